What follows belongs to an exercise in optimizing a design on an open flow for small area, a short achievable clock period and few clock cycles; a production flow would make more cautious choices. The RTL was checked by simulation tests, not by an equivalence proof against the original design. Order is by start time. A run may have started before the one above it ended, and the first run may already hold edits. Some runs may be left out. An edit can pass the tests and still lose a function that they never use. Power is estimated from default activity; no workload was simulated.

==> flow/run.sh <==
#!/bin/bash
# synth_recipe.tcl (not shown) runs the flow's synth.tcl, then flattens the netlist and writes it again
# the make line also repeats each setting of config.mk as NAME=value (left out here)
make -C /OpenROAD-flow-scripts/flow DESIGN_CONFIG=/design/flow/config.mk WORK_HOME=/design/flow/orfs CLKGATE_MAP_FILE= SYNTH_SCRIPT=/design/flow/synth_recipe.tcl finish
==> flow/constraint.sdc <==
create_clock -name core_clock -period 10.0 [get_ports {clk}]
set_input_delay 2.0000 -clock core_clock [delete_from_list [all_inputs] [get_ports {clk}]]
set_output_delay 2.0000 -clock core_clock [all_outputs]
set_load 0.01 [all_outputs]
==> flow/config.mk <==
export PLATFORM = sky130hd
export DESIGN_NAME = denc
export DESIGN_NICKNAME = denc
export VERILOG_FILES = /design/flow/design.v
export SDC_FILE = /design/flow/constraint.sdc
export NUM_CORES = 4
export LEC_CHECK = 0
export CAP_MARGIN = 20
export CORE_MARGIN = 2
export CORE_UTILIZATION = 40
export SLEW_MARGIN = 20
==> flow/design.v <==
module denc (
  input  wire       clk,
  input  wire       rst,          
  input  wire       wr_en,
  input  wire       wr_sel,       
  input  wire [5:0] wr_addr,
  input  wire [7:0] wr_data,
  input  wire [6:0] nlen,
  input  wire       start,
  output wire       busy,
  output wire       done,
  output reg        err_cfg,
  output reg        err_busywr,
  input  wire [6:0] rd_idx,
  output wire [7:0] rd_cost,
  output wire [6:0] rd_trans,
  output wire [6:0] rd_toklen,
  output wire [1:0] rd_kind,
  output wire [5:0] rd_addr
);
  localparam [1:0] K_LIT = 2'd0, K_EXACT = 2'd2, K_APPROX = 2'd3;
  localparam [2:0] ST_IDLE   = 3'd0,
                   ST_DONE   = 3'd1,
                   ST_STEP   = 3'd2,    
                   ST_RUNLEN = 3'd3,    
                   ST_CAND   = 3'd4,    
                   ST_EXACT  = 3'd5,    
                   ST_COMMIT = 3'd6;
  reg [2:0] state;
  reg [7:0] ref_mem [0:63];
  reg [7:0] tgt_mem [0:63];
  reg [7:0] cost_mem   [0:64];
  reg [6:0] trans_mem  [0:63];
  reg [6:0] toklen_mem [0:63];
  reg [1:0] kind_mem   [0:63];
  reg [5:0] addr_mem   [0:63];
  reg [6:0] n;        
  reg [6:0] cur;      
  reg [5:0] j;        
  reg [6:0] p;        
  reg [6:0] k;        
  reg [6:0] d;        
  reg [6:0] bestm;
  reg [5:0] bestj;
  reg [7:0] c;
  reg [6:0] t;
  reg [6:0] w_toklen;
  reg [1:0] w_kind;
  reg [5:0] w_addr;
  wire running = (state != ST_IDLE) && (state != ST_DONE);
  assign busy = running;
  assign done = (state == ST_DONE);
  wire [5:0] i = cur[5:0] - 6'd1;    
  wire [6:0] rem_i = n - {1'b0, i};
  wire [6:0] rem_j = n - {1'b0, j};
  wire [6:0] lim   = (rem_i < rem_j) ? rem_i : rem_j;
  wire [6:0] pos    = (state == ST_RUNLEN) ? p : k;
  wire [5:0] ti     = i + pos[5:0];
  wire [5:0] rj     = j + pos[5:0];
  wire       bytes_eq = (tgt_mem[ti] == ref_mem[rj]);
  wire [6:0] ik        = {1'b0, i} + k;
  wire [7:0] cost_ik   = cost_mem[ik];
  wire [6:0] k_plus7   = k + 7'd7;
  wire [3:0] bm_bytes  = k_plus7[6:3];
  wire [6:0] asize     = 7'd3 + {3'd0, bm_bytes} + d;
  wire [8:0] s_approx  = {2'b0, asize} + {1'b0, cost_ik};
  wire [8:0] s_exact   = 9'd3 + {1'b0, cost_ik};
  wire [6:0] emax      = (bestm > 7'd63) ? 7'd63 : bestm;
  wire       last_j    = ({1'b0, j} == n - 7'd1);
  always @(posedge clk) begin
    if (rst) begin
      state      <= ST_IDLE;
      cur        <= 7'd0;
      err_cfg    <= 1'b0;
      err_busywr <= 1'b0;
    end else begin
      case (state)
        ST_IDLE, ST_DONE: begin
          if (wr_en) begin
            if (wr_sel) tgt_mem[wr_addr] <= wr_data;
            else        ref_mem[wr_addr] <= wr_data;
            state <= ST_IDLE;
          end else if (start) begin
            if (nlen > 7'd64) begin
              err_cfg <= 1'b1;
            end else begin
              n              <= nlen;
              cur            <= nlen;
              cost_mem[nlen] <= 8'd0;
              state          <= ST_STEP;
            end
          end
        end
        ST_STEP: begin
          if (cur == 7'd0) begin
            state <= ST_DONE;
          end else begin
            c        <= 8'd2 + cost_mem[cur];
            t        <= cur;
            w_toklen <= 7'd2;
            w_kind   <= K_LIT;
            w_addr   <= 6'd0;
            j        <= 6'd0;
            p        <= 7'd0;
            bestm    <= 7'd0;
            state    <= ST_RUNLEN;
          end
        end
        ST_RUNLEN: begin
          if (p < lim && bytes_eq) begin
            p <= p + 7'd1;
          end else begin
            if (p > bestm) begin
              bestm <= p;
              bestj <= j;
            end
            if (p == 7'd0) begin
              if (last_j) begin
                k     <= 7'd1;
                state <= ST_EXACT;
              end else begin
                j <= j + 6'd1;
                p <= 7'd0;
              end
            end else begin
              k     <= p;
              d     <= 7'd0;
              state <= ST_CAND;
            end
          end
        end
        ST_CAND: begin
          if (s_approx < {1'b0, c}) begin
            c        <= s_approx[7:0];
            t        <= ik;
            w_toklen <= asize;
            w_kind   <= K_APPROX;
            w_addr   <= j;
          end
          if (k == lim) begin
            if (last_j) begin
              k     <= 7'd1;
              state <= ST_EXACT;
            end else begin
              j     <= j + 6'd1;
              p     <= 7'd0;
              state <= ST_RUNLEN;
            end
          end else begin
            k <= k + 7'd1;
            d <= d + {6'd0, ~bytes_eq};
          end
        end
        ST_EXACT: begin
          if (k > emax) begin
            state <= ST_COMMIT;
          end else begin
            if (s_exact < {1'b0, c}) begin
              c        <= s_exact[7:0];
              t        <= ik;
              w_toklen <= 7'd3;
              w_kind   <= K_EXACT;
              w_addr   <= bestj;
            end
            if (k == emax) state <= ST_COMMIT;
            k <= k + 7'd1;
          end
        end
        ST_COMMIT: begin
          cost_mem[{1'b0, i}] <= c;
          trans_mem[i]  <= t;
          toklen_mem[i] <= w_toklen;
          kind_mem[i]   <= w_kind;
          addr_mem[i]   <= w_addr;
          cur           <= {1'b0, i};
          state         <= ST_STEP;
        end
        default: state <= ST_IDLE;
      endcase
      if (running && (wr_en || start))
        err_busywr <= 1'b1;
    end
  end
  wire in_tab  = ~rd_idx[6];
  wire in_cost = (rd_idx <= 7'd64);
  assign rd_cost   = in_cost ? cost_mem[rd_idx] : 8'd0;
  assign rd_trans  = in_tab ? trans_mem[rd_idx[5:0]]  : 7'd0;
  assign rd_toklen = in_tab ? toklen_mem[rd_idx[5:0]] : 7'd0;
  assign rd_kind   = in_tab ? kind_mem[rd_idx[5:0]]   : 2'd0;
  assign rd_addr   = in_tab ? addr_mem[rd_idx[5:0]]   : 6'd0;
endmodule
==> results of run 1 <==
where the power goes:
part           switching, W  internal [W]
clock               0.00504       0.00675
sequential         0.000103        0.0145
combinational       0.00493       0.00338
total                0.0101        0.0246
final cells by class:
cell class / instances / area share
flip-flops and latches: 3048 / 0.620
clock buffers: 408 / 0.0588
clock inverters: 190 / 0.0117
inverters: 85 / 0.00217
well taps: 4325 / 0.0367
diodes: 8 / 0.000136
multi-input cells: 2555 / 0.253
repair buffers: 282 / 0.0178
synth_stat cells, drive strengths merged, types with 4 or more instances:
cell	count
mux4	1231
nor2b	43
and3	14
a21boi	10
a211o	7
a41oi	4
a22oi	6
o21a	7
and2	13
inv	84
a211oi	15
nor3b	5
nand4	10
fa	7
nand2b	12
xnor2	54
nor4	9
a21o	29
a31oi	9
clkbuf	227
xor2	28
or3	11
nand2	142
o211ai	9
nand3b	15
edfxtp	3029
buf	114
dfxtp	19
nor3	16
mux2i	181
o21ai	58
nor2	351
ha	96
a21oi	49
o21bai	5
o221ai	7
o22ai	12
nand3	37
mux2	18
logic make-up after synthesis:
logic type | Yosys count
AOI/OAI and AO/OA | 246
other | 1
buffers and inverters | 426
adders and majority gates | 103
DFF | 3048
xor gates and xnor gates | 83
muxes | 1430
and+or+nand+nor | 692
through the flow:
stage | utilization | setup slack, ns | area (um2)
CTS | 0.456 | 1.31 | 147000
global placement | 0.423 | 1.42 | 137000
finish | 0.456 | 1.28 | 147000
detailed placement | 0.423 | 1.31 | 137000
floorplan | - | 2.04 | 130000
global route | 0.456 | 0.805 | 147000
metal layers:
metal,GRT usage,part of all wire,wire length [um],vias to the layer above
li1,-,-,-,26240
met1,0.291,0.41,140000,35543
met2,0.326,0.48,164000,3068
met3,0.0361,0.082,28100,545
met4,0.0619,0.032,10900,4
met5,0,0.000067,23,-
sequential cells by signal, indices dropped and copies added (netlist names), 8 cells and up, named ones only:
| name | flops |
|---|---|
| addr_mem | 384 |
| c | 8 |
| kind_mem | 128 |
| toklen_mem | 448 |
| cost_mem | 520 |
| trans_mem | 448 |
| tgt_mem | 512 |
| ref_mem | 512 |
worst max-delay path, delay by kind of cell, from the launching register on:
| kind | cells | cell delay, ns |
|---|---|---|
| DFF | 1 | 0.51 |
| muxes | 5 | 2.18 |
| AOI/OAI and AO/OA | 6 | 1.63 |
| xor gates and xnor gates | 3 | 0.92 |
| adders and majority gates | 5 | 1.76 |
| and+or+nand+nor | 3 | 0.35 |
| buffers and inverters | 3 | 0.95 |
worst paths after layout:
check	startpoint	to	slack (ns)	cells past startpoint
worst max-delay path	cur[0]	w_toklen[3]	1.28	25
worst min-delay path	err_busywr	err_busywr	0.45	2
worst min register to register	err_busywr	err_busywr	0.45	2
worst max register to register	cur[0]	w_toklen[3]	1.28	25
==> flow_summary.yaml, run 1 <==
timing:
  tns_ns: 0
  maxSlewViolCount: 0
  min_period_ns: 8.72
  timing.fmax_ghz: 0.115
  finalClockSkew_ns: 0.109
  grt_setup_unrepaired: "false"
  period_share: 0.872
  tightest_slew_ns: 1.13
  setup_violations: 0
  hold_ws_ns: 0.446
  final_hold_viol_count: 0
  max_slew_margin: 0.242
synthesis:
  synth_area_um2: 130000
  async_flop_share: 0
  syn_area_per_cell_um2: 21.5
  synth_comb_area_leader: "multiplexers"
  synth_top_area_frac: 0.702
  synth_mux_area_frac: 0.229
  ys_warn_count: 1
  synth_edf_count: 3029
  yosysTopAreaCell: "edfxtp_1"
  synthXorXnorAreaFrac: 0.00598
  yosys.area_share.adder: 0.0103
  synth_seq_cells: 3048
  synth_compound_area_frac: 0.0125
  synth-simple-area-share: 0.0241
  yosys-top-cells-area: "edfxtp_1, mux4_2, mux2i_1"
  yosysSeqAreaShare: 0.705
  synth.distinct_cells: 74
  syn-instance-count: 6029
  synth_ff_type: "edfxtp_1"
clock_network:
  cts_buffers: 331
  clk_latency_ns: 0.95
  htree_levels: 5
  cts_tree: "done"
  postCtsHoldBufs: 0
  cts.root.buffer_cell: "clkbuf_16"
  clockBufferDepth: 4
  cts_sinks: 3048
  post-cts-setup-buffer-count: 0
  cts-resized-gates: 0
  cts.reportedPaths.clkPinSlew_ns: 0.07
place:
  dp_hpwl_mm: 203
  gp_congestion: 0.874
  io_buffers: 66
  place_inst: 10291
finish:
  final_common_cell: "edfxtp_1"
  layout.nets: 6439
  regArea_um2: 91300
  final_cell_mix: "edfxtp_1, mux4_2, clkbuf_16"
  drive_gt1_frac: 0.311
  nFillCells: 26997
  instances_no_fill: 10901
  syn_to_final_growth_pct: 13.7
  multi_input_area_um2: 37200
die:
  core_region_area_um2: 323000
  die_y_um: 573
  io_pins: 67
  rows: 209
  die_area_um2: 329000
  die_w_um: 573
  start_util: 0.401
global_routing:
  grt_max_degree: 101
  grtUsageTotal: 0.205
  grt_pass1_wl_mm: 490
  overflow: 0
  antenna_found_initial: 18
  grt_pass1_vias: 66371
worst_setup_path:
  path_common_cell: "ha_1"
  critPathRequiredTime_ns: 10.49
  critPathKind: "reg -> reg"
  worst_setup_path_start_kind: "register"
  cp.arrival_ns: 9.21
  slowest_stage: "o22ai_4"
  critPathCaptureType: "register"
  max_stage_delay_ns: 0.80
  cp_max_fo: 30
hold_path:
  hold_path.class: "reg -> reg"
status:
  status: "timing/DRC/antenna clean"
pwr:
  p_leak_nw: 46.8
  power_w: 0.0347
  peakVddDrop_mv: 0.221
  p_per_area_nw_per_um2: 235
drt:
  wl_mm: 342
  antenna_violating_nets_post_route: 0
  dr_total_vias: 65400
  drt_first_iter_violations: 8105
  via_per_inst: 6.00
  dr.pass1.iters: 6
  route.detailed.drc: 0
  wl_per_cell_um: 31.4
job:
  cap_violations: 0
Testbench counts, summed over its fixed seeds: cycles 1,034,349.
==> inputs of run 2 (changes only) <==
==> flow/design.v (replaced) <==
module denc (
  input  wire       clk,
  input  wire       rst,          
  input  wire       wr_en,
  input  wire       wr_sel,       
  input  wire [5:0] wr_addr,
  input  wire [7:0] wr_data,
  input  wire [6:0] nlen,
  input  wire       start,
  output wire       busy,
  output wire       done,
  output reg        err_cfg,
  output reg        err_busywr,
  input  wire [6:0] rd_idx,
  output wire [7:0] rd_cost,
  output wire [6:0] rd_trans,
  output wire [6:0] rd_toklen,
  output wire [1:0] rd_kind,
  output wire [5:0] rd_addr
);
  localparam [1:0] K_LIT = 2'd0, K_EXACT = 2'd2, K_APPROX = 2'd3;
  localparam [1:0] ST_IDLE = 2'd0, ST_DONE = 2'd1, ST_RUN = 2'd2;
  reg [1:0] state;
  assign busy = (state == ST_RUN);
  assign done = (state == ST_DONE);
  reg [7:0] ref_mem [0:63];
  reg [7:0] tgt_mem [0:63];
  reg [7:0] cost_mem   [0:63];
  reg [6:0] trans_mem  [0:63];
  reg [6:0] toklen_mem [0:63];
  reg [1:0] kind_mem   [0:63];
  reg [5:0] addr_mem   [0:63];
  reg [6:0] n;
  genvar g, w;
  reg        pf;         
  reg        s0_on;      
  reg [5:0]  s0_i;       
  reg [4:0]  s0_c;       
  reg [6:0]  s0_base;    
  reg [31:0] tw;         
  reg [63:0] la;         
  reg [383:0] ld;        
  wire first0 = (s0_c == 5'd0);
  wire [3:0] endt;
  wire [67:0] endr;
  generate
    for (w = 0; w < 4; w = w + 1) begin : g_endt
      assign endt[w] = ({1'b0, s0_base} + w) >= {1'b0, n};
    end
    for (g = 0; g < 68; g = g + 1) begin : g_endr
      assign endr[g] = (g >= n);
    end
  endgenerate
  wire [63:0]   a_out;
  wire [383:0]  d_out;
  wire [255:0]  cv;           
  wire [1535:0] cd;           
  wire [255:0]  rn;           
  generate
    for (g = 0; g < 64; g = g + 1) begin : g_lane
      wire       a_in;
      wire [5:0] d_in;
      if (g >= 4) begin : g_sh
        assign a_in = first0 | la[g - 4];
        assign d_in = first0 ? 6'd0 : ld[6*(g-4) +: 6];
      end else begin : g_nosh
        assign a_in = first0;
        assign d_in = 6'd0;
      end
      wire [4:0]  a;
      wire [29:0] d;
      assign a[0] = a_in;
      assign d[5:0] = d_in;
      for (w = 0; w < 4; w = w + 1) begin : g_slot
        wire eq;
        if (g + w < 64) begin : g_cmp
          assign eq = (ref_mem[g + w] == tw[8*w +: 8]);
        end else begin : g_nocmp
          assign eq = 1'b0;
        end
        wire en  = endr[g + w] | endt[w];
        wire q2  = (w >= 2) ? 1'b1 : ~first0;    
        wire q0  = (w == 0) ? first0 : 1'b0;     
        wire [5:0] dw = d[6*w +: 6];
        wire nz  = (dw != 6'd0);
        assign cv[4*g + w] = a[w] & q2 & (nz | ~eq | en);
        assign rn[4*g + w] = a[w] & q2 & ~nz;
        assign cd[6*(4*g + w) +: 6] = dw;
        assign a[w+1] = a[w] & ~en & (eq | ~q0);
        assign d[6*(w+1) +: 6] = dw + {5'd0, (~eq & ~q0)};
      end
      assign a_out[g] = a[4];
      assign d_out[6*g +: 6] = d[29:24];
    end
  endgenerate
  wire any_alive = |a_out;
  wire end_step  = ~first0 & ~any_alive;
  wire [3:0]  r_tv;           
  wire [23:0] r_tk;           
  wire [23:0] r_ti;           
  wire [3:0]  r_rv;           
  wire [23:0] r_ri;           
  reg        s1_v, s1_first, s1_last;
  reg        x64_v, x64_r;    
  reg [5:0]  x64_d;
  reg [5:0]  s1_i;
  reg [4:0]  s1_c;
  reg [6:0]  s1_base;
  generate
    for (w = 0; w < 4; w = w + 1) begin : g_tree
      wire [127:0] tv;
      wire [767:0] tk;
      wire [767:0] ti;
      wire [127:0] rv;
      wire [767:0] ri;
      reg  [7:0]   p_tv;
      reg  [47:0]  p_tk, p_ti;
      reg  [7:0]   p_rv;
      reg  [47:0]  p_ri;
      for (g = 0; g < 64; g = g + 1) begin : g_leaf
        assign tv[64 + g] = cv[4*g + w];
        assign tk[6*(64 + g) +: 6] = cd[6*(4*g + w) +: 6];
        assign ti[6*(64 + g) +: 6] = g;
        assign rv[64 + g] = rn[4*g + w];
        assign ri[6*(64 + g) +: 6] = g;
      end
      for (g = 8; g < 64; g = g + 1) begin : g_n0
        wire [5:0] lk = tk[6*(2*g) +: 6];
        wire [5:0] rk = tk[6*(2*g+1) +: 6];
        wire pr = tv[2*g+1] & (~tv[2*g] | (rk < lk));
        assign tv[g] = tv[2*g] | tv[2*g+1];
        assign tk[6*g +: 6] = pr ? rk : lk;
        assign ti[6*g +: 6] = pr ? ti[6*(2*g+1) +: 6] : ti[6*(2*g) +: 6];
        assign rv[g] = rv[2*g] | rv[2*g+1];
        assign ri[6*g +: 6] = rv[2*g] ? ri[6*(2*g) +: 6] : ri[6*(2*g+1) +: 6];
      end
      always @(posedge clk) begin
        p_tv <= tv[15:8];
        p_tk <= tk[6*8 +: 48];
        p_ti <= ti[6*8 +: 48];
        p_rv <= rv[15:8];
        p_ri <= ri[6*8 +: 48];
      end
      for (g = 0; g < 8; g = g + 1) begin : g_n1
        if (g == 0) begin : g_none
          assign tv[0] = 1'b0;
          assign tk[5:0] = 6'd0;
          assign ti[5:0] = 6'd0;
          assign rv[0] = 1'b0;
          assign ri[5:0] = 6'd0;
        end else begin : g_node
          wire       lv, rV, lr, rr;
          wire [5:0] lk, rk, li, rI, lri, rri;
          if (g >= 4) begin : g_fromreg
            assign lv  = p_tv[2*g - 8];      assign rV  = p_tv[2*g + 1 - 8];
            assign lk  = p_tk[6*(2*g-8) +: 6]; assign rk  = p_tk[6*(2*g+1-8) +: 6];
            assign li  = p_ti[6*(2*g-8) +: 6]; assign rI  = p_ti[6*(2*g+1-8) +: 6];
            assign lr  = p_rv[2*g - 8];      assign rr  = p_rv[2*g + 1 - 8];
            assign lri = p_ri[6*(2*g-8) +: 6]; assign rri = p_ri[6*(2*g+1-8) +: 6];
          end else begin : g_fromnode
            assign lv  = tv[2*g];            assign rV  = tv[2*g+1];
            assign lk  = tk[6*(2*g) +: 6];   assign rk  = tk[6*(2*g+1) +: 6];
            assign li  = ti[6*(2*g) +: 6];   assign rI  = ti[6*(2*g+1) +: 6];
            assign lr  = rv[2*g];            assign rr  = rv[2*g+1];
            assign lri = ri[6*(2*g) +: 6];   assign rri = ri[6*(2*g+1) +: 6];
          end
          wire pr = rV & (~lv | (rk < lk));
          assign tv[g] = lv | rV;
          assign tk[6*g +: 6] = pr ? rk : lk;
          assign ti[6*g +: 6] = pr ? rI : li;
          assign rv[g] = lr | rr;
          assign ri[6*g +: 6] = lr ? lri : rri;
        end
      end
      if (w == 0) begin : g_x64
        wire pr = x64_v & (~tv[1] | (x64_d < tk[6 +: 6]));
        assign r_tv[w] = tv[1] | x64_v;
        assign r_tk[6*w +: 6] = pr ? x64_d : tk[6 +: 6];
        assign r_ti[6*w +: 6] = pr ? 6'd0 : ti[6 +: 6];
        assign r_rv[w] = rv[1] | x64_r;
        assign r_ri[6*w +: 6] = rv[1] ? ri[6 +: 6] : 6'd0;
      end else begin : g_nox64
        assign r_tv[w] = tv[1];
        assign r_tk[6*w +: 6] = tk[6 +: 6];
        assign r_ti[6*w +: 6] = ti[6 +: 6];
        assign r_rv[w] = rv[1];
        assign r_ri[6*w +: 6] = ri[6 +: 6];
      end
    end
  endgenerate
  wire [7:0] cbank [0:3];
  wire [7:0] tbank [0:3];
  wire [6:0] nb_next;         
  generate
    for (g = 0; g < 4; g = g + 1) begin : g_bank
      wire [4:0] cr = s1_base[6:2] + ((g < s1_base[1:0]) ? 5'd1 : 5'd0);
      assign cbank[g] = cr[4] ? 8'd0 : cost_mem[{cr[3:0], g[1:0]}];
      wire [4:0] tr = nb_next[6:2] + ((g < nb_next[1:0]) ? 5'd1 : 5'd0);
      assign tbank[g] = tgt_mem[{tr[3:0], g[1:0]}];
    end
  endgenerate
  wire [31:0] cw;             
  wire [31:0] tw_next;        
  generate
    for (w = 0; w < 4; w = w + 1) begin : g_rot
      wire [1:0] cs = s1_base[1:0] + w;
      assign cw[8*w +: 8] = cbank[cs];
      wire [1:0] ts = nb_next[1:0] + w;
      assign tw_next[8*w +: 8] = tbank[ts];
    end
  endgenerate
  reg        s2_v, s2_first, s2_last;
  reg [5:0]  s2_i;
  reg [3:0]  s2_av;           
  reg [31:0] s2_as;           
  reg [23:0] s2_aj;           
  reg [23:0] s2_ad;           
  reg [27:0] s2_k;            
  reg [3:0]  s2_ev;           
  reg [31:0] s2_ex;           
  reg [3:0]  s2_rv;           
  reg [23:0] s2_rj;           
  generate
    for (w = 0; w < 4; w = w + 1) begin : g_s1
      wire [6:0] kq = {s1_c, 2'b00} + w;
      wire [6:0] k7 = kq + 7'd7;
      wire [7:0] sc = 8'd3 + {4'd0, k7[6:3]} + cw[8*w +: 8] + {2'd0, r_tk[6*w +: 6]};
      always @(posedge clk) begin
        s2_k[7*w +: 7]  <= kq;
        s2_av[w]        <= r_tv[w];
        s2_as[8*w +: 8] <= sc;
        s2_aj[6*w +: 6] <= r_ti[6*w +: 6] - {s1_c[3:0], 2'b00};
        s2_ad[6*w +: 6] <= r_tk[6*w +: 6];
        s2_ev[w]        <= r_rv[w] & (kq <= 7'd63);
        s2_ex[8*w +: 8] <= cw[8*w +: 8];
        s2_rv[w]        <= r_rv[w];
        s2_rj[6*w +: 6] <= r_ri[6*w +: 6] - {s1_c[3:0], 2'b00};
      end
    end
  endgenerate
  reg        b_v;
  reg [7:0]  b_s;
  reg [5:0]  b_j, b_d;
  reg [6:0]  b_k;
  reg        e_v;
  reg [7:0]  e_x;
  reg [6:0]  e_k;
  reg [5:0]  e_j;             
  function better;            
    input v1; input [7:0] s1; input [5:0] j1;
    input v0; input [7:0] s0; input [5:0] j0;
    begin
      better = v1 & (~v0 | (s1 < s0) | ((s1 == s0) & (j1 < j0)));
    end
  endfunction
  wire p01 = better(s2_av[1], s2_as[15:8], s2_aj[11:6], s2_av[0], s2_as[7:0], s2_aj[5:0]);
  wire p23 = better(s2_av[3], s2_as[31:24], s2_aj[23:18], s2_av[2], s2_as[23:16], s2_aj[17:12]);
  wire       x_v = p01 ? s2_av[1]     : s2_av[0];
  wire [7:0] x_s = p01 ? s2_as[15:8]  : s2_as[7:0];
  wire [5:0] x_j = p01 ? s2_aj[11:6]  : s2_aj[5:0];
  wire [5:0] x_d = p01 ? s2_ad[11:6]  : s2_ad[5:0];
  wire [6:0] x_k = p01 ? s2_k[13:7]   : s2_k[6:0];
  wire       y_v = p23 ? s2_av[3]     : s2_av[2];
  wire [7:0] y_s = p23 ? s2_as[31:24] : s2_as[23:16];
  wire [5:0] y_j = p23 ? s2_aj[23:18] : s2_aj[17:12];
  wire [5:0] y_d = p23 ? s2_ad[23:18] : s2_ad[17:12];
  wire [6:0] y_k = p23 ? s2_k[27:21]  : s2_k[20:14];
  wire pxy = better(y_v, y_s, y_j, x_v, x_s, x_j);
  wire       z_v = pxy ? y_v : x_v;
  wire [7:0] z_s = pxy ? y_s : x_s;
  wire [5:0] z_j = pxy ? y_j : x_j;
  wire [5:0] z_d = pxy ? y_d : x_d;
  wire [6:0] z_k = pxy ? y_k : x_k;
  wire       c_v = s2_first ? 1'b0 : b_v;
  wire pz  = better(z_v, z_s, z_j, c_v, b_s, b_j);
  wire       nb_v = pz ? z_v : c_v;
  wire [7:0] nb_s = pz ? z_s : b_s;
  wire [5:0] nb_j = pz ? z_j : b_j;
  wire [5:0] nb_d = pz ? z_d : b_d;
  wire [6:0] nb_k = pz ? z_k : b_k;
  wire q01 = s2_ev[1] & (~s2_ev[0] | (s2_ex[15:8] < s2_ex[7:0]));
  wire q23 = s2_ev[3] & (~s2_ev[2] | (s2_ex[31:24] < s2_ex[23:16]));
  wire       u_v = q01 ? s2_ev[1]     : s2_ev[0];
  wire [7:0] u_x = q01 ? s2_ex[15:8]  : s2_ex[7:0];
  wire [6:0] u_k = q01 ? s2_k[13:7]   : s2_k[6:0];
  wire       t_v = q23 ? s2_ev[3]     : s2_ev[2];
  wire [7:0] t_x = q23 ? s2_ex[31:24] : s2_ex[23:16];
  wire [6:0] t_k = q23 ? s2_k[27:21]  : s2_k[20:14];
  wire qut = t_v & (~u_v | (t_x < u_x));
  wire       o_v = qut ? t_v : u_v;
  wire [7:0] o_x = qut ? t_x : u_x;
  wire [6:0] o_k = qut ? t_k : u_k;
  wire       ce_v = s2_first ? 1'b0 : e_v;
  wire qo = o_v & (~ce_v | (o_x < e_x));
  wire       ne_v = qo ? o_v : ce_v;
  wire [7:0] ne_x = qo ? o_x : e_x;
  wire [6:0] ne_k = qo ? o_k : e_k;
  wire [5:0] ne_j = s2_rv[3] ? s2_rj[23:18] : s2_rv[2] ? s2_rj[17:12] :
                    s2_rv[1] ? s2_rj[11:6]  : s2_rv[0] ? s2_rj[5:0] : e_j;
  reg        f_v;
  reg [5:0]  f_i;
  reg        f_av;
  reg [7:0]  f_as;
  reg [5:0]  f_aj, f_ad;
  reg [6:0]  f_ak;
  reg        f_ev;
  reg [7:0]  f_ex;
  reg [6:0]  f_ek;
  reg [5:0]  f_ej;
  reg [7:0]  last_c;          
  wire [7:0] lit    = last_c + 8'd2;
  wire       use_a  = f_av & (f_as < lit);
  wire [7:0] c1     = use_a ? f_as : lit;
  wire [7:0] es     = f_ex + 8'd3;
  wire       use_e  = f_ev & (es < c1);
  wire [7:0] c_new  = use_e ? es : c1;
  wire [6:0] k_new  = use_e ? f_ek : use_a ? f_ak : 7'd1;
  wire [3:0] a_bm   = f_ak[6:3] + {3'd0, (f_ak[2:0] != 3'd0)};
  wire [6:0] a_tl   = 7'd3 + {3'd0, a_bm} + {1'b0, f_ad};
  wire [6:0] tl_new = use_e ? 7'd3 : use_a ? a_tl : 7'd2;
  wire [1:0] kd_new = use_e ? K_EXACT : use_a ? K_APPROX : K_LIT;
  wire [5:0] ad_new = use_e ? f_ej : use_a ? f_aj : 6'd0;
  assign nb_next = pf ? n - 7'd1 :
                   end_step ? {1'b0, s0_i} - 7'd1 : s0_base + 7'd4;
  wire start_ok = (state != ST_RUN) && !wr_en && start && (nlen <= 7'd64);
  always @(posedge clk) begin
    if (rst) begin
      state      <= ST_IDLE;
      err_cfg    <= 1'b0;
      err_busywr <= 1'b0;
      pf         <= 1'b0;
      s0_on      <= 1'b0;
      s1_v       <= 1'b0;
      s2_v       <= 1'b0;
      f_v        <= 1'b0;
    end else begin
      case (state)
        ST_IDLE, ST_DONE: begin
          if (wr_en) begin
            state <= ST_IDLE;
          end else if (start) begin
            if (nlen > 7'd64) begin
              err_cfg <= 1'b1;
            end else begin
              state <= ST_RUN;
              pf    <= 1'b1;
            end
          end
        end
        default: begin
          if (wr_en || start) err_busywr <= 1'b1;
          if (pf && n == 7'd0) state <= ST_DONE;
          if (f_v && f_i == 6'd0) state <= ST_DONE;
        end
      endcase
      if (pf) begin
        pf      <= 1'b0;
        s0_on   <= (n != 7'd0);
        s0_i    <= n[5:0] - 6'd1;
        s0_c    <= 5'd0;
      end else if (s0_on) begin
        if (end_step) begin
          s0_on <= (s0_i != 6'd0);
          s0_i  <= s0_i - 6'd1;
          s0_c  <= 5'd0;
        end else begin
          s0_c  <= s0_c + 5'd1;
        end
      end
      s1_v     <= s0_on;
      s2_v     <= s1_v;
      f_v      <= s2_v & s2_last;
    end
  end
  always @(posedge clk) begin
    if (start_ok)
      n <= nlen;
    s0_base <= nb_next;
    tw      <= tw_next;
    la      <= a_out;
    ld      <= d_out;
    x64_v    <= ~first0 & la[60];
    x64_r    <= ~first0 & la[60] & (ld[6*60 +: 6] == 6'd0);
    x64_d    <= ld[6*60 +: 6];
    s1_first <= first0;
    s1_last  <= end_step;
    s1_i     <= s0_i;
    s1_c     <= s0_c;
    s1_base  <= s0_base;
    s2_first <= s1_first;
    s2_last  <= s1_last;
    s2_i     <= s1_i;
    if (s2_v) begin
      b_v <= nb_v; b_s <= nb_s; b_j <= nb_j; b_d <= nb_d; b_k <= nb_k;
      e_v <= ne_v; e_x <= ne_x; e_k <= ne_k; e_j <= ne_j;
    end
    if (s2_v && s2_last) begin
      f_i  <= s2_i;
      f_av <= nb_v; f_as <= nb_s; f_aj <= nb_j; f_ad <= nb_d; f_ak <= nb_k;
      f_ev <= ne_v; f_ex <= ne_x; f_ek <= ne_k; f_ej <= ne_j;
    end
    if (pf)
      last_c <= 8'd0;
    else if (f_v)
      last_c <= c_new;
  end
  always @(posedge clk) begin
    if (!rst && state != ST_RUN && wr_en) begin
      if (wr_sel) tgt_mem[wr_addr] <= wr_data;
      else        ref_mem[wr_addr] <= wr_data;
    end
  end
  always @(posedge clk) begin
    if (!rst && start_ok) begin
      if (!nlen[6]) cost_mem[nlen[5:0]] <= 8'd0;
    end else if (!rst && f_v) begin
      cost_mem[f_i]   <= c_new;
      trans_mem[f_i]  <= {1'b0, f_i} + k_new;
      toklen_mem[f_i] <= tl_new;
      kind_mem[f_i]   <= kd_new;
      addr_mem[f_i]   <= ad_new;
    end
  end
  assign rd_cost   = rd_idx[6] ? 8'd0 : cost_mem[rd_idx[5:0]];
  assign rd_trans  = trans_mem[rd_idx[5:0]];
  assign rd_toklen = toklen_mem[rd_idx[5:0]];
  assign rd_kind   = kind_mem[rd_idx[5:0]];
  assign rd_addr   = addr_mem[rd_idx[5:0]];
endmodule
==> run 2 against run 1 <==
Against the previous run:
- largest cell class is now multi-input gates
- largest power group is now combinational logic
- total power increased to 2.7 times the previous value
- highest routed layer unchanged
- critical path type unchanged
- first-iteration DRC count rose to 3.2 times the previous value
- routed wire length grew to 3.5 times the previous value
- via count increased to 3.3 times the previous value
- sequential power grew 55%
- die area is 110% higher
- clock power up 48%
==> flow_summary.yaml, run 2 <==
finish:
  layout.nets: 28104
  post-route-util: 0.454
  regArea_um2: 114000
  drive_gt1_frac: 0.153
  instances_no_fill: 35578
  final_cell_mix: "edfxtp_1, ha_1, xor2_1"
  syn_to_final_growth_pct: 13.0
  multi_input_area_um2: 150000
  largest_registers: "cost_mem (512), ref_mem (512), tgt_mem (512)"
  final_common_cell: "edfxtp_1"
  stdcell_area_um2: 309000
  nFillCells: 63045
drt:
  dr.pass1.iters: 9
  antenna_violating_nets_post_route: 0
  via_per_inst: 6.06
  route.detailed.drc: 0
  wl_per_cell_um: 33.2
  dr_total_vias: 215536
  wl_mm: 1180
  drt_first_iter_violations: 26098
pwr:
  p_leak_nw: 121
  netSwitchingPower_w: 0.0414
  p_int_w: 0.0507
  clockPowerShare: 0.190
  peakVddDrop_mv: 0.216
  p_per_area_nw_per_um2: 298
  seq_power_share: 0.245
  p_comb_frac: 0.565
  p_sw_frac: 0.449
timing:
  period_share: 0.959
  final_hold_viol_count: 0
  min_period_ns: 9.59
  tightest_slew_ns: 1.37
  hold_ws_ns: 0.305
  final.setup.worst_slack_ns: 0.411
  maxSlewViolCount: 0
  finalClockSkew_ns: 0.145
  timing.fmax_ghz: 0.104
  setup_violations: 0
  max_slew_margin: 0.0836
worst_setup_path:
  timing.rr.start: "s0_c[0]"
  critPathKind: "reg -> reg"
  crit_end: "g_tree[1].p_tk[31]"
  reg2reg_depth: 33
  crit_start: "s0_c[0]"
  rrSetupSlack_ns: 0.41
  critPathCaptureType: "register"
  path_common_cell: "ha_1"
  max_stage_delay_ns: 0.67
  critPathRequiredTime_ns: 10.83
  worst_setup_path_start_kind: "register"
  slowest_stage: "o21ai_0"
  cp_max_fo: 45
  reg2reg_to: "g_tree[1].p_tk[31]"
  cp.arrival_ns: 10.42
synthesis:
  synth.distinct_cells: 151
  yosys-top-cells-count: "edfxtp_1, ha_1, nor2_1, xor2_1, nand2_1"
  synth_area_um2: 273000
  synth_edf_count: 3068
  syn_area_per_cell_um2: 10.8
  yosysSeqAreaShare: 0.418
  syn-instance-count: 25322
  post-synth-top-count-cell: "edfxtp_1"
  ys_warn_count: 1
  synth_seq_cells: 4176
  synth_top_area_frac: 0.337
  synth_ff_type: "edfxtp_1"
  async_flop_share: 0
  yosysTopAreaCell: "edfxtp_1"
  yosys-top-cells-area: "edfxtp_1, ha_1, dfxtp_1"
clock_network:
  postCtsHoldBufs: 0
  clockBufferDepth: 4
  cts_sinks: 4176
  clk_latency_ns: 1.16
  cts.root.buffer_cell: "clkbuf_16"
  cts_tree: "done"
  cts.reportedPaths.clkPinSlew_ns: 0.06
  htree_levels: 5
  cts_buffers: 457
global_routing:
  overflow: 0
  grt_pass1_wl_mm: 1620
  grt_max_degree: 89
  antenna_found_initial: 163
  grtUsageTotal: 0.330
  grt_pass1_vias: 204068
die:
  die_area_um2: 690000
  start_util: 0.401
  io_pins: 67
  rows: 303
  die_y_um: 831
  core_region_area_um2: 681000
  die_w_um: 831
hold_path:
  hold_path.class: "reg -> reg"
place:
  io_buffers: 66
  placed_cell_area_um2: 293000
  dp_hpwl_mm: 912
  place_inst: 34629
  gp_congestion: 1.05
  dp_slack_ns: 0.0773
status:
  status: "timing/DRC/antenna clean"
job:
  cap_violations: 0
[run 2: changes by cell type after synthesis, moves of 1054 or more]
cell	delta
dfxtp_1	+1089
ha_1	+1835
inv_1	+1262
nand2_1	+1619
nor2_1	+1451
xnor2_1	+1054
xor2_1	+1772
[run 2: routing by layer]
layer / vias to the layer above / routed length, um / part of all wire / track usage
li1: 95202 / - / - / -
met1: 107210 / 489000 / 0.41 / 0.446
met2: 10663 / 509000 / 0.43 / 0.499
met3: 2343 / 112000 / 0.095 / 0.0746
met4: 118 / 71100 / 0.060 / 0.162
met5: - / 787 / 0.00067 / 0
[run 2: cell families after synthesis]
group	after synthesis	share of synthesized area
AOI/OAI and AO/OA	4398	0.107
adders and majority gates	1968	0.0910
buffers and inverters	2499	0.0372
and+or+nand+nor	7204	0.130
xor gates and xnor gates	2956	0.0971
other	2	0.0000275
DFF	4176	0.418
muxes	2119	0.120
[run 2: worst min-delay path by stage]
stage | end | cells after the start | slack [ns] | startpoint
global placement | s2_last | 0 | 0.31 | s1_last
CTS | s2_i[0] | 0 | 0.31 | s1_i[0]
detailed placement | s2_i[5] | 0 | 0.32 | s1_i[5]
floorplan | s2_first | 0 | 0.31 | s1_first
finish | s2_i[0] | 0 | 0.31 | s1_i[0]
global route | s2_i[0] | 0 | 0.30 | s1_i[0]
[run 2: layout make-up]
class,count,share of cell area
multi-input combinational,18653,0.486
sequential,4176,0.371
timing repair buffer,1452,0.0395
clock buffer,556,0.0389
tap,8997,0.0365
inverter,1366,0.0167
clock inverter,305,0.0111
antenna,73,0.000592
[run 2: metrics by stage]
| stage | TNS, ns | total power, W |
|---|---|---|
| finish | 0 | 0.0921 |
| floorplan | -0.0588 | 0.0549 |
| global route | -0.0103 | 0.0978 |
| global placement | -0.356 | 0.0731 |
| detailed placement | 0 | 0.0733 |
| CTS | 0 | 0.0910 |
[run 2: worst max-delay path: cells and delay by family (launching register included)]
| family | cells | cell delay (ns) |
|---|---|---|
| flops | 1 | 0.46 |
| xor+xnor | 1 | 0.59 |
| fa+ha+maj | 6 | 1.77 |
| compound gates | 13 | 3.18 |
| mux | 1 | 0.59 |
| buf+inv | 7 | 1.31 |
| simple gates | 5 | 1.27 |
[run 2: repair_timing]
| action | in CTS | in global routing |
|---|---|---|
| gates resized for setup | 1 | 53 |
| pin swaps | 0 | 2 |
| setup endpoints to repair | 1 | 64 |
| setup buffers | 0 | 11 |
[run 2: power groups by stage]
stage | logic, W | registers [W] | clock network [W]
CTS | 0.0509 | 0.0224 | 0.0177
detailed placement | 0.0505 | 0.0228 | 0
finish | 0.0520 | 0.0226 | 0.0175
floorplan | 0.0340 | 0.0209 | 0
global route | 0.0569 | 0.0226 | 0.0183
global placement | 0.0503 | 0.0228 | 0
Testbench counts for the RTL of run 2, summed over its fixed seeds: cycles 34,792.
==> inputs of run 3 (changes only) <==
==> flow/design.v (replaced) <==
module denc (
  input  wire       clk,
  input  wire       rst,          
  input  wire       wr_en,
  input  wire       wr_sel,       
  input  wire [5:0] wr_addr,
  input  wire [7:0] wr_data,
  input  wire [6:0] nlen,
  input  wire       start,
  output wire       busy,
  output wire       done,
  output reg        err_cfg,
  output reg        err_busywr,
  input  wire [6:0] rd_idx,
  output wire [7:0] rd_cost,
  output wire [6:0] rd_trans,
  output wire [6:0] rd_toklen,
  output wire [1:0] rd_kind,
  output wire [5:0] rd_addr
);
  localparam [1:0] K_LIT = 2'd0, K_EXACT = 2'd2, K_APPROX = 2'd3;
  localparam [1:0] ST_IDLE = 2'd0, ST_DONE = 2'd1, ST_RUN = 2'd2;
  reg [1:0] state;
  assign busy = (state == ST_RUN);
  assign done = (state == ST_DONE);
  reg [7:0] ref_mem [0:63];
  reg [7:0] tgt_mem [0:63];
  reg [7:0] cost_mem   [0:63];
  reg [6:0] trans_mem  [0:63];
  reg [6:0] toklen_mem [0:63];
  reg [1:0] kind_mem   [0:63];
  reg [5:0] addr_mem   [0:63];
  reg [6:0] n;
  genvar g, w;
  reg        pf;         
  reg        s0_on;      
  reg        s0_first;   
  reg [5:0]  s0_i;       
  reg [4:0]  s0_c;       
  reg [6:0]  s0_base;    
  reg [6:0]  rem;        
  reg [31:0] tw;         
  reg [63:0] la;         
  reg [63:0] la2;        
  reg [383:0] ld;        
  wire [3:0] endt;
  wire [71:0] endr;
  generate
    for (w = 0; w < 4; w = w + 1) begin : g_endt
      assign endt[w] = (rem <= w);
    end
    for (g = 0; g < 72; g = g + 1) begin : g_endr
      assign endr[g] = (g >= n);
    end
  endgenerate
  wire [63:0]   a_out;
  wire [383:0]  d_out;
  wire [1791:0] ck;           
  wire [255:0]  rn;           
  wire [63:0]   alive_c;      
  generate
    for (g = 0; g < 64; g = g + 1) begin : g_lane
      wire       a_in;
      wire [5:0] d_in;
      if (g >= 4) begin : g_sh
        assign a_in = s0_first | la[g - 4];
        assign d_in = s0_first ? 6'd0 : ld[6*(g-4) +: 6];
        assign alive_c[g] = la2[g - 4];
      end else begin : g_nosh
        assign a_in = s0_first;
        assign d_in = 6'd0;
        assign alive_c[g] = 1'b0;
      end
      wire [3:0] eq, en, m;
      wire [4:0] a;
      assign a[0] = a_in;
      for (w = 0; w < 4; w = w + 1) begin : g_cmp
        if (g + w < 64) begin : g_ref
          assign eq[w] = (ref_mem[g + w] == tw[8*w +: 8]);
        end else begin : g_noref
          assign eq[w] = 1'b0;
        end
        assign en[w] = endr[g + w] | endt[w];
        assign m[w] = ~eq[w] & ((w != 0) | ~s0_first);
        assign a[w+1] = a[w] & ~en[w] & (eq[w] | (w != 0) | ~s0_first);
      end
      wire [5:0] dw0 = d_in;
      wire [5:0] dw1 = d_in + {5'd0, m[0]};
      wire [5:0] dw2 = d_in + {4'd0, {1'b0, m[0]} + {1'b0, m[1]}};
      wire [5:0] dw3 = d_in + {4'd0, {1'b0, m[0]} + {1'b0, m[1]} + {1'b0, m[2]}};
      wire [5:0] dw4 = d_in + {3'd0, {2'b0, m[0]} + {2'b0, m[1]} + {2'b0, m[2]} + {2'b0, m[3]}};
      wire [23:0] dws = {dw3, dw2, dw1, dw0};
      for (w = 0; w < 4; w = w + 1) begin : g_slot
        wire [5:0] dw = dws[6*w +: 6];
        wire q2  = (w >= 2) ? 1'b1 : ~s0_first;    
        wire nz  = (dw != 6'd0);
        wire cv  = a[w] & q2 & (nz | ~eq[w] | en[w]);
        assign ck[7*(4*g + w) +: 7] = {~cv, dw};
        assign rn[4*g + w] = a[w] & q2 & ~nz;
      end
      assign a_out[g] = a[4];
      assign d_out[6*g +: 6] = dw4;
    end
  endgenerate
  wire end_step = ~s0_first & (endt[3] | ~(|alive_c));
  function lt16;              
    input [15:0] a; input [15:0] b;
    reg [15:0] g0, e0;
    reg [7:0]  g1, e1;
    reg [3:0]  g2, e2;
    reg [1:0]  g3, e3;
    integer i;
    begin
      g0 = ~a & b;
      e0 = ~(a ^ b);
      for (i = 0; i < 8; i = i + 1) begin
        g1[i] = g0[2*i+1] | (e0[2*i+1] & g0[2*i]);
        e1[i] = e0[2*i+1] & e0[2*i];
      end
      for (i = 0; i < 4; i = i + 1) begin
        g2[i] = g1[2*i+1] | (e1[2*i+1] & g1[2*i]);
        e2[i] = e1[2*i+1] & e1[2*i];
      end
      for (i = 0; i < 2; i = i + 1) begin
        g3[i] = g2[2*i+1] | (e2[2*i+1] & g2[2*i]);
        e3[i] = e2[2*i+1] & e2[2*i];
      end
      lt16 = g3[1] | (e3[1] & g3[0]);
    end
  endfunction
  function lt7;               
    input [6:0] a; input [6:0] b;
    reg [6:0] g, e;
    reg ga, gb, gc, ea, eb;
    begin
      g = ~a & b;
      e = ~(a ^ b);
      ga = g[6] | (e[6] & g[5]) | (e[6] & e[5] & g[4]);
      ea = e[6] & e[5] & e[4];
      gb = g[3] | (e[3] & g[2]);
      eb = e[3] & e[2];
      gc = g[1] | (e[1] & g[0]);
      lt7 = ga | (ea & gb) | (ea & eb & gc);
    end
  endfunction
  function [3:0] sel4;
    input [6:0] k0, k1, k2, k3;
    reg l10, l20, l30, l21, l31, l32;
    begin
      l10 = lt7(k1, k0); l20 = lt7(k2, k0); l30 = lt7(k3, k0);
      l21 = lt7(k2, k1); l31 = lt7(k3, k1); l32 = lt7(k3, k2);
      sel4[0] = ~l10 & ~l20 & ~l30;
      sel4[1] = l10 & ~l21 & ~l31;
      sel4[2] = l20 & l21 & ~l32;
      sel4[3] = l30 & l31 & l32;
    end
  endfunction
  wire [27:0] r_tk;           
  wire [23:0] r_ti;           
  wire [3:0]  r_rv;           
  reg        s1_v, s1_first, s1_last;
  reg        x64_v;           
  reg [5:0]  x64_d;
  reg        x64_r;
  reg [5:0]  s1_i;
  reg [4:0]  s1_c;
  reg [6:0]  s1_base;
  generate
    for (w = 0; w < 4; w = w + 1) begin : g_tree
      wire [895:0] tk;
      wire [767:0] ti;
      wire [127:0] rv;
      reg  [111:0] p_tk;
      reg  [95:0]  p_ti;
      reg  [15:0]  p_rv;
      for (g = 0; g < 64; g = g + 1) begin : g_leaf
        assign tk[7*(64 + g) +: 7] = ck[7*(4*g + w) +: 7];
        assign ti[6*(64 + g) +: 6] = g;
        assign rv[64 + g] = rn[4*g + w];
      end
      for (g = 16; g < 64; g = g + 1) begin : g_n0
        wire [6:0] lk = tk[7*(2*g) +: 7];
        wire [6:0] rk = tk[7*(2*g+1) +: 7];
        wire pr = lt7(rk, lk);
        assign tk[7*g +: 7] = pr ? rk : lk;
        assign ti[6*g +: 6] = pr ? ti[6*(2*g+1) +: 6] : ti[6*(2*g) +: 6];
        assign rv[g] = rv[2*g] | rv[2*g+1];
      end
      always @(posedge clk) begin
        p_tk <= tk[7*16 +: 112];
        p_ti <= ti[6*16 +: 96];
        p_rv <= rv[31:16];
      end
      wire [27:0] qk;
      wire [23:0] qi;
      wire [3:0]  qr;
      for (g = 0; g < 4; g = g + 1) begin : g_q
        wire [3:0] s = sel4(p_tk[7*(4*g) +: 7], p_tk[7*(4*g+1) +: 7],
                            p_tk[7*(4*g+2) +: 7], p_tk[7*(4*g+3) +: 7]);
        assign qk[7*g +: 7] = ({7{s[0]}} & p_tk[7*(4*g) +: 7])   | ({7{s[1]}} & p_tk[7*(4*g+1) +: 7]) |
                              ({7{s[2]}} & p_tk[7*(4*g+2) +: 7]) | ({7{s[3]}} & p_tk[7*(4*g+3) +: 7]);
        assign qi[6*g +: 6] = ({6{s[0]}} & p_ti[6*(4*g) +: 6])   | ({6{s[1]}} & p_ti[6*(4*g+1) +: 6]) |
                              ({6{s[2]}} & p_ti[6*(4*g+2) +: 6]) | ({6{s[3]}} & p_ti[6*(4*g+3) +: 6]);
        assign qr[g] = |p_rv[4*g +: 4];
      end
      wire [3:0] s = sel4(qk[6:0], qk[13:7], qk[20:14], qk[27:21]);
      wire [6:0] rk = ({7{s[0]}} & qk[6:0])   | ({7{s[1]}} & qk[13:7]) |
                      ({7{s[2]}} & qk[20:14]) | ({7{s[3]}} & qk[27:21]);
      wire [5:0] ri = ({6{s[0]}} & qi[5:0])   | ({6{s[1]}} & qi[11:6]) |
                      ({6{s[2]}} & qi[17:12]) | ({6{s[3]}} & qi[23:18]);
      if (w == 0) begin : g_x64
        wire xw = x64_v & (rk[6] | lt16({10'd0, x64_d}, {10'd0, rk[5:0]}));
        assign r_tk[7*w +: 7] = xw ? {1'b0, x64_d} : rk;
        assign r_ti[6*w +: 6] = xw ? 6'd0 : ri;
        assign r_rv[w] = (|qr) | x64_r;
      end else begin : g_nox64
        assign r_tk[7*w +: 7] = rk;
        assign r_ti[6*w +: 6] = ri;
        assign r_rv[w] = |qr;
      end
    end
  endgenerate
  wire [7:0] cbank [0:3];
  wire [7:0] tbank [0:3];
  wire [6:0] nb_next;         
  generate
    for (g = 0; g < 4; g = g + 1) begin : g_bank
      wire [4:0] cr = s1_base[6:2] + ((g < s1_base[1:0]) ? 5'd1 : 5'd0);
      assign cbank[g] = cr[4] ? 8'd0 : cost_mem[{cr[3:0], g[1:0]}];
      wire [4:0] tr = nb_next[6:2] + ((g < nb_next[1:0]) ? 5'd1 : 5'd0);
      assign tbank[g] = tgt_mem[{tr[3:0], g[1:0]}];
    end
  endgenerate
  wire [31:0] cw;             
  wire [31:0] tw_next;        
  generate
    for (w = 0; w < 4; w = w + 1) begin : g_rot
      wire [1:0] cs = s1_base[1:0] + w;
      assign cw[8*w +: 8] = cbank[cs];
      wire [1:0] ts = nb_next[1:0] + w;
      assign tw_next[8*w +: 8] = tbank[ts];
    end
  endgenerate
  reg        s2_v, s2_first, s2_last;
  reg [5:0]  s2_i;
  reg [4:0]  s2_c;
  reg [27:0] s2_tk;           
  reg [23:0] s2_ti;           
  reg [31:0] s2_b;            
  reg [3:0]  s2_ev;           
  reg [31:0] s2_ex;           
  wire [27:0] s2_k;           
  assign s2_k = {{s2_c, 2'd3}, {s2_c, 2'd2}, {s2_c, 2'd1}, {s2_c, 2'd0}};
  generate
    for (w = 0; w < 4; w = w + 1) begin : g_s1
      wire [6:0] kq = {s1_c, 2'b00} + w;
      wire [6:0] k7 = kq + 7'd7;
      always @(posedge clk) begin
        s2_tk[7*w +: 7] <= r_tk[7*w +: 7];
        s2_ti[6*w +: 6] <= r_ti[6*w +: 6];
        s2_b[8*w +: 8]  <= 8'd3 + {4'd0, k7[6:3]} + cw[8*w +: 8];
        s2_ev[w]        <= r_rv[w] & (kq <= 7'd63);
        s2_ex[8*w +: 8] <= cw[8*w +: 8] + 8'd3;
      end
    end
  endgenerate
  reg        b_v;
  reg [7:0]  b_s;
  reg [5:0]  b_j, b_d;
  reg [6:0]  b_k;
  reg        e_v;
  reg [7:0]  e_x;
  reg [6:0]  e_k;
  reg [5:0]  e_j;             
  wire [27:0] m_tk = s2_tk;
  wire [23:0] m_ti = s2_ti;
  function [7:0] add8;        
    input [7:0] a; input [7:0] b;
    reg [7:0] p, g, p1, g1, p2, g2, g3;
    integer i;
    begin
      p = a ^ b;
      g = a & b;
      for (i = 0; i < 8; i = i + 1) begin
        g1[i] = (i >= 1) ? g[i] | (p[i] & g[i-1]) : g[i];
        p1[i] = (i >= 1) ? p[i] & p[i-1] : p[i];
      end
      for (i = 0; i < 8; i = i + 1) begin
        g2[i] = (i >= 2) ? g1[i] | (p1[i] & g1[i-2]) : g1[i];
        p2[i] = (i >= 2) ? p1[i] & p1[i-2] : p1[i];
      end
      for (i = 0; i < 8; i = i + 1)
        g3[i] = (i >= 4) ? g2[i] | (p2[i] & g2[i-4]) : g2[i];
      add8 = p ^ {g3[6:0], 1'b0};
    end
  endfunction
  wire [4:0]  ea_v;
  wire [39:0] ea_s;
  wire [29:0] ea_j, ea_d;
  wire [34:0] ea_k;
  assign ea_v[0] = ~s2_first & b_v;
  assign ea_s[7:0] = b_s;
  assign ea_j[5:0] = b_j;
  assign ea_d[5:0] = b_d;
  assign ea_k[6:0] = b_k;
  generate
    for (w = 0; w < 4; w = w + 1) begin : g_ea
      assign ea_v[w+1]          = ~m_tk[7*w + 6];
      assign ea_d[6*(w+1) +: 6] = m_tk[7*w +: 6];
      assign ea_s[8*(w+1) +: 8] = add8(s2_b[8*w +: 8], {2'd0, m_tk[7*w +: 6]});
      assign ea_j[6*(w+1) +: 6] = m_ti[6*w +: 6] - {s2_c[3:0], 2'b00};
      assign ea_k[7*(w+1) +: 7] = s2_k[7*w +: 7];
    end
  endgenerate
  wire [24:0] bt;
  generate
    for (g = 0; g < 5; g = g + 1) begin : g_btx
      for (w = 0; w < 5; w = w + 1) begin : g_bty
        if (g != w) begin : g_b
          assign bt[5*g + w] = ea_v[g] & (~ea_v[w] |
              lt16({2'd0, ea_s[8*g +: 8], ea_j[6*g +: 6]}, {2'd0, ea_s[8*w +: 8], ea_j[6*w +: 6]}));
        end else begin : g_nb
          assign bt[5*g + w] = 1'b0;
        end
      end
    end
  endgenerate
  wire [4:0] asel;
  generate
    for (g = 0; g < 5; g = g + 1) begin : g_asel
      wire [4:0] ok;
      for (w = 0; w < 5; w = w + 1) begin : g_ok
        if (w < g) begin : g_e
          assign ok[w] = bt[5*g + w];
        end else if (w > g) begin : g_l
          assign ok[w] = ~bt[5*w + g];
        end else begin : g_s
          assign ok[w] = 1'b1;
        end
      end
      assign asel[g] = &ok;
    end
  endgenerate
  reg        nb_v;
  reg [7:0]  nb_s;
  reg [5:0]  nb_j, nb_d;
  reg [6:0]  nb_k;
  integer xa;
  always @(*) begin
    nb_v = 1'b0; nb_s = 8'd0; nb_j = 6'd0; nb_d = 6'd0; nb_k = 7'd0;
    for (xa = 0; xa < 5; xa = xa + 1) begin
      nb_v = nb_v | (asel[xa] & ea_v[xa]);
      nb_s = nb_s | ({8{asel[xa]}} & ea_s[8*xa +: 8]);
      nb_j = nb_j | ({6{asel[xa]}} & ea_j[6*xa +: 6]);
      nb_d = nb_d | ({6{asel[xa]}} & ea_d[6*xa +: 6]);
      nb_k = nb_k | ({7{asel[xa]}} & ea_k[7*xa +: 7]);
    end
  end
  wire [4:0]  ee_v;
  wire [39:0] ee_x;
  wire [34:0] ee_k;
  assign ee_v[0] = ~s2_first & e_v;
  assign ee_x[7:0] = e_x;
  assign ee_k[6:0] = e_k;
  generate
    for (w = 0; w < 4; w = w + 1) begin : g_ee
      assign ee_v[w+1] = s2_ev[w];
      assign ee_x[8*(w+1) +: 8] = s2_ex[8*w +: 8];
      assign ee_k[7*(w+1) +: 7] = s2_k[7*w +: 7];
    end
  endgenerate
  wire [24:0] et;
  generate
    for (g = 0; g < 5; g = g + 1) begin : g_etx
      for (w = 0; w < 5; w = w + 1) begin : g_ety
        if (g != w) begin : g_b
          assign et[5*g + w] = ee_v[g] & (~ee_v[w] |
              lt16({8'd0, ee_x[8*g +: 8]}, {8'd0, ee_x[8*w +: 8]}));
        end else begin : g_nb
          assign et[5*g + w] = 1'b0;
        end
      end
    end
  endgenerate
  wire [4:0] esel;
  generate
    for (g = 0; g < 5; g = g + 1) begin : g_esel
      wire [4:0] ok;
      for (w = 0; w < 5; w = w + 1) begin : g_ok
        if (w < g) begin : g_e
          assign ok[w] = et[5*g + w];
        end else if (w > g) begin : g_l
          assign ok[w] = ~et[5*w + g];
        end else begin : g_s
          assign ok[w] = 1'b1;
        end
      end
      assign esel[g] = &ok;
    end
  endgenerate
  reg        ne_v;
  reg [7:0]  ne_x;
  reg [6:0]  ne_k;
  always @(*) begin
    ne_v = 1'b0; ne_x = 8'd0; ne_k = 7'd0;
    for (xa = 0; xa < 5; xa = xa + 1) begin
      ne_v = ne_v | (esel[xa] & ee_v[xa]);
      ne_x = ne_x | ({8{esel[xa]}} & ee_x[8*xa +: 8]);
      ne_k = ne_k | ({7{esel[xa]}} & ee_k[7*xa +: 7]);
    end
  end
  wire [3:0] z0;
  generate
    for (w = 0; w < 4; w = w + 1) begin : g_z0
      assign z0[w] = (m_tk[7*w +: 7] == 7'd0);
    end
  endgenerate
  wire [5:0] ne_j = z0[3] ? ea_j[29:24] : z0[2] ? ea_j[23:18] :
                    z0[1] ? ea_j[17:12] : z0[0] ? ea_j[11:6]  : e_j;
  reg        f_v;
  reg [5:0]  f_i;
  reg        f_av;
  reg [7:0]  f_as;
  reg [5:0]  f_aj, f_ad;
  reg [6:0]  f_ak;
  reg        f_ev;
  reg [7:0]  f_ex;
  reg [6:0]  f_ek;
  reg [5:0]  f_ej;
  reg [7:0]  lit;             
  wire       a_lt_l = lt16({8'd0, f_as}, {8'd0, lit});
  wire       e_lt_l = lt16({8'd0, f_ex}, {8'd0, lit});
  wire       e_lt_a = lt16({8'd0, f_ex}, {8'd0, f_as});
  wire       use_a  = f_av & a_lt_l;
  wire       use_e  = f_ev & e_lt_l & (~use_a | e_lt_a);
  wire [7:0] c_new  = use_e ? f_ex : use_a ? f_as : lit;
  wire [6:0] t_a    = {1'b0, f_i} + f_ak;
  wire [6:0] t_e    = {1'b0, f_i} + f_ek;
  wire [6:0] t_l    = {1'b0, f_i} + 7'd1;
  wire [6:0] tr_new = use_e ? t_e : use_a ? t_a : t_l;
  wire [3:0] a_bm   = f_ak[6:3] + {3'd0, (f_ak[2:0] != 3'd0)};
  wire [6:0] a_tl   = 7'd3 + {3'd0, a_bm} + {1'b0, f_ad};
  wire [6:0] tl_new = use_e ? 7'd3 : use_a ? a_tl : 7'd2;
  wire [1:0] kd_new = use_e ? K_EXACT : use_a ? K_APPROX : K_LIT;
  wire [5:0] ad_new = use_e ? f_ej : use_a ? f_aj : 6'd0;
  assign nb_next = pf ? n - 7'd1 :
                   end_step ? {1'b0, s0_i} - 7'd1 : s0_base + 7'd4;
  wire start_ok = (state != ST_RUN) && !wr_en && start && (nlen <= 7'd64);
  always @(posedge clk) begin
    if (rst) begin
      state      <= ST_IDLE;
      err_cfg    <= 1'b0;
      err_busywr <= 1'b0;
      pf         <= 1'b0;
      s0_on      <= 1'b0;
      s1_v       <= 1'b0;
      s2_v       <= 1'b0;
      f_v        <= 1'b0;
    end else begin
      case (state)
        ST_IDLE, ST_DONE: begin
          if (wr_en) begin
            state <= ST_IDLE;
          end else if (start) begin
            if (nlen > 7'd64) begin
              err_cfg <= 1'b1;
            end else begin
              state <= ST_RUN;
              pf    <= 1'b1;
            end
          end
        end
        default: begin
          if (wr_en || start) err_busywr <= 1'b1;
          if (pf && n == 7'd0) state <= ST_DONE;
          if (f_v && f_i == 6'd0) state <= ST_DONE;
        end
      endcase
      if (pf) begin
        pf      <= 1'b0;
        s0_on   <= (n != 7'd0);
      end else if (s0_on && end_step && s0_i == 6'd0) begin
        s0_on   <= 1'b0;
      end
      s1_v     <= s0_on;
      s2_v     <= s1_v;
      f_v      <= s2_v & s2_last;
    end
  end
  always @(posedge clk) begin
    if (start_ok)
      n <= nlen;
    if (pf) begin
      s0_i     <= n[5:0] - 6'd1;
      s0_c     <= 5'd0;
      s0_first <= 1'b1;
    end else if (end_step) begin
      s0_i     <= s0_i - 6'd1;
      s0_c     <= 5'd0;
      s0_first <= 1'b1;
    end else begin
      s0_c     <= s0_c + 5'd1;
      s0_first <= 1'b0;
    end
    s0_base <= nb_next;
    if (pf)
      rem <= 7'd1;
    else if (end_step)
      rem <= n - {1'b0, s0_i} + 7'd1;
    else
      rem <= (rem < 7'd4) ? 7'd0 : rem - 7'd4;
    tw      <= tw_next;
    la      <= a_out;
    la2     <= a_out & ~endr[70:7];
    ld      <= d_out;
    x64_v    <= ~s0_first & la[60];
    x64_r    <= ~s0_first & la[60] & (ld[6*60 +: 6] == 6'd0);
    x64_d    <= ld[6*60 +: 6];
    s1_first <= s0_first;
    s1_last  <= end_step;
    s1_i     <= s0_i;
    s1_c     <= s0_c;
    s1_base  <= s0_base;
    s2_first <= s1_first;
    s2_last  <= s1_last;
    s2_i     <= s1_i;
    s2_c     <= s1_c;
    if (s2_v) begin
      b_v <= nb_v; b_s <= nb_s; b_j <= nb_j; b_d <= nb_d; b_k <= nb_k;
      e_v <= ne_v; e_x <= ne_x; e_k <= ne_k; e_j <= ne_j;
    end
    if (s2_v && s2_last) begin
      f_i  <= s2_i;
      f_av <= nb_v; f_as <= nb_s; f_aj <= nb_j; f_ad <= nb_d; f_ak <= nb_k;
      f_ev <= ne_v; f_ex <= ne_x; f_ek <= ne_k; f_ej <= ne_j;
    end
    if (pf)
      lit <= 8'd2;
    else if (f_v)
      lit <= c_new + 8'd2;
  end
  always @(posedge clk) begin
    if (!rst && state != ST_RUN && wr_en) begin
      if (wr_sel) tgt_mem[wr_addr] <= wr_data;
      else        ref_mem[wr_addr] <= wr_data;
    end
  end
  always @(posedge clk) begin
    if (!rst && start_ok) begin
      if (!nlen[6]) cost_mem[nlen[5:0]] <= 8'd0;
    end else if (!rst && f_v) begin
      cost_mem[f_i]   <= c_new;
      trans_mem[f_i]  <= tr_new;
      toklen_mem[f_i] <= tl_new;
      kind_mem[f_i]   <= kd_new;
      addr_mem[f_i]   <= ad_new;
    end
  end
  assign rd_cost   = rd_idx[6] ? 8'd0 : cost_mem[rd_idx[5:0]];
  assign rd_trans  = trans_mem[rd_idx[5:0]];
  assign rd_toklen = toklen_mem[rd_idx[5:0]];
  assign rd_kind   = kind_mem[rd_idx[5:0]];
  assign rd_addr   = addr_mem[rd_idx[5:0]];
endmodule
--- a/flow/config.mk
+++ b/flow/config.mk
@@ -8,4 +8,5 @@
 export CAP_MARGIN = 20
 export CORE_MARGIN = 2
 export CORE_UTILIZATION = 40
+export SETUP_SLACK_MARGIN = 3.0
 export SLEW_MARGIN = 20
==> run 3 against run 2 <==
Against the previous run:
- still clean on timing, DRC and antenna
- routed wire length is 5.0% lower
- clock-buffer cell count grew 48
- register-to-register slack improved by 2.5 ns
==> flow_summary.yaml, run 3 <==
hold_path:
  min_to: "s2_i[0]"
  worstHoldStart: "s1_i[0]"
  hold_path.class: "reg -> reg"
  holdPathStages: 0
worst_setup_path:
  reg2reg_to: "g_tree[3].p_tk[79]"
  cp_max_fo: 27
  cp.arrival_ns: 7.99
  critPathCaptureType: "register"
  reg2reg_depth: 22
  critPathKind: "reg -> reg"
  crit_start: "s0_first"
  rrSetupSlack_ns: 2.94
  worst_setup_path_start_kind: "register"
  timing.rr.start: "s0_first"
  critPathRequiredTime_ns: 10.93
place:
  dp_slack_ns: 1.77
  placed_cell_area_um2: 295000
  io_buffers: 66
  dp_hpwl_mm: 827
  gp_congestion: 1.02
clock_network:
  cts.reportedPaths.clkPinSlew_ns: 0.06
  cts_buffers: 471
  cts.root.buffer_cell: "clkbuf_16"
  cts_tree: "done"
  cts_sinks: 4358
  htree_levels: 5
  clk_latency_ns: 1.12
  postCtsHoldBufs: 0
  clockBufferDepth: 4
status:
  status: "timing/DRC/antenna clean"
synthesis:
  async_flop_share: 0
  yosys.area_share.adder: 0.139
  synth_mux_area_frac: 0.114
  synth_top_area_frac: 0.327
  post-synth-top-count-cell: "edfxtp_1"
  synth_comb_area_leader: "adder cells"
  synth_ff_type: "edfxtp_1"
  synth_compound_area_frac: 0.0823
  synth_area_um2: 281000
  synth_edf_count: 3063
  yosysSeqAreaShare: 0.419
  yosysTopAreaCell: "edfxtp_1"
  yosys-top-cells-area: "edfxtp_1, ha_1, dfxtp_1"
  syn-instance-count: 25320
  ys_warn_count: 1
  synth.distinct_cells: 114
  synthXorXnorAreaFrac: 0.0892
  yosys-top-cells-count: "edfxtp_1, ha_1, inv_1, xnor2_1, nor2_1"
  synth_seq_cells: 4358
  syn_area_per_cell_um2: 11.1
  synth-simple-area-share: 0.108
die:
  die_area_um2: 710000
  io_pins: 67
  die_y_um: 843
  rows: 308
  start_util: 0.401
  core_region_area_um2: 702000
  die_w_um: 843
global_routing:
  overflow: 0
  antenna_found_initial: 86
  grtUsageTotal: 0.305
  grt_max_degree: 109
  grt_pass1_vias: 203143
  grt_pass1_wl_mm: 1560
timing:
  setup_violations: 0
  final.setup.worst_slack_ns: 2.94
  period_share: 0.706
  timing.fmax_ghz: 0.142
  tns_ns: 0
  maxSlewViolCount: 0
  grt_setup_unrepaired: "true"
  final_hold_viol_count: 0
  finalClockSkew_ns: 0.108
  max_slew_margin: 0.133
  tightest_slew_ns: 1.29
  min_period_ns: 7.06
finish:
  syn_to_final_growth_pct: 12.1
  largest_registers: "cost_mem (512), ref_mem (512), tgt_mem (512)"
  layout.nets: 28282
  drive_gt1_frac: 0.130
  final_common_cell: "edfxtp_1"
  regArea_um2: 118000
  multi_input_area_um2: 153000
  final_cell_mix: "edfxtp_1, ha_1, inv_1"
  stdcell_area_um2: 315000
  nFillCells: 64383
drt:
  dr.pass1.iters: 9
  wl_per_cell_um: 32.0
  dr_total_vias: 209080
  drt_first_iter_violations: 24290
  wl_mm: 1120
  antenna_violating_nets_post_route: 0
  route.detailed.drc: 0
  via_per_inst: 5.96
job:
  cap_violations: 0
run 3: cell types whose count changed after synthesis, sizes merged, moves of 289 or more:
cell,before,now
xor2,1803,877
nand2,1774,1253
inv,1359,2180
nor2b,170,561
xnor2,1111,1981
nor2,1815,1526
fa,34,367
ha,1931,2543
run 3: what timing repair did:
| action | 4_1_cts | 5_1_grt |
|---|---|---|
| setup buffers | 121 | 75 |
| pin swaps | 10 | 25 |
| gates cloned | 12 | 2 |
| resized for setup | 208 | 260 |
| setup endpoints to repair | 459 | 399 |
run 3: logic make-up after synthesis:
group,Yosys count
AO/OA/AOI/OAI,3547
other,2
XOR/XNOR,2858
AND/OR/NAND/NOR,6019
buffers and inverters,3526
flip-flops,4358
multiplexers,2098
adder cells (fa/ha/maj),2912
run 3: critical path, cell delays in order, from the launching register on:
cell and delay, ns:
dfxtp_4 0.49, inv_16 0.34, buf_6 0.35, o21ai_0 0.21, buf_4 0.22, fa_1 0.48, inv_1 0.04, ha_1 0.23
fa_1 0.46, xor2_1 0.21, or4_1 0.54, nor3_2 0.27, a31oi_1 0.20, inv_1 0.14, ha_1 0.23, a21o_2 0.28
mux2i_1 0.32, inv_1 0.09, ha_1 0.29, and3_1 0.21, a2111oi_2 0.48, o2bb2ai_4 0.28, mux2_2 0.38
run 3: layout make-up:
cell class,count,area share
Timing Repair inverter,1,0.0000278
Clock inverter,278,0.00952
Multi-Input combinational cell,17444,0.484
Sequential cell,4358,0.374
Antenna cell,60,0.000476
Timing Repair Buffer,873,0.0276
Inverter,2190,0.0262
Tap cell,9300,0.0369
Clock buffer,604,0.0407
run 3: per-layer routing:
| layer | part of all wire | global-route usage |
|---|---|---|
| met1 | 0.39 | 0.392 |
| met2 | 0.44 | 0.471 |
| met3 | 0.090 | 0.0602 |
| met4 | 0.079 | 0.199 |
| met5 | 0.00024 | 0 |
run 3: stage by stage:
stage | util | hold WS (ns) | cells
floorplan | - | 0.310 | 25327
global placement | 0.420 | 0.314 | 33946
detailed placement | 0.420 | 0.316 | 33952
CTS | 0.446 | 0.319 | 34967
global route | 0.449 | 0.333 | 35061
finish | 0.449 | 0.330 | 35108
run 3: how the worst max path moves through the flow:
stage	depth (start not counted)	slack, ns	endpoint
final	22	2.94	g_tree[3].p_tk[79]
after global routing	22	2.86	g_tree[3].p_ti[66]
after CTS	25	2.98	g_tree[2].p_ti[48]
after detailed placement	25	1.77	g_tree[2].p_ti[78]
after global placement	17	1.52	tw[14]
after floorplan	31	2.90	g_tree[3].p_ti[54]
Testbench counts for the RTL of run 3, summed over its fixed seeds: cycles 34,792.
Power of run 3 is not shown: the default activity estimate is doubtful for this run.
==> inputs of run 4 (changes only) <==
--- a/flow/design.v
+++ b/flow/design.v
@@ -32,6 +32,22 @@
   reg [5:0] addr_mem   [0:63];
   reg [6:0] n;
   genvar g, w;
+  function [5:0] addc;
+    input [5:0] d; input [2:0] c;
+    reg k0, l1, cy, inc;
+    begin
+      k0  = d[0] & c[0];
+      l1  = d[1] ^ c[1];
+      cy  = (d[1] & c[1]) | (k0 & l1);
+      inc = cy | c[2];
+      addc = {d[5] ^ (inc & d[2] & d[3] & d[4]),
+              d[4] ^ (inc & d[2] & d[3]),
+              d[3] ^ (inc & d[2]),
+              d[2] ^ inc,
+              l1 ^ k0,
+              d[0] ^ c[0]};
+    end
+  endfunction
   reg        pf;         
   reg        s0_on;      
   reg        s0_first;   
@@ -85,15 +101,18 @@
         assign a[w+1] = a[w] & ~en[w] & (eq[w] | (w != 0) | ~s0_first);
       end
       wire [5:0] dw0 = d_in;
-      wire [5:0] dw1 = d_in + {5'd0, m[0]};
-      wire [5:0] dw2 = d_in + {4'd0, {1'b0, m[0]} + {1'b0, m[1]}};
-      wire [5:0] dw3 = d_in + {4'd0, {1'b0, m[0]} + {1'b0, m[1]} + {1'b0, m[2]}};
-      wire [5:0] dw4 = d_in + {3'd0, {2'b0, m[0]} + {2'b0, m[1]} + {2'b0, m[2]} + {2'b0, m[3]}};
+      wire [2:0] c2 = {1'b0, m[0]} + {1'b0, m[1]};
+      wire [2:0] c3 = c2 + {2'b0, m[2]};
+      wire [2:0] c4 = c3 + {2'b0, m[3]};
+      wire [5:0] dw1 = addc(d_in, {2'd0, m[0]});
+      wire [5:0] dw2 = addc(d_in, c2);
+      wire [5:0] dw3 = addc(d_in, c3);
+      wire [5:0] dw4 = addc(d_in, c4);
       wire [23:0] dws = {dw3, dw2, dw1, dw0};
       for (w = 0; w < 4; w = w + 1) begin : g_slot
         wire [5:0] dw = dws[6*w +: 6];
         wire q2  = (w >= 2) ? 1'b1 : ~s0_first;    
-        wire nz  = (dw != 6'd0);
+        wire nz  = (d_in != 6'd0) | ((w >= 1) & m[0]) | ((w >= 2) & m[1]) | ((w >= 3) & m[2]);
         wire cv  = a[w] & q2 & (nz | ~eq[w] | en[w]);
         assign ck[7*(4*g + w) +: 7] = {~cv, dw};
         assign rn[4*g + w] = a[w] & q2 & ~nz;
@@ -102,7 +121,7 @@
       assign d_out[6*g +: 6] = dw4;
     end
   endgenerate
-  wire end_step = ~s0_first & (endt[3] | ~(|alive_c));
+  wire end_step = s0_first ? ~(|a_out) : (endt[3] | ~(|alive_c));
   function lt16;              
     input [15:0] a; input [15:0] b;
     reg [15:0] g0, e0;
@@ -170,15 +189,15 @@
       wire [895:0] tk;
       wire [767:0] ti;
       wire [127:0] rv;
-      reg  [111:0] p_tk;
-      reg  [95:0]  p_ti;
-      reg  [15:0]  p_rv;
+      reg  [223:0] p_tk;
+      reg  [191:0] p_ti;
+      reg  [31:0]  p_rv;
       for (g = 0; g < 64; g = g + 1) begin : g_leaf
         assign tk[7*(64 + g) +: 7] = ck[7*(4*g + w) +: 7];
         assign ti[6*(64 + g) +: 6] = g;
         assign rv[64 + g] = rn[4*g + w];
       end
-      for (g = 16; g < 64; g = g + 1) begin : g_n0
+      for (g = 32; g < 64; g = g + 1) begin : g_n0
         wire [6:0] lk = tk[7*(2*g) +: 7];
         wire [6:0] rk = tk[7*(2*g+1) +: 7];
         wire pr = lt7(rk, lk);
@@ -187,39 +206,70 @@
         assign rv[g] = rv[2*g] | rv[2*g+1];
       end
       always @(posedge clk) begin
-        p_tk <= tk[7*16 +: 112];
-        p_ti <= ti[6*16 +: 96];
-        p_rv <= rv[31:16];
+        p_tk <= tk[7*32 +: 224];
+        p_ti <= ti[6*32 +: 192];
+        p_rv <= rv[63:32];
+      end
+      wire [111:0] hk;
+      wire [95:0]  hi;
+      wire [15:0]  hr;
+      for (g = 0; g < 16; g = g + 1) begin : g_n1
+        wire [6:0] lk = p_tk[7*(2*g) +: 7];
+        wire [6:0] rk = p_tk[7*(2*g+1) +: 7];
+        wire pr = lt7(rk, lk);
+        assign hk[7*g +: 7] = pr ? rk : lk;
+        assign hi[6*g +: 6] = pr ? p_ti[6*(2*g+1) +: 6] : p_ti[6*(2*g) +: 6];
+        assign hr[g] = p_rv[2*g] | p_rv[2*g+1];
       end
       wire [27:0] qk;
       wire [23:0] qi;
       wire [3:0]  qr;
       for (g = 0; g < 4; g = g + 1) begin : g_q
-        wire [3:0] s = sel4(p_tk[7*(4*g) +: 7], p_tk[7*(4*g+1) +: 7],
-                            p_tk[7*(4*g+2) +: 7], p_tk[7*(4*g+3) +: 7]);
-        assign qk[7*g +: 7] = ({7{s[0]}} & p_tk[7*(4*g) +: 7])   | ({7{s[1]}} & p_tk[7*(4*g+1) +: 7]) |
-                              ({7{s[2]}} & p_tk[7*(4*g+2) +: 7]) | ({7{s[3]}} & p_tk[7*(4*g+3) +: 7]);
-        assign qi[6*g +: 6] = ({6{s[0]}} & p_ti[6*(4*g) +: 6])   | ({6{s[1]}} & p_ti[6*(4*g+1) +: 6]) |
-                              ({6{s[2]}} & p_ti[6*(4*g+2) +: 6]) | ({6{s[3]}} & p_ti[6*(4*g+3) +: 6]);
-        assign qr[g] = |p_rv[4*g +: 4];
+        wire [3:0] s = sel4(hk[7*(4*g) +: 7], hk[7*(4*g+1) +: 7],
+                            hk[7*(4*g+2) +: 7], hk[7*(4*g+3) +: 7]);
+        assign qk[7*g +: 7] = ({7{s[0]}} & hk[7*(4*g) +: 7])   | ({7{s[1]}} & hk[7*(4*g+1) +: 7]) |
+                              ({7{s[2]}} & hk[7*(4*g+2) +: 7]) | ({7{s[3]}} & hk[7*(4*g+3) +: 7]);
+        assign qi[6*g +: 6] = ({6{s[0]}} & hi[6*(4*g) +: 6])   | ({6{s[1]}} & hi[6*(4*g+1) +: 6]) |
+                              ({6{s[2]}} & hi[6*(4*g+2) +: 6]) | ({6{s[3]}} & hi[6*(4*g+3) +: 6]);
+        assign qr[g] = |hr[4*g +: 4];
       end
       wire [3:0] s = sel4(qk[6:0], qk[13:7], qk[20:14], qk[27:21]);
       wire [6:0] rk = ({7{s[0]}} & qk[6:0])   | ({7{s[1]}} & qk[13:7]) |
                       ({7{s[2]}} & qk[20:14]) | ({7{s[3]}} & qk[27:21]);
       wire [5:0] ri = ({6{s[0]}} & qi[5:0])   | ({6{s[1]}} & qi[11:6]) |
                       ({6{s[2]}} & qi[17:12]) | ({6{s[3]}} & qi[23:18]);
+      assign r_tk[7*w +: 7] = rk;
+      assign r_ti[6*w +: 6] = ri;
       if (w == 0) begin : g_x64
-        wire xw = x64_v & (rk[6] | lt16({10'd0, x64_d}, {10'd0, rk[5:0]}));
-        assign r_tk[7*w +: 7] = xw ? {1'b0, x64_d} : rk;
-        assign r_ti[6*w +: 6] = xw ? 6'd0 : ri;
         assign r_rv[w] = (|qr) | x64_r;
       end else begin : g_nox64
-        assign r_tk[7*w +: 7] = rk;
-        assign r_ti[6*w +: 6] = ri;
         assign r_rv[w] = |qr;
       end
     end
   endgenerate
+  reg        f_v;
+  reg [5:0]  f_i;
+  reg        f_av;
+  reg [7:0]  f_as;
+  reg [5:0]  f_aj;
+  reg [6:0]  f_ad;            
+  reg [6:0]  f_ak;            
+  reg [6:0]  f_lt;            
+  reg        f_ev;
+  reg [7:0]  f_ex;
+  reg [6:0]  f_ek;            
+  reg [5:0]  f_ej;
+  reg [7:0]  lit;             
+  wire       a_lt_l = lt16({8'd0, f_as}, {8'd0, lit});
+  wire       e_lt_l = lt16({8'd0, f_ex}, {8'd0, lit});
+  wire       e_lt_a = lt16({8'd0, f_ex}, {8'd0, f_as});
+  wire       use_a  = f_av & a_lt_l;
+  wire       use_e  = f_ev & e_lt_l & (~use_a | e_lt_a);
+  wire [7:0] c_new  = use_e ? f_ex : use_a ? f_as : lit;
+  wire [6:0] tr_new = use_e ? f_ek : use_a ? f_ak : f_lt;
+  wire [6:0] tl_new = use_e ? 7'd3 : use_a ? f_ad : 7'd2;
+  wire [1:0] kd_new = use_e ? K_EXACT : use_a ? K_APPROX : K_LIT;
+  wire [5:0] ad_new = use_e ? f_ej : use_a ? f_aj : 6'd0;
   wire [7:0] cbank [0:3];
   wire [7:0] tbank [0:3];
   wire [6:0] nb_next;         
@@ -236,7 +286,8 @@
   generate
     for (w = 0; w < 4; w = w + 1) begin : g_rot
       wire [1:0] cs = s1_base[1:0] + w;
-      assign cw[8*w +: 8] = cbank[cs];
+      wire [6:0] ci = s1_base + w;
+      assign cw[8*w +: 8] = (f_v && ci == {1'b0, f_i}) ? c_new : cbank[cs];
       wire [1:0] ts = nb_next[1:0] + w;
       assign tw_next[8*w +: 8] = tbank[ts];
     end
@@ -249,6 +300,8 @@
   reg [31:0] s2_b;            
   reg [3:0]  s2_ev;           
   reg [31:0] s2_ex;           
+  reg        s2_x64_v;
+  reg [5:0]  s2_x64_d;
   wire [27:0] s2_k;           
   assign s2_k = {{s2_c, 2'd3}, {s2_c, 2'd2}, {s2_c, 2'd1}, {s2_c, 2'd0}};
   generate
@@ -266,14 +319,16 @@
   endgenerate
   reg        b_v;
   reg [7:0]  b_s;
-  reg [5:0]  b_j, b_d;
-  reg [6:0]  b_k;
+  reg [5:0]  b_j;
+  reg [6:0]  b_d;             
+  reg [6:0]  b_k;             
   reg        e_v;
   reg [7:0]  e_x;
-  reg [6:0]  e_k;
+  reg [6:0]  e_k;             
   reg [5:0]  e_j;             
-  wire [27:0] m_tk = s2_tk;
-  wire [23:0] m_ti = s2_ti;
+  wire x64_win = s2_x64_v & (s2_tk[6] | lt16({10'd0, s2_x64_d}, {10'd0, s2_tk[5:0]}));
+  wire [27:0] m_tk = {s2_tk[27:7], x64_win ? {1'b0, s2_x64_d} : s2_tk[6:0]};
+  wire [23:0] m_ti = {s2_ti[23:6], x64_win ? 6'd0 : s2_ti[5:0]};
   function [7:0] add8;        
     input [7:0] a; input [7:0] b;
     reg [7:0] p, g, p1, g1, p2, g2, g3;
@@ -296,20 +351,21 @@
   endfunction
   wire [4:0]  ea_v;
   wire [39:0] ea_s;
-  wire [29:0] ea_j, ea_d;
-  wire [34:0] ea_k;
+  wire [29:0] ea_j;
+  wire [34:0] ea_d, ea_k;
   assign ea_v[0] = ~s2_first & b_v;
   assign ea_s[7:0] = b_s;
   assign ea_j[5:0] = b_j;
-  assign ea_d[5:0] = b_d;
+  assign ea_d[6:0] = b_d;
   assign ea_k[6:0] = b_k;
   generate
     for (w = 0; w < 4; w = w + 1) begin : g_ea
       assign ea_v[w+1]          = ~m_tk[7*w + 6];
-      assign ea_d[6*(w+1) +: 6] = m_tk[7*w +: 6];
+      wire [6:0] k7 = s2_k[7*w +: 7] + 7'd7;
+      assign ea_d[7*(w+1) +: 7] = 7'd3 + {3'd0, k7[6:3]} + {1'b0, m_tk[7*w +: 6]};
       assign ea_s[8*(w+1) +: 8] = add8(s2_b[8*w +: 8], {2'd0, m_tk[7*w +: 6]});
       assign ea_j[6*(w+1) +: 6] = m_ti[6*w +: 6] - {s2_c[3:0], 2'b00};
-      assign ea_k[7*(w+1) +: 7] = s2_k[7*w +: 7];
+      assign ea_k[7*(w+1) +: 7] = {1'b0, s2_i} + s2_k[7*w +: 7];
     end
   endgenerate
   wire [24:0] bt;
@@ -343,16 +399,17 @@
   endgenerate
   reg        nb_v;
   reg [7:0]  nb_s;
-  reg [5:0]  nb_j, nb_d;
+  reg [5:0]  nb_j;
+  reg [6:0]  nb_d;
   reg [6:0]  nb_k;
   integer xa;
   always @(*) begin
-    nb_v = 1'b0; nb_s = 8'd0; nb_j = 6'd0; nb_d = 6'd0; nb_k = 7'd0;
+    nb_v = 1'b0; nb_s = 8'd0; nb_j = 6'd0; nb_d = 7'd0; nb_k = 7'd0;
     for (xa = 0; xa < 5; xa = xa + 1) begin
       nb_v = nb_v | (asel[xa] & ea_v[xa]);
       nb_s = nb_s | ({8{asel[xa]}} & ea_s[8*xa +: 8]);
       nb_j = nb_j | ({6{asel[xa]}} & ea_j[6*xa +: 6]);
-      nb_d = nb_d | ({6{asel[xa]}} & ea_d[6*xa +: 6]);
+      nb_d = nb_d | ({7{asel[xa]}} & ea_d[7*xa +: 7]);
       nb_k = nb_k | ({7{asel[xa]}} & ea_k[7*xa +: 7]);
     end
   end
@@ -366,7 +423,7 @@
     for (w = 0; w < 4; w = w + 1) begin : g_ee
       assign ee_v[w+1] = s2_ev[w];
       assign ee_x[8*(w+1) +: 8] = s2_ex[8*w +: 8];
-      assign ee_k[7*(w+1) +: 7] = s2_k[7*w +: 7];
+      assign ee_k[7*(w+1) +: 7] = {1'b0, s2_i} + s2_k[7*w +: 7];
     end
   endgenerate
   wire [24:0] et;
@@ -417,32 +474,6 @@
   endgenerate
   wire [5:0] ne_j = z0[3] ? ea_j[29:24] : z0[2] ? ea_j[23:18] :
                     z0[1] ? ea_j[17:12] : z0[0] ? ea_j[11:6]  : e_j;
-  reg        f_v;
-  reg [5:0]  f_i;
-  reg        f_av;
-  reg [7:0]  f_as;
-  reg [5:0]  f_aj, f_ad;
-  reg [6:0]  f_ak;
-  reg        f_ev;
-  reg [7:0]  f_ex;
-  reg [6:0]  f_ek;
-  reg [5:0]  f_ej;
-  reg [7:0]  lit;             
-  wire       a_lt_l = lt16({8'd0, f_as}, {8'd0, lit});
-  wire       e_lt_l = lt16({8'd0, f_ex}, {8'd0, lit});
-  wire       e_lt_a = lt16({8'd0, f_ex}, {8'd0, f_as});
-  wire       use_a  = f_av & a_lt_l;
-  wire       use_e  = f_ev & e_lt_l & (~use_a | e_lt_a);
-  wire [7:0] c_new  = use_e ? f_ex : use_a ? f_as : lit;
-  wire [6:0] t_a    = {1'b0, f_i} + f_ak;
-  wire [6:0] t_e    = {1'b0, f_i} + f_ek;
-  wire [6:0] t_l    = {1'b0, f_i} + 7'd1;
-  wire [6:0] tr_new = use_e ? t_e : use_a ? t_a : t_l;
-  wire [3:0] a_bm   = f_ak[6:3] + {3'd0, (f_ak[2:0] != 3'd0)};
-  wire [6:0] a_tl   = 7'd3 + {3'd0, a_bm} + {1'b0, f_ad};
-  wire [6:0] tl_new = use_e ? 7'd3 : use_a ? a_tl : 7'd2;
-  wire [1:0] kd_new = use_e ? K_EXACT : use_a ? K_APPROX : K_LIT;
-  wire [5:0] ad_new = use_e ? f_ej : use_a ? f_aj : 6'd0;
   assign nb_next = pf ? n - 7'd1 :
                    end_step ? {1'b0, s0_i} - 7'd1 : s0_base + 7'd4;
   wire start_ok = (state != ST_RUN) && !wr_en && start && (nlen <= 7'd64);
@@ -516,6 +547,8 @@
     x64_v    <= ~s0_first & la[60];
     x64_r    <= ~s0_first & la[60] & (ld[6*60 +: 6] == 6'd0);
     x64_d    <= ld[6*60 +: 6];
+    s2_x64_v <= x64_v;
+    s2_x64_d <= x64_d;
     s1_first <= s0_first;
     s1_last  <= end_step;
     s1_i     <= s0_i;
@@ -531,6 +564,7 @@
     end
     if (s2_v && s2_last) begin
       f_i  <= s2_i;
+      f_lt <= {1'b0, s2_i} + 7'd1;
       f_av <= nb_v; f_as <= nb_s; f_aj <= nb_j; f_ad <= nb_d; f_ak <= nb_k;
       f_ev <= ne_v; f_ex <= ne_x; f_ek <= ne_k; f_ej <= ne_j;
     end
--- a/flow/config.mk
+++ b/flow/config.mk
@@ -8,5 +8,5 @@
 export CAP_MARGIN = 20
 export CORE_MARGIN = 2
 export CORE_UTILIZATION = 40
-export SETUP_SLACK_MARGIN = 3.0
+export SETUP_SLACK_MARGIN = 3.5
 export SLEW_MARGIN = 20
==> run 4 against run 3 <==
Against the previous run:
- via count grew 3.5%
- global-route usage grew 0.17 points
- critical path depth grew 1
- clock-buffer cell count grew 88
- non-clock buffer count grew 799
- synthesized cell count shrank 1.9%
- die area grew 3.0%
- largest cell class unchanged
- still clean
==> flow_summary.yaml, run 4 <==
die:
  die_y_um: 855
  start_util: 0.401
  core_region_area_um2: 722000
  io_pins: 67
  die_w_um: 855
  die_area_um2: 732000
  rows: 312
finish:
  layout.nets: 29821
  final_common_cell: "ha_1"
  post-route-util: 0.473
  drive_gt1_frac: 0.200
  largest_register: "g_tree.p_tk"
  largest_reg_flops: 828
  final_cell_mix: "ha_1, edfxtp_1, inv_1"
  syn_to_final_growth_pct: 17.9
place:
  gp_congestion: 1.08
  io_buffers: 66
  dp_hpwl_mm: 851
timing:
  min_period_ns: 6.75
  timing.fmax_ghz: 0.148
  tightest_slew_ns: 1.43
  final_hold_viol_count: 0
  tns_ns: 0
  maxSlewViolCount: 0
  grt_setup_unrepaired: "true"
  finalClockSkew_ns: 0.0534
  max_slew_margin: 0.0435
  period_share: 0.675
  setup_violations: 0
clock_network:
  cts_tree: "done"
  postCtsHoldBufs: 0
  cts.root.buffer_cell: "clkbuf_16"
  clk_latency_ns: 1.13
  clockBufferDepth: 4
  cts_buffers: 551
  cts_sinks: 4851
  cts.reportedPaths.clkPinSlew_ns: 0.06
  htree_levels: 6
synthesis:
  yosysSeqAreaShare: 0.441
  syn-instance-count: 24831
  synth_area_um2: 290000
  synth_ff_type: "edfxtp_1"
  post-synth-top-count-cell: "ha_1"
  synth_edf_count: 3072
  synth_seq_cells: 4851
  syn_area_per_cell_um2: 11.7
  yosys-top-cells-area: "edfxtp_1, ha_1, dfxtp_1"
  async_flop_share: 0
  yosys-top-cells-count: "ha_1, edfxtp_1, inv_1, dfxtp_1, xor2_1"
  yosysTopAreaCell: "edfxtp_1"
  ys_warn_count: 1
  synth.distinct_cells: 104
  synth_top_area_frac: 0.318
drt:
  route.detailed.drc: 0
  via_per_inst: 5.97
  wl_mm: 1170
  antenna_violating_nets_post_route: 0
  dr.pass1.iters: 9
  dr_total_vias: 216389
  wl_per_cell_um: 32.3
  drt_first_iter_violations: 25997
global_routing:
  grtUsageTotal: 0.307
  antenna_found_initial: 111
  grt_max_degree: 91
  grt_pass1_wl_mm: 1600
  overflow: 0
  grt_pass1_vias: 208489
worst_setup_path:
  critPathRequiredTime_ns: 10.98
  cp_max_fo: 20
  critPathKind: "reg -> reg"
  rrSetupSlack_ns: 3.25
  critPathCaptureType: "register"
  worst_setup_path_start_kind: "register"
  cp.arrival_ns: 7.72
hold_path:
  hold_path.class: "reg -> reg"
pwr:
  p_comb_frac: 0.561
  peakVddDrop_mv: 0.503
  seq_power_share: 0.240
  p_int_w: 0.0589
  clockPowerShare: 0.199
  p_leak_nw: 139
  netSwitchingPower_w: 0.0464
  p_sw_frac: 0.440
  p_per_area_nw_per_um2: 308
job:
  cap_violations: 0
status:
  status: "timing/DRC/antenna clean"
-- run 4: cell count changes in the layout (fill, tap and decap cells not counted), moves of 162 or more --
cell,previous run,this run
xnor2_1,1972,656
xor2_1,869,1698
mux2i_1,999,286
ha_1,2536,3247
buf_4,652,1280
dfxtp_1,1254,1720
mux2_2,205,597
nand4_1,530,237
nor2_1,1348,1099
o21ai_0,759,547
nor4_1,256,457
a21o_1,304,138
o22ai_1,29,191
-- run 4: cell type report --
| cell class | count | area [um2] |
|---|---|---|
| Fill cell | 64687 | 380000 |
| Sequential cell | 4851 | 128000 |
| Clock buffer | 692 | 14900 |
| Tap cell | 9577 | 12000 |
| Clock inverter | 316 | 3560 |
| Timing Repair inverter | 1 | 7.51 |
| Inverter | 2162 | 8170 |
| Multi-Input combinational cell | 16925 | 158000 |
| Antenna cell | 71 | 178 |
| Timing Repair Buffer | 1672 | 16500 |
-- run 4: final timing paths --
check                           startpoint          end  cells past startpoint
worst max register to register        n[6]       tw[27]                     23
worst min-delay path              x64_d[5]  s2_x64_d[5]                      0
worst max-delay path                  n[6]       tw[27]                     23
worst min register to register    x64_d[5]  s2_x64_d[5]                      0
-- run 4: cells by family after synthesis --
logic type | after synthesis | synth area share
buffers and inverters | 3066 | 0.0405
adder cells (fa/ha/maj) | 3624 | 0.165
other | 2 | 0.0000259
XOR/XNOR | 2366 | 0.0716
AND/OR/NAND/NOR | 5541 | 0.0967
AO/OA/AOI/OAI | 3430 | 0.0781
flip-flops | 4851 | 0.441
multiplexers | 1951 | 0.107
-- run 4: stage by stage --
| stage | setup WS [ns] | power, W | instance area [um2] | instances | hold WS (ns) |
|---|---|---|---|---|---|
| after detailed placement | 0.558 | 0.0737 | 306000 | 34318 | 0.313 |
| final | 3.25 | 0.105 | 342000 | 36267 | 0.320 |
| after global routing | 3.24 | 0.109 | 342000 | 36202 | 0.323 |
| after global placement | 0.719 | 0.0732 | 306000 | 34313 | 0.311 |
| after CTS | 3.28 | 0.0998 | 334000 | 35800 | 0.323 |
| after floorplan | 3.50 | 0.0558 | 290000 | 24839 | 0.310 |
-- run 4: worst max-delay path: stages (launching register included) --
cell       delay (ns)
edfxtp_1         0.49
buf_6            0.23
or4bb_4          0.56
nor3_4           0.40
nand2b_4         0.25
nor4b_4          0.07
a311oi_4         0.68
o2111ai_2        0.26
or4_4            0.55
nor2_4           0.17
nor2_4           0.09
clkinv_4         0.14
a21oi_2          0.08
o21ai_4          0.31
buf_6            0.20
nor2_4           0.05
ha_4             0.15
ha_2             0.37
buf_12           0.17
mux4_2           0.33
mux4_2           0.52
mux2_2           0.30
nor2_1           0.12
a221oi_1         0.07
-- run 4: per-layer routing --
layer  track usage  share of wire
met4         0.184          0.076
met5             0        0.00034
met3        0.0770           0.10
met1         0.395           0.39
met2         0.467           0.43
-- run 4: timing repair --
item                                    in CTS  in global routing
pin swaps                                  105                214
cloned                                      42                  9
endpoints found under the setup margin     217                228
resized for setup                         1021                742
setup buffers                              432                384
-- run 4: power by group through the flow --
stage               clock network (W)  registers, W  logic, W
CTS                            0.0211        0.0252    0.0535
global placement                    0        0.0258    0.0474
global route                   0.0219        0.0252    0.0624
floorplan                           0        0.0239    0.0319
finish                         0.0210        0.0252    0.0591
detailed placement                  0        0.0258    0.0479
Testbench counts for the RTL of run 4, summed over its fixed seeds: cycles 33,571.
==> inputs of run 5 (changes only) <==
--- a/flow/design.v
+++ b/flow/design.v
@@ -40,8 +40,8 @@
       l1  = d[1] ^ c[1];
       cy  = (d[1] & c[1]) | (k0 & l1);
       inc = cy | c[2];
-      addc = {d[5] ^ (inc & d[2] & d[3] & d[4]),
-              d[4] ^ (inc & d[2] & d[3]),
+      addc = {d[5] ^ (inc & (d[2] & d[3] & d[4])),
+              d[4] ^ (inc & (d[2] & d[3])),
               d[3] ^ (inc & d[2]),
               d[2] ^ inc,
               l1 ^ k0,
@@ -56,9 +56,9 @@
   reg [6:0]  s0_base;    
   reg [6:0]  rem;        
   reg [31:0] tw;         
-  reg [63:0] la;         
+  reg [64:0] lin;        
+  reg [389:0] din;       
   reg [63:0] la2;        
-  reg [383:0] ld;        
   wire [3:0] endt;
   wire [71:0] endr;
   generate
@@ -78,13 +78,11 @@
     for (g = 0; g < 64; g = g + 1) begin : g_lane
       wire       a_in;
       wire [5:0] d_in;
+      assign a_in = lin[g];
+      assign d_in = din[6*g +: 6];
       if (g >= 4) begin : g_sh
-        assign a_in = s0_first | la[g - 4];
-        assign d_in = s0_first ? 6'd0 : ld[6*(g-4) +: 6];
         assign alive_c[g] = la2[g - 4];
       end else begin : g_nosh
-        assign a_in = s0_first;
-        assign d_in = 6'd0;
         assign alive_c[g] = 1'b0;
       end
       wire [3:0] eq, en, m;
@@ -101,9 +99,11 @@
         assign a[w+1] = a[w] & ~en[w] & (eq[w] | (w != 0) | ~s0_first);
       end
       wire [5:0] dw0 = d_in;
-      wire [2:0] c2 = {1'b0, m[0]} + {1'b0, m[1]};
-      wire [2:0] c3 = c2 + {2'b0, m[2]};
-      wire [2:0] c4 = c3 + {2'b0, m[3]};
+      wire s01 = m[0] ^ m[1], a01 = m[0] & m[1];
+      wire s23 = m[2] ^ m[3], a23 = m[2] & m[3];
+      wire [2:0] c2 = {1'b0, a01, s01};
+      wire [2:0] c3 = {1'b0, a01 | (s01 & m[2]), s01 ^ m[2]};
+      wire [2:0] c4 = {a01 & a23, (a01 ^ a23) | (s01 & s23), s01 ^ s23};
       wire [5:0] dw1 = addc(d_in, {2'd0, m[0]});
       wire [5:0] dw2 = addc(d_in, c2);
       wire [5:0] dw3 = addc(d_in, c3);
@@ -189,15 +189,15 @@
       wire [895:0] tk;
       wire [767:0] ti;
       wire [127:0] rv;
-      reg  [223:0] p_tk;
-      reg  [191:0] p_ti;
-      reg  [31:0]  p_rv;
+      reg  [111:0] p_tk;
+      reg  [95:0]  p_ti;
+      reg  [15:0]  p_rv;
       for (g = 0; g < 64; g = g + 1) begin : g_leaf
         assign tk[7*(64 + g) +: 7] = ck[7*(4*g + w) +: 7];
         assign ti[6*(64 + g) +: 6] = g;
         assign rv[64 + g] = rn[4*g + w];
       end
-      for (g = 32; g < 64; g = g + 1) begin : g_n0
+      for (g = 16; g < 64; g = g + 1) begin : g_n0
         wire [6:0] lk = tk[7*(2*g) +: 7];
         wire [6:0] rk = tk[7*(2*g+1) +: 7];
         wire pr = lt7(rk, lk);
@@ -206,21 +206,13 @@
         assign rv[g] = rv[2*g] | rv[2*g+1];
       end
       always @(posedge clk) begin
-        p_tk <= tk[7*32 +: 224];
-        p_ti <= ti[6*32 +: 192];
-        p_rv <= rv[63:32];
-      end
-      wire [111:0] hk;
-      wire [95:0]  hi;
-      wire [15:0]  hr;
-      for (g = 0; g < 16; g = g + 1) begin : g_n1
-        wire [6:0] lk = p_tk[7*(2*g) +: 7];
-        wire [6:0] rk = p_tk[7*(2*g+1) +: 7];
-        wire pr = lt7(rk, lk);
-        assign hk[7*g +: 7] = pr ? rk : lk;
-        assign hi[6*g +: 6] = pr ? p_ti[6*(2*g+1) +: 6] : p_ti[6*(2*g) +: 6];
-        assign hr[g] = p_rv[2*g] | p_rv[2*g+1];
-      end
+        p_tk <= tk[7*16 +: 112];
+        p_ti <= ti[6*16 +: 96];
+        p_rv <= rv[31:16];
+      end
+      wire [111:0] hk = p_tk;
+      wire [95:0]  hi = p_ti;
+      wire [15:0]  hr = p_rv;
       wire [27:0] qk;
       wire [23:0] qi;
       wire [3:0]  qr;
@@ -271,25 +263,35 @@
   wire [1:0] kd_new = use_e ? K_EXACT : use_a ? K_APPROX : K_LIT;
   wire [5:0] ad_new = use_e ? f_ej : use_a ? f_aj : 6'd0;
   wire [7:0] cbank [0:3];
-  wire [7:0] tbank [0:3];
   wire [6:0] nb_next;         
+  wire [6:0] nb_cont;         
+  wire [6:0] nb_new;          
+  wire       go_new;          
   generate
     for (g = 0; g < 4; g = g + 1) begin : g_bank
       wire [4:0] cr = s1_base[6:2] + ((g < s1_base[1:0]) ? 5'd1 : 5'd0);
       assign cbank[g] = cr[4] ? 8'd0 : cost_mem[{cr[3:0], g[1:0]}];
-      wire [4:0] tr = nb_next[6:2] + ((g < nb_next[1:0]) ? 5'd1 : 5'd0);
-      assign tbank[g] = tgt_mem[{tr[3:0], g[1:0]}];
     end
   endgenerate
   wire [31:0] cw;             
   wire [31:0] tw_next;        
+  wire [31:0] bkc, bkn;       
+  generate
+    for (g = 0; g < 4; g = g + 1) begin : g_tbank
+      wire [4:0] trc = nb_cont[6:2] + ((g < nb_cont[1:0]) ? 5'd1 : 5'd0);
+      wire [4:0] trn = nb_new[6:2]  + ((g < nb_new[1:0])  ? 5'd1 : 5'd0);
+      assign bkc[8*g +: 8] = tgt_mem[{trc[3:0], g[1:0]}];
+      assign bkn[8*g +: 8] = tgt_mem[{trn[3:0], g[1:0]}];
+    end
+  endgenerate
   generate
     for (w = 0; w < 4; w = w + 1) begin : g_rot
       wire [1:0] cs = s1_base[1:0] + w;
       wire [6:0] ci = s1_base + w;
       assign cw[8*w +: 8] = (f_v && ci == {1'b0, f_i}) ? c_new : cbank[cs];
-      wire [1:0] ts = nb_next[1:0] + w;
-      assign tw_next[8*w +: 8] = tbank[ts];
+      wire [1:0] tsc = nb_cont[1:0] + w;
+      wire [1:0] tsn = nb_new[1:0] + w;
+      assign tw_next[8*w +: 8] = go_new ? bkn[8*tsn +: 8] : bkc[8*tsc +: 8];
     end
   endgenerate
   reg        s2_v, s2_first, s2_last;
@@ -474,8 +476,10 @@
   endgenerate
   wire [5:0] ne_j = z0[3] ? ea_j[29:24] : z0[2] ? ea_j[23:18] :
                     z0[1] ? ea_j[17:12] : z0[0] ? ea_j[11:6]  : e_j;
-  assign nb_next = pf ? n - 7'd1 :
-                   end_step ? {1'b0, s0_i} - 7'd1 : s0_base + 7'd4;
+  assign go_new  = pf | end_step;
+  assign nb_new  = pf ? n - 7'd1 : {1'b0, s0_i} - 7'd1;
+  assign nb_cont = s0_base + 7'd4;
+  assign nb_next = go_new ? nb_new : nb_cont;
   wire start_ok = (state != ST_RUN) && !wr_en && start && (nlen <= 7'd64);
   always @(posedge clk) begin
     if (rst) begin
@@ -541,12 +545,12 @@
     else
       rem <= (rem < 7'd4) ? 7'd0 : rem - 7'd4;
     tw      <= tw_next;
-    la      <= a_out;
+    lin     <= go_new ? {1'b0, {64{1'b1}}} : {a_out[60:0], 4'd0};
+    din     <= go_new ? 390'd0 : {d_out[365:0], 24'd0};
     la2     <= a_out & ~endr[70:7];
-    ld      <= d_out;
-    x64_v    <= ~s0_first & la[60];
-    x64_r    <= ~s0_first & la[60] & (ld[6*60 +: 6] == 6'd0);
-    x64_d    <= ld[6*60 +: 6];
+    x64_v    <= lin[64];
+    x64_r    <= lin[64] & (din[6*64 +: 6] == 6'd0);
+    x64_d    <= din[6*64 +: 6];
     s2_x64_v <= x64_v;
     s2_x64_d <= x64_d;
     s1_first <= s0_first;
==> run 5 against run 4 <==
Against the previous run:
- die area decreased by 2.0%
- register-to-register slack improved by 0.07 ns
- largest cell class unchanged
- still clean
- sequential share of layout area decreased by 0.77 points
- critical path depth decreased by 8
==> flow_summary.yaml, run 5 <==
status:
  status: "timing/DRC/antenna clean"
synthesis:
  syn_area_per_cell_um2: 11.2
  synth_seq_cells: 4379
  yosys-top-cells-count: "edfxtp_1, ha_1, inv_1, nand2_1, xor2_1"
  synth_area_um2: 284000
  post-synth-top-count-cell: "edfxtp_1"
  yosysTopAreaCell: "edfxtp_1"
  async_flop_share: 0
  yosys-top-cells-area: "edfxtp_1, ha_1, dfxtp_1"
  synth_edf_count: 3074
  syn-instance-count: 25257
  synth_top_area_frac: 0.325
  synth_ff_type: "edfxtp_1"
  ys_warn_count: 1
  synth.distinct_cells: 103
  yosysSeqAreaShare: 0.417
drt:
  drt_first_iter_violations: 27625
  dr_total_vias: 218492
  via_per_inst: 6.14
  dr.pass1.iters: 11
  wl_per_cell_um: 32.6
  route.detailed.drc: 0
  wl_mm: 1160
  antenna_violating_nets_post_route: 0
die:
  die_w_um: 847
  core_region_area_um2: 708000
  die_area_um2: 717000
  start_util: 0.401
  io_pins: 67
  rows: 309
  die_y_um: 847
hold_path:
  worstHoldStart: "x64_d[4]"
  min_to: "s2_x64_d[4]"
  holdPathStages: 0
  hold_path.class: "reg -> reg"
worst_setup_path:
  reg2reg_to: "s2_ti[14]"
  worst_setup_path_start_kind: "register"
  reg2reg_depth: 15
  timing.rr.start: "g_tree[2].p_tk[29]"
  critPathKind: "reg -> reg"
  rrSetupSlack_ns: 3.32
  critPathCaptureType: "register"
  cp.arrival_ns: 7.66
  cp_max_fo: 12
  critPathRequiredTime_ns: 10.99
job:
  cap_violations: 0
finish:
  final_cell_mix: "edfxtp_1, ha_1, inv_1"
  final_common_cell: "edfxtp_1"
  layout.nets: 28815
  syn_to_final_growth_pct: 13.7
  nFillCells: 64600
  largest_registers: "cost_mem (512), ref_mem (512), tgt_mem (512)"
  instances_no_fill: 35605
  drive_gt1_frac: 0.155
place:
  io_buffers: 66
  dp_hpwl_mm: 835
  place_inst: 34287
  gp_congestion: 1.04
timing:
  min_period_ns: 6.68
  period_share: 0.668
  tightest_slew_ns: 1.34
  setup_violations: 0
  final_hold_viol_count: 0
  grt_setup_unrepaired: "true"
  tns_ns: 0
  maxSlewViolCount: 0
  finalClockSkew_ns: 0.123
  timing.fmax_ghz: 0.150
  max_slew_margin: 0.0951
global_routing:
  overflow: 0
  grtUsageTotal: 0.312
  grt_max_degree: 96
  grt_pass1_vias: 209013
  grt_pass1_wl_mm: 1600
  antenna_found_initial: 104
clock_network:
  clk_latency_ns: 1.19
  cts_buffers: 468
  cts.reportedPaths.clkPinSlew_ns: 0.07
  cts_sinks: 4379
  cts_tree: "done"
  cts.root.buffer_cell: "clkbuf_16"
  clockBufferDepth: 4
  htree_levels: 5
run 5: changes by cell type after synthesis, sizes merged, moves of 243 or more:
cell | previous run | this run
ha | 3306 | 2886
xor2 | 1705 | 1461
nand2 | 1373 | 1657
nor2b | 440 | 197
xnor2 | 661 | 1343
mux2i | 482 | 770
a21o | 149 | 418
mux2 | 603 | 249
dfxtp | 1779 | 1305
run 5: per-stage QoR:
| step | cell area (um2) | utilization | setup slack (ns) | hold slack, ns |
|---|---|---|---|---|
| 6_report | 323000 | 0.456 | 3.32 | 0.324 |
| 5_1_grt | 323000 | 0.456 | 3.38 | 0.331 |
| 4_1_cts | 319000 | 0.451 | 3.30 | 0.325 |
| 3_5_place_dp | 298000 | 0.422 | 1.95 | 0.312 |
| 3_3_place_gp | 298000 | 0.421 | 2.05 | 0.312 |
| 2_1_floorplan | 284000 | - | 3.51 | 0.310 |
run 5: worst max-delay path by stage:
stage / start / to / slack (ns)
2_1_floorplan: rd_idx[1] / rd_kind[0] / 3.51
3_3_place_gp: tw[5] / g_tree[2].p_tk[67] / 2.05
3_5_place_dp: tw[6] / g_tree[3].p_tk[105] / 1.95
4_1_cts: rd_idx[0] / rd_toklen[6] / 3.30
5_1_grt: tw[0] / g_tree[3].p_tk[64] / 3.38
6_report: g_tree[2].p_tk[29] / s2_ti[14] / 3.32
run 5: final cells by class:
cell class                 count  area (um2)  share of cell area
timing repair buffer        1051       11100              0.0342
clock buffer                 592       12800              0.0395
sequential                  4379      119000               0.367
multi-input combinational  17780      158000               0.488
inverter                    1959        7400              0.0229
tap                         9485       11900              0.0367
antenna                       69         173            0.000534
clock inverter               290        3450              0.0107
run 5: kinds of logic after synthesis:
family	count (synthesis)	share of synthesized area
adders and majority gates	3143	0.145
and+or+nand+nor	5932	0.103
DFF	4379	0.417
xor gates and xnor gates	2804	0.0864
muxes	1971	0.112
AOI/OAI and AO/OA	3921	0.0936
buffers and inverters	3107	0.0421
run 5: worst max-delay path, stage by stage (launching register included):
cell and delay, ns:
dfxtp_1 0.81, ha_1 0.35, and3b_1 0.17, o21ai_0 0.14, a21oi_1 0.10, nor2_1 0.32, and3_1 0.54, a221o_1 0.78
ha_1 0.39, a21oi_1 0.16, o22ai_1 0.10, a211o_1 0.27, a41oi_1 0.30, nor3b_4 0.92, o21ai_1 0.73, nand2b_1 0.42
run 5: routing by layer:
layer / GRT usage / vias to the layer above / share of wire
li1: - / 93642 / -
met1: 0.394 / 108513 / 0.38
met2: 0.472 / 12849 / 0.43
met3: 0.0786 / 3420 / 0.11
met4: 0.209 / 68 / 0.084
met5: 0 / - / 0.00041
run 5: timing repair:
action                                  4_1_cts  5_1_grt
resized for setup                           463      508
cloned                                       30       11
setup buffers                               152      170
endpoints found under the setup margin      748      515
hold buffers                                  0        0
pin swaps                                    10       66
Testbench counts for the RTL of run 5, summed over its fixed seeds: cycles 33,571.
Power of run 5 is left out: the tool's default activity adds up to more than one toggle a clock period on the data nets, which glitch-free logic cannot reach.

static timing again, ports no longer ideal:
In the flow no input, the clock included, has a driving cell. The finished layouts below were timed again as built, in two steps. Step 1: set_driving_cell puts a clkbuf_16 on clk and a buf_2 on each other input, an assumption about the parent block. Step 2, shift: input delay + t, output delay - t, t = (earliest + latest rising clock arrival at the registers) / 2. This alone moves slack from input paths to output paths. Three values: no drivers, after step 1, after step 2; two values: the first two.
run | t (ns) | setup slack, ns | worst data-port slew with drivers (ns)
run 1 | 0.985 | 1.279 / 1.279 / 1.279 | 0.19
run 2 | 1.212 | 0.411 / 0.411 / 0.411 | 0.07
run 3 | 1.203 | 2.942 / 2.710 / 2.710 | 0.43
run 4 | 1.234 | 3.253 / 3.057 / 2.374 | 0.34
run 5 | 1.268 | 3.323 / 3.007 / 2.342 | 0.58
After both steps setup and hold are still met in every run listed. For run 5, which loses most, drivers alone change the setup slack by -0.316 ns; drivers and shift together by -0.981 ns.
